Background: an optimization exercise with open tools, aiming at small area, a short achievable clock period and few clock cycles per item. Do not read the settings as production practice. Function was checked by simulation only, so behaviour that the tests miss may differ from the original. Order is by start time. A run may have started before the one above it ended, and the first run may already hold edits. Some runs may be left out. An edit can pass the tests and still lose a function that they never use.

File: flow/run.sh
#!/bin/bash
# synth_recipe.tcl (not shown) runs the flow's synth.tcl, then flattens the netlist and writes it again
# the make line also repeats each setting of config.mk as NAME=value (left out here)
make -C /OpenROAD-flow-scripts/flow DESIGN_CONFIG=/design/flow/config.mk WORK_HOME=/design/flow/orfs CLKGATE_MAP_FILE= SYNTH_SCRIPT=/design/flow/synth_recipe.tcl finish
File: flow/config.mk
export PLATFORM = sky130hd
export DESIGN_NAME = dc25_mixer
export DESIGN_NICKNAME = dc25_mixer
export VERILOG_FILES = /design/flow/design.v
export SDC_FILE = /design/flow/constraint.sdc
export NUM_CORES = 4
export LEC_CHECK = 0
export CAP_MARGIN = 20
export CORE_MARGIN = 2
export CORE_UTILIZATION = 40
export SLEW_MARGIN = 20
File: flow/constraint.sdc
create_clock -name core_clock -period 24.0 [get_ports {clk}]
set_input_delay 4.8000 -clock core_clock [delete_from_list [all_inputs] [get_ports {clk}]]
set_output_delay 4.8000 -clock core_clock [all_outputs]
set_load 0.01 [all_outputs]
File: flow/design.v
module fp_round #(
    parameter W = 28
) (
    input  wire              sign,
    input  wire signed [11:0] exp,
    input  wire [W-1:0]      man,
    output reg  [31:0]       res
);
    integer i;
    integer lz;
    integer e1;
    integer sh;
    integer efield;
    reg [W-1:0] norm;
    reg         sticky;
    reg [23:0]  mant;
    reg         guard;
    reg         rnd_bit;
    always @* begin
        lz = W;
        for (i = 0; i < W; i = i + 1)
            if (man[i]) lz = W - 1 - i;
        norm   = {W{1'b0}};
        sticky = 1'b0;
        efield = 0;
        e1     = exp - lz;
        if (e1 >= 1) begin
            norm   = man << lz;
            efield = e1;
        end else begin
            sh = exp - 1;
            if (sh >= 0) begin
                norm = man << sh;
            end else if (-sh >= W) begin
                norm   = {W{1'b0}};
                sticky = |man;
            end else begin
                norm   = man >> (-sh);
                sticky = |(man & ~({W{1'b1}} << (-sh)));
            end
            efield = 0;
        end
        mant    = norm[W-1 -: 24];
        guard   = norm[W-25];
        sticky  = sticky | (|norm[W-26:0]);
        rnd_bit = guard & (sticky | mant[0]);
        if (man == {W{1'b0}})
            res = {sign, 31'b0};
        else if (efield >= 255)
            res = {sign, 8'hff, 23'b0};
        else
            res = {sign, {efield[7:0], mant[22:0]} + {30'b0, rnd_bit}};
    end
endmodule
module fp_mul (
    input  wire [31:0] a,
    input  wire [31:0] b,
    output reg  [31:0] y
);
    wire       sa = a[31];
    wire       sb = b[31];
    wire [7:0] ea = a[30:23];
    wire [7:0] eb = b[30:23];
    wire [22:0] fa = a[22:0];
    wire [22:0] fb = b[22:0];
    wire a_nan  = (ea == 8'hff) && (fa != 0);
    wire b_nan  = (eb == 8'hff) && (fb != 0);
    wire a_inf  = (ea == 8'hff) && (fa == 0);
    wire b_inf  = (eb == 8'hff) && (fb == 0);
    wire a_zero = (ea == 8'h00) && (fa == 0);
    wire b_zero = (eb == 8'h00) && (fb == 0);
    wire s      = sa ^ sb;
    wire [23:0] ma = {ea != 8'h00, fa};
    wire [23:0] mb = {eb != 8'h00, fb};
    wire [11:0] ea_eff = (ea == 8'h00) ? 12'd1 : {4'b0, ea};
    wire [11:0] eb_eff = (eb == 8'h00) ? 12'd1 : {4'b0, eb};
    wire [47:0] prod = ma * mb;
    wire signed [11:0] pexp = ea_eff + eb_eff - 12'd126;
    wire [31:0] rounded;
    fp_round #(.W(48)) u_round (
        .sign(s),
        .exp (pexp),
        .man (prod),
        .res (rounded)
    );
    always @* begin
        if (a_nan || b_nan || (a_inf && b_zero) || (b_inf && a_zero))
            y = 32'h7fc00000;
        else if (a_inf || b_inf)
            y = {s, 8'hff, 23'b0};
        else
            y = rounded;
    end
endmodule
module fp_add (
    input  wire [31:0] a,
    input  wire [31:0] b,
    output reg  [31:0] y
);
    wire a_nan = (a[30:23] == 8'hff) && (a[22:0] != 0);
    wire b_nan = (b[30:23] == 8'hff) && (b[22:0] != 0);
    wire a_inf = (a[30:23] == 8'hff) && (a[22:0] == 0);
    wire b_inf = (b[30:23] == 8'hff) && (b[22:0] == 0);
    wire        swap = b[30:0] > a[30:0];
    wire [31:0] x = swap ? b : a;
    wire [31:0] z = swap ? a : b;
    wire [23:0] mx = {x[30:23] != 8'h00, x[22:0]};
    wire [23:0] mz = {z[30:23] != 8'h00, z[22:0]};
    wire [7:0]  ex = (x[30:23] == 8'h00) ? 8'd1 : x[30:23];
    wire [7:0]  ez = (z[30:23] == 8'h00) ? 8'd1 : z[30:23];
    wire [7:0]  d  = ex - ez;
    reg  [26:0] mz_sh;
    reg  [27:0] sum;
    reg         rsign;
    always @* begin
        if (d >= 8'd27)
            mz_sh = {26'b0, |mz};
        else
            mz_sh = ({mz, 3'b0} >> d) | {26'b0, |({mz, 3'b0} & ~({27{1'b1}} << d))};
        if (x[31] == z[31])
            sum = {1'b0, mx, 3'b0} + {1'b0, mz_sh};
        else
            sum = {1'b0, mx, 3'b0} - {1'b0, mz_sh};
        rsign = (sum == 28'b0) ? (a[31] & b[31]) : x[31];
    end
    wire signed [11:0] rexp = {4'b0, ex} + 12'sd1;
    wire [31:0] rounded;
    fp_round #(.W(28)) u_round (
        .sign(rsign),
        .exp (rexp),
        .man (sum),
        .res (rounded)
    );
    always @* begin
        if (a_nan || b_nan || (a_inf && b_inf && (a[31] != b[31])))
            y = 32'h7fc00000;
        else if (a_inf)
            y = a;
        else if (b_inf)
            y = b;
        else
            y = rounded;
    end
endmodule
module fp_div (
    input  wire        clk,
    input  wire        rst,
    input  wire        start,
    input  wire [31:0] a,
    input  wire [31:0] b,
    output reg         done,
    output reg  [31:0] y
);
    localparam S_IDLE = 2'd0, S_ITER = 2'd1, S_ROUND = 2'd2;
    reg  [1:0]  state;
    reg  [4:0]  count;
    reg  [25:0] rem;
    reg  [23:0] divisor;
    reg  [26:0] quot;
    reg         qsign;
    reg signed [11:0] qexp;
    wire a_nan  = (a[30:23] == 8'hff) && (a[22:0] != 0);
    wire b_nan  = (b[30:23] == 8'hff) && (b[22:0] != 0);
    wire a_inf  = (a[30:23] == 8'hff) && (a[22:0] == 0);
    wire b_inf  = (b[30:23] == 8'hff) && (b[22:0] == 0);
    wire a_zero = (a[30:0] == 31'b0);
    wire b_zero = (b[30:0] == 31'b0);
    wire s      = a[31] ^ b[31];
    reg [23:0] ma, mb;
    reg signed [11:0] ea, eb;
    integer i, lza, lzb;
    always @* begin
        ma = {a[30:23] != 8'h00, a[22:0]};
        mb = {b[30:23] != 8'h00, b[22:0]};
        lza = 0;
        lzb = 0;
        for (i = 0; i < 24; i = i + 1) begin
            if (ma[i]) lza = 23 - i;
            if (mb[i]) lzb = 23 - i;
        end
        ea = ((a[30:23] == 8'h00) ? 12'sd1 : $signed({4'b0, a[30:23]})) - lza;
        eb = ((b[30:23] == 8'h00) ? 12'sd1 : $signed({4'b0, b[30:23]})) - lzb;
        ma = ma << lza;
        mb = mb << lzb;
    end
    wire [25:0] diff  = rem - {2'b0, divisor};
    wire        q_bit = (rem >= {2'b0, divisor});
    wire [31:0] rounded;
    fp_round #(.W(28)) u_round (
        .sign(qsign),
        .exp (qexp),
        .man ({quot, rem != 26'b0}),
        .res (rounded)
    );
    always @(posedge clk) begin
        if (rst) begin
            state <= S_IDLE;
            done  <= 1'b0;
        end else begin
            done <= 1'b0;
            case (state)
                S_IDLE: if (start) begin
                    if (a_nan || b_nan || (a_inf && b_inf) || (a_zero && b_zero)) begin
                        y    <= 32'h7fc00000;
                        done <= 1'b1;
                    end else if (a_inf || b_zero) begin
                        y    <= {s, 8'hff, 23'b0};
                        done <= 1'b1;
                    end else if (a_zero || b_inf) begin
                        y    <= {s, 31'b0};
                        done <= 1'b1;
                    end else begin
                        rem     <= {2'b0, ma};
                        divisor <= mb;
                        quot    <= 27'b0;
                        qsign   <= s;
                        qexp    <= ea - eb + 12'sd127;
                        count   <= 5'd0;
                        state   <= S_ITER;
                    end
                end
                S_ITER: begin
                    quot <= {quot[25:0], q_bit};
                    rem  <= (q_bit ? diff : rem) << 1;
                    count <= count + 5'd1;
                    if (count == 5'd26) state <= S_ROUND;
                end
                S_ROUND: begin
                    y     <= rounded;
                    done  <= 1'b1;
                    state <= S_IDLE;
                end
                default: state <= S_IDLE;
            endcase
        end
    end
endmodule
module dc25_mixer (
    input  wire         clk,
    input  wire         rst,
    input  wire         start,
    input  wire [255:0] y,        
    input  wire [255:0] level,    
    input  wire [15:0]  route,    
    input  wire [31:0]  in_l,
    input  wire [31:0]  in_r,
    input  wire [31:0]  mix,
    output reg          done,
    output reg  [31:0]  out_l,
    output reg  [31:0]  out_r,
    output wire         nonfin
);
    localparam [31:0] ONE  = 32'h3f800000;
    localparam [31:0] HALF = 32'h3f000000;
    localparam [4:0] S_IDLE  = 5'd0,
                     S_MUL   = 5'd1,
                     S_HALF  = 5'd2,
                     S_ADDL  = 5'd3,
                     S_ADDR  = 5'd4,
                     S_DIVL  = 5'd5,
                     S_WAITL = 5'd6,
                     S_DIVR  = 5'd7,
                     S_WAITR = 5'd8,
                     S_SUB   = 5'd9,
                     S_PL    = 5'd10,
                     S_QL    = 5'd11,
                     S_OL    = 5'd12,
                     S_PR    = 5'd13,
                     S_QR    = 5'd14,
                     S_OR    = 5'd15;
    reg [4:0]  state;
    reg [2:0]  line;
    reg [31:0] c;         
    reg [31:0] sum_l, sum_r;
    reg [3:0]  k_l, k_r;
    reg [31:0] wet_l, wet_r;
    reg [31:0] dry_w;     
    reg [31:0] p;         
    reg [31:0] q;         
    wire [31:0] y_d     = y[line*32 +: 32];
    wire [31:0] level_d = level[line*32 +: 32];
    wire [1:0]  route_d = route[line*2 +: 2];
    wire        active  = !level_d[31] && (level_d[30:0] != 31'b0) &&
                          !((level_d[30:23] == 8'hff) && (level_d[22:0] != 23'b0));
    reg  [31:0] mul_a, mul_b;
    wire [31:0] mul_y;
    fp_mul u_mul (.a(mul_a), .b(mul_b), .y(mul_y));
    always @* begin
        case (state)
            S_HALF:  begin mul_a = c;     mul_b = HALF;  end
            S_PL:    begin mul_a = in_l;  mul_b = dry_w; end
            S_QL:    begin mul_a = wet_l; mul_b = mix;   end
            S_PR:    begin mul_a = in_r;  mul_b = dry_w; end
            S_QR:    begin mul_a = wet_r; mul_b = mix;   end
            default: begin mul_a = y_d;   mul_b = level_d; end
        endcase
    end
    reg  [31:0] add_a, add_b;
    wire [31:0] add_y;
    fp_add u_add (.a(add_a), .b(add_b), .y(add_y));
    always @* begin
        case (state)
            S_ADDR:  begin add_a = sum_r; add_b = c; end
            S_SUB:   begin add_a = ONE;   add_b = {~mix[31], mix[30:0]}; end
            S_OL,
            S_OR:    begin add_a = p;     add_b = q; end
            default: begin add_a = sum_l; add_b = c; end
        endcase
    end
    reg         div_start;
    reg  [31:0] div_a, div_b;
    wire        div_done;
    wire [31:0] div_y;
    fp_div u_div (
        .clk  (clk),
        .rst  (rst),
        .start(div_start),
        .a    (div_a),
        .b    (div_b),
        .done (div_done),
        .y    (div_y)
    );
    function [31:0] count_to_f32;
        input [3:0] k;
        case (k)
            4'd1:    count_to_f32 = 32'h3f800000;
            4'd2:    count_to_f32 = 32'h40000000;
            4'd3:    count_to_f32 = 32'h40400000;
            4'd4:    count_to_f32 = 32'h40800000;
            4'd5:    count_to_f32 = 32'h40a00000;
            4'd6:    count_to_f32 = 32'h40c00000;
            4'd7:    count_to_f32 = 32'h40e00000;
            default: count_to_f32 = 32'h41000000;
        endcase
    endfunction
    always @* begin
        div_start = 1'b0;
        div_a     = sum_l;
        div_b     = count_to_f32(k_l);
        if (state == S_DIVL && k_l != 4'd0)
            div_start = 1'b1;
        if (state == S_DIVR) begin
            div_a = sum_r;
            div_b = count_to_f32(k_r);
            if (k_r != 4'd0)
                div_start = 1'b1;
        end
    end
    assign nonfin = (out_l[30:23] == 8'hff) || (out_r[30:23] == 8'hff);
    always @(posedge clk) begin
        if (rst) begin
            state <= S_IDLE;
            done  <= 1'b0;
            out_l <= 32'b0;
            out_r <= 32'b0;
        end else begin
            done <= 1'b0;
            case (state)
                S_IDLE: if (start) begin
                    line  <= 3'd0;
                    sum_l <= 32'b0;
                    sum_r <= 32'b0;
                    k_l   <= 4'd0;
                    k_r   <= 4'd0;
                    state <= S_MUL;
                end
                S_MUL: begin
                    c <= mul_y;
                    if (!active) begin
                        line <= line + 3'd1;
                        if (line == 3'd7) state <= S_DIVL;
                    end else if (route_d == 2'd2)
                        state <= S_HALF;
                    else if (route_d == 2'd1)
                        state <= S_ADDR;
                    else
                        state <= S_ADDL;
                end
                S_HALF: begin
                    c     <= mul_y;
                    state <= S_ADDL;
                end
                S_ADDL: begin
                    sum_l <= add_y;
                    k_l   <= k_l + 4'd1;
                    if (route_d == 2'd2)
                        state <= S_ADDR;
                    else begin
                        line  <= line + 3'd1;
                        state <= (line == 3'd7) ? S_DIVL : S_MUL;
                    end
                end
                S_ADDR: begin
                    sum_r <= add_y;
                    k_r   <= k_r + 4'd1;
                    line  <= line + 3'd1;
                    state <= (line == 3'd7) ? S_DIVL : S_MUL;
                end
                S_DIVL: begin
                    wet_l <= 32'b0;
                    state <= (k_l != 4'd0) ? S_WAITL : S_DIVR;
                end
                S_WAITL: if (div_done) begin
                    wet_l <= div_y;
                    state <= S_DIVR;
                end
                S_DIVR: begin
                    wet_r <= 32'b0;
                    state <= (k_r != 4'd0) ? S_WAITR : S_SUB;
                end
                S_WAITR: if (div_done) begin
                    wet_r <= div_y;
                    state <= S_SUB;
                end
                S_SUB: begin
                    dry_w <= add_y;
                    state <= S_PL;
                end
                S_PL: begin
                    p     <= mul_y;
                    state <= S_QL;
                end
                S_QL: begin
                    q     <= mul_y;
                    state <= S_OL;
                end
                S_OL: begin
                    out_l <= add_y;
                    state <= S_PR;
                end
                S_PR: begin
                    p     <= mul_y;
                    state <= S_QR;
                end
                S_QR: begin
                    q     <= mul_y;
                    state <= S_OR;
                end
                S_OR: begin
                    out_r <= add_y;
                    done  <= 1'b1;
                    state <= S_IDLE;
                end
                default: state <= S_IDLE;
            endcase
        end
    end
endmodule
==> results of run 1 <==
==> layout by cell type (no fill, tap or decap), types with 66 or more instances in the layout <==
master	netlist	routed
nand4_1	103	103
a211oi_1	152	150
mux2i_1	282	278
or2_2	102	102
fa_1	496	496
dfxtp_1	72	68
nand2_1	963	961
nand2b_1	125	125
a21oi_1	659	645
o21ai_0	546	544
or3_1	78	78
a31oi_1	112	111
and3_1	104	104
xnor2_1	149	125
ha_1	359	355
mux4_2	171	171
edfxtp_1	373	373
nor2_1	1334	1320
a22oi_1	94	93
and2_1	122	123
o211ai_1	133	133
clkdlybuf4s50_1	0	691
nor4_1	88	84
o31ai_1	80	77
buf_4	3	627
o22ai_1	90	88
a21o_1	117	116
mux2_2	66	66
diode_2	0	130
xor2_1	93	84
nor3_1	259	254
nand3_1	220	220
inv_1	732	732
==> per-stage QoR <==
stage / instance area (µm²) / utilization
5_1_grt: 93000 / 0.482
6_report: 93200 / 0.483
3_3_place_gp: 91100 / 0.472
3_5_place_dp: 91100 / 0.472
4_1_cts: 92800 / 0.481
2_1_floorplan: 77800 / -
==> sequential cells by signal, summed over array words and instances, names as in the netlist, 32 cells and up <==
name / count
wet_l: 32
c: 32
q: 32
p: 32
out_l: 32
sum_r: 32
dry_w: 32
sum_l: 32
wet_r: 32
out_r: 32
u_div.y: 32
==> layout make-up <==
cell class / count / area share
Clock buffer: 57 / 0.0147
Antenna cell: 130 / 0.00349
Inverter: 745 / 0.0300
Sequential cell: 445 / 0.136
Multi-Input combinational cell: 8027 / 0.649
Clock inverter: 30 / 0.00278
Timing Repair Buffer: 1344 / 0.130
Tap cell: 2526 / 0.0339
==> worst max path at each step <==
stage                from         to  slack (ps)  depth (start not counted)
6_report       level[202]       c[2]         760                         59
5_1_grt        level[202]      p[30]         390                         57
4_1_cts         level[72]       q[4]        1380                         59
3_5_place_dp   level[202]       q[4]         780                         59
3_3_place_gp   level[202]       c[2]         170                         59
2_1_floorplan     mix[13]  sum_l[27]        3080                         77
==> critical path: cells and delay by family <==
family / cells / cell delay [ps]
AND/OR/NAND/NOR: 19 / 5270
buffers and inverters: 10 / 1770
AO/OA/AOI/OAI: 17 / 5530
adder cells (fa/ha/maj): 11 / 4690
multiplexers: 2 / 1470
==> metal layers <==
layer / up-vias / routed length [µm] / track usage
li1: 37400 / - / -
met1: 44700 / 184000 / 0.607
met2: 7252 / 195000 / 0.664
met3: 1630 / 73100 / 0.211
met4: 56 / 45700 / 0.359
met5: - / 811 / 0
==> logic make-up after synthesis <==
kind of cell,after synthesis,synth area share
simple gates,3694,0.221
compound gates,2707,0.234
buf+inv,1488,0.0732
fa+ha+maj,856,0.185
mux,521,0.0956
flops,445,0.162
xor+xnor,245,0.0282
other cells,2,0.0000965
==> impl_metrics.json, run 1 <==
{
  "slew_viol_final": 0,
  "first_iter_violations": 15900,
  "synth-edff-count": 373,
  "dr_total_vias": 91000,
  "slowest_delay_ps": 910,
  "ys_seq_area_frac": 0.162,
  "post_cts_resized": 0,
  "fin_ws_ps": 764,
  "netlist_area_um2": 77800,
  "min_path_cells": 2,
  "synth_async_sr_flop_share": 0,
  "first_global_vias": 84900,
  "ctsHtreeMaxLevel": 2,
  "ant_nets": 0,
  "io_buffers": 692,
  "cts_tree": "built",
  "path_class": "input pin to register",
  "yosys.area.top_type": "edfxtp_1",
  "cpMaxStageDelayCell": "nor3b_2",
  "place_ws_ps": 778,
  "die_width_um": 445,
  "synth.area.top_cells": "edfxtp_1 (14%), fa_1 (13%), nor2_1 (6.4%)",
  "routed_via_density": 6.84,
  "postCtsSetupBuffers": 0,
  "yosysMostFrequentCell": "nor2_1",
  "stdcell_count": 13300,
  "grt_pass1_wl_um": 683000,
  "layout-drive-gt1-share": 0.122,
  "r2r-start": "line[0]",
  "hold_viol": 0,
  "wire_per_inst_um": 37.5,
  "rows": 161,
  "synthDistinctLibCells": 136,
  "worst_r2r_endpoint": "c[2]",
  "grt_overflow_total": 0,
  "synth_common_cells": "nor2_1 (1,334), nand2_1 (963), inv_1 (732), a21oi_1 (659), clkbuf_1 (610)",
  "end_kind": "register",
  "critPathMaxFanout": 25,
  "path_common_cell": "fa_1",
  "totalWireLength_um": 498000,
  "antenna_found_initial": 118,
  "syn_avg_cell_area_um2": 7.81,
  "final_net_count": 12100,
  "boundaryPins": 693,
  "worst_hold_path.endpoint": "out_r[21]",
  "placed_cells": 13100,
  "synth.ff_latch_count": 445,
  "grt_max_degree": 90,
  "clock-sinks": 445,
  "clk_pin_slew_ps": 70,
  "maxCapViolCount": 0,
  "drt_first_pass_iters": 12,
  "numCtsBuffers": 47,
  "insertion_delay_ps": 680,
  "worst_ep_arrival_time_ps": 23580,
  "fillers": 18800,
  "worstSetupStartpointType": "input pin",
  "netlist.area_leader.share": 0.144,
  "synth_cells": 9958,
  "hp-class": "register to register",
  "holdBufCountCts": 0,
  "root_buffer": "clkbuf_16",
  "design.core.area_um2": 193000,
  "fp.dieH_um": 445,
  "post-route-drc-count": 0,
  "place_congestion": 1.17,
  "tightest_slew_ps": 1350,
  "skew_ps": 48.2,
  "r2r_setup_slack_ps": 3300,
  "min_period_ps": 23240,
  "setup_tns_ps": 0,
  "finalSetupViolCount": 0,
  "slew_headroom": 0.0951,
  "seq_area_um2": 12600,
  "dp_hpwl_um": 407000,
  "multi_input_area_um2": 60500,
  "cts_buffer_depth": 3,
  "grt.total_usage": 0.488,
  "ys.flop_type": "edfxtp_1",
  "required_ps": 24340,
  "status": "complete, no violations",
  "fmax_mhz": 43.0,
  "dieArea_um2": 198000,
  "holdWs_ps": 460,
  "finalCritPeriodShare": 0.968,
  "yosys_warnings": 6,
  "rsz0062_at_grt": "no",
  "start_util": 0.403,
  "area_growth_pct": 19.7,
  "hold_start": "out_r[21]",
  "reg2regPathDepth": 60
}
Testbench counts, summed over its fixed seeds: cycles 701,078, frames 8,000.
Power of run 1 is left out: the tool's default activity adds up to more than one toggle a clock period on the data nets, which glitch-free logic cannot reach.
==> run 2: changes to the inputs <==
==> flow/design.v (replaced) <==
module fp_mul (
    input  wire [31:0] a,
    input  wire [31:0] b,
    input  wire        half,
    output reg  [31:0] y
);
    wire [7:0]  ea = a[30:23];
    wire [7:0]  eb = b[30:23];
    wire [22:0] fa = a[22:0];
    wire [22:0] fb = b[22:0];
    wire a_nan  = (ea == 8'hff) && (fa != 0);
    wire b_nan  = (eb == 8'hff) && (fb != 0);
    wire a_inf  = (ea == 8'hff) && (fa == 0);
    wire b_inf  = (eb == 8'hff) && (fb == 0);
    wire a_zero = (ea == 8'h00) && (fa == 0);
    wire b_zero = (eb == 8'h00) && (fb == 0);
    wire s      = a[31] ^ b[31];
    wire [23:0] ma0 = {ea != 8'h00, fa};
    wire [23:0] mb0 = {eb != 8'h00, fb};
    reg  [4:0]  la, lb;
    integer i;
    always @* begin
        la = 5'd0;
        lb = 5'd0;
        for (i = 0; i < 24; i = i + 1) begin
            if (ma0[i]) la = 5'd23 - i[4:0];
            if (mb0[i]) lb = 5'd23 - i[4:0];
        end
    end
    wire [23:0] ma = ma0 << la;
    wire [23:0] mb = mb0 << lb;
    wire signed [9:0] xa = ((ea == 8'h00) ? 10'sd1 : $signed({2'b0, ea})) - $signed({5'b0, la});
    wire signed [9:0] xb = ((eb == 8'h00) ? 10'sd1 : $signed({2'b0, eb})) - $signed({5'b0, lb});
    wire [47:0] p = ma * mb;
    wire signed [9:0] e47 = xa + xb - 10'sd126;
    wire top = p[47];
    wire signed [9:0] ex = top ? e47 : e47 - 10'sd1;
    wire [46:0] pn = top ? p[46:0] : {p[45:0], 1'b0};
    wire [25:0] win = {1'b1, pn[46:23], |pn[22:0]};
    wire [9:0]  shr = (ex >= 10'sd1) ? 10'd0 : (10'sd1 - ex);
    reg  [25:0] w;
    always @* begin
        if (shr >= 10'd26)
            w = 26'd1;
        else
            w = (win >> shr[4:0]) | {25'b0, |(win & ~({26{1'b1}} << shr[4:0]))};
    end
    wire [7:0]  ef  = (ex >= 10'sd1) ? ex[7:0] : 8'd0;
    wire        rnd = w[1] & (w[0] | w[2]);
    wire [30:0] rounded = {ef, w[24:2]} + {30'b0, rnd};
    wire        c_ovf  = (ex == 10'sd254) && (w[24:2] == 23'h7fffff) && rnd;
    wire [30:0] h_norm = {ex[7:0] - 8'd1, w[24:2]} + {30'b0, rnd};
    wire        h_inc  = rnd ? (w[2] | w[3]) : (w[2] & w[3]);
    wire [30:0] h_sub  = {1'b0, ef, w[24:3]} + {30'b0, h_inc};
    wire [30:0] h_res  = (ex >= 10'sd2) ? h_norm : h_sub;
    always @* begin
        if (a_nan || b_nan || (a_inf && b_zero) || (b_inf && a_zero))
            y = 32'h7fc00000;
        else if (a_inf || b_inf)
            y = {s, 8'hff, 23'b0};
        else if (a_zero || b_zero)
            y = {s, 31'b0};
        else if (ex >= 10'sd255 || (half && c_ovf))
            y = {s, 8'hff, 23'b0};
        else
            y = {s, half ? h_res : rounded};
    end
endmodule
module fp_add (
    input  wire [31:0] a,
    input  wire [31:0] b,
    output reg  [31:0] y
);
    wire a_nan = (a[30:23] == 8'hff) && (a[22:0] != 0);
    wire b_nan = (b[30:23] == 8'hff) && (b[22:0] != 0);
    wire a_inf = (a[30:23] == 8'hff) && (a[22:0] == 0);
    wire b_inf = (b[30:23] == 8'hff) && (b[22:0] == 0);
    wire        swap = b[30:0] > a[30:0];
    wire [31:0] x = swap ? b : a;
    wire [31:0] z = swap ? a : b;
    wire        xs = (x[30:23] == 8'h00);
    wire        zs = (z[30:23] == 8'h00);
    wire [23:0] mx = {~xs, x[22:0]};
    wire [23:0] mz = {~zs, z[22:0]};
    wire [7:0]  ex = xs ? 8'd1 : x[30:23];
    wire [7:0]  ez = zs ? 8'd1 : z[30:23];
    wire [7:0]  d  = ex - ez;
    reg  [26:0] zal;
    always @* begin
        if (d >= 8'd27)
            zal = {26'b0, |mz};
        else
            zal = ({mz, 3'b0} >> d[4:0]) | {26'b0, |({mz, 3'b0} & ~({27{1'b1}} << d[4:0]))};
    end
    wire        sub = x[31] ^ z[31];
    wire [27:0] s = sub ? ({1'b0, mx, 3'b0} - {1'b0, zal}) : ({1'b0, mx, 3'b0} + {1'b0, zal});
    wire [7:0]  lim = ex - 8'd1;
    wire [26:0] sm = s[26:0] | ((lim <= 8'd26) ? (27'h4000000 >> lim[4:0]) : 27'b0);
    reg  [4:0]  lz;
    integer i;
    always @* begin
        lz = 5'd0;
        for (i = 0; i < 27; i = i + 1)
            if (sm[i]) lz = 5'd26 - i[4:0];
    end
    wire [26:0] sl = s[26:0] << lz;
    wire [26:0] n  = s[27] ? {s[27:2], |s[1:0]} : sl;
    wire [8:0]  e  = s[27] ? {1'b0, ex} + 9'd1 : {1'b0, ex} - {4'b0, lz};
    wire        rnd = n[2] & (n[1] | n[0] | n[3]);
    wire [30:0] rounded = {e[7:0] - 8'd1, 23'b0} + {7'b0, n[26:3]} + {30'b0, rnd};
    always @* begin
        if (a_nan || b_nan || (a_inf && b_inf && (a[31] != b[31])))
            y = 32'h7fc00000;
        else if (a_inf)
            y = a;
        else if (b_inf)
            y = b;
        else if (s == 28'b0)
            y = {a[31] & b[31], 31'b0};
        else if (e >= 9'd255)
            y = {x[31], 8'hff, 23'b0};
        else
            y = {x[31], rounded};
    end
endmodule
module divc3 (
    input  wire [23:0] x,
    output reg  [27:0] q,
    output reg         rnz
);
    integer i, n;
    reg [2:0] s, s2;    
    reg       b;
    always @* begin
        s = 3'b1;
        for (i = 27; i >= 0; i = i - 1) begin
            b = (i >= 4) ? x[i - 4] : 1'b0;
            q[i] = 1'b0;
            for (n = 0; n < 3; n = n + 1)
                if (2 * n + 1 >= 3)
                    q[i] = q[i] | (s[n] & (b || (2 * n >= 3)));
            s2 = 3'b0;
            for (n = 0; n < 3; n = n + 1) begin
                s2[(2 * n) % 3]     = s2[(2 * n) % 3]     | (s[n] & ~b);
                s2[(2 * n + 1) % 3] = s2[(2 * n + 1) % 3] | (s[n] & b);
            end
            s = s2;
        end
        rnz = !s[0];
    end
endmodule
module divc5 (
    input  wire [23:0] x,
    output reg  [27:0] q,
    output reg         rnz
);
    integer i, n;
    reg [4:0] s, s2;    
    reg       b;
    always @* begin
        s = 5'b1;
        for (i = 27; i >= 0; i = i - 1) begin
            b = (i >= 4) ? x[i - 4] : 1'b0;
            q[i] = 1'b0;
            for (n = 0; n < 5; n = n + 1)
                if (2 * n + 1 >= 5)
                    q[i] = q[i] | (s[n] & (b || (2 * n >= 5)));
            s2 = 5'b0;
            for (n = 0; n < 5; n = n + 1) begin
                s2[(2 * n) % 5]     = s2[(2 * n) % 5]     | (s[n] & ~b);
                s2[(2 * n + 1) % 5] = s2[(2 * n + 1) % 5] | (s[n] & b);
            end
            s = s2;
        end
        rnz = !s[0];
    end
endmodule
module divc7 (
    input  wire [23:0] x,
    output reg  [27:0] q,
    output reg         rnz
);
    integer i, n;
    reg [6:0] s, s2;    
    reg       b;
    always @* begin
        s = 7'b1;
        for (i = 27; i >= 0; i = i - 1) begin
            b = (i >= 4) ? x[i - 4] : 1'b0;
            q[i] = 1'b0;
            for (n = 0; n < 7; n = n + 1)
                if (2 * n + 1 >= 7)
                    q[i] = q[i] | (s[n] & (b || (2 * n >= 7)));
            s2 = 7'b0;
            for (n = 0; n < 7; n = n + 1) begin
                s2[(2 * n) % 7]     = s2[(2 * n) % 7]     | (s[n] & ~b);
                s2[(2 * n + 1) % 7] = s2[(2 * n + 1) % 7] | (s[n] & b);
            end
            s = s2;
        end
        rnz = !s[0];
    end
endmodule
module fp_divk (
    input  wire [31:0] a,
    input  wire [3:0]  k,
    output reg  [31:0] y
);
    wire [7:0]  e = a[30:23];
    wire [23:0] m = {e != 8'h00, a[22:0]};
    wire [27:0] q3, q5, q7;
    wire        r3, r5, r7;
    divc3 u_d3 (.x(m), .q(q3), .rnz(r3));
    divc5 u_d5 (.x(m), .q(q5), .rnz(r5));
    divc7 u_d7 (.x(m), .q(q7), .rnz(r7));
    reg  [27:0] q16;
    reg         rnz;
    reg  [1:0]  j;
    always @* begin
        case (k)
            4'd3, 4'd6: begin q16 = q3; rnz = r3; end
            4'd5:       begin q16 = q5; rnz = r5; end
            4'd7:       begin q16 = q7; rnz = r7; end
            default:    begin q16 = {m, 4'b0}; rnz = 1'b0; end
        endcase
        case (k)
            4'd2, 4'd6: j = 2'd1;
            4'd4:       j = 2'd2;
            4'd8:       j = 2'd3;
            default:    j = 2'd0;
        endcase
    end
    wire [27:0] q    = q16 >> j;
    wire        qlow = (j == 2'd1 && q16[0]) || (j == 2'd2 && q16[1:0] != 2'b0) ||
                       (j == 2'd3 && q16[2:0] != 3'b0);
    wire [7:0]  ee = (e == 8'h00) ? 8'd1 : e;
    wire [1:0]  lz = q[27] ? 2'd0 : q[26] ? 2'd1 : q[25] ? 2'd2 : 2'd3;
    wire [1:0]  sh = (ee - 8'd1 < {6'b0, lz}) ? ee[1:0] - 2'd1 : lz;
    wire [27:0] n  = q << sh;
    wire [7:0]  ef = n[27] ? ee - {6'b0, sh} : 8'd0;
    wire        sticky = (n[2:0] != 3'b0) || rnz || qlow;
    wire        rnd = n[3] & (sticky | n[4]);
    wire [30:0] rounded = {ef, n[26:4]} + {30'b0, rnd};
    always @* begin
        if (e == 8'hff)
            y = (a[22:0] != 23'b0) ? 32'h7fc00000 : a;
        else if (a[30:0] == 31'b0)
            y = a;
        else
            y = {a[31], rounded};
    end
endmodule
module dc25_mixer (
    input  wire         clk,
    input  wire         rst,
    input  wire         start,
    input  wire [255:0] y,        
    input  wire [255:0] level,    
    input  wire [15:0]  route,    
    input  wire [31:0]  in_l,
    input  wire [31:0]  in_r,
    input  wire [31:0]  mix,
    output reg          done,
    output reg  [31:0]  out_l,
    output reg  [31:0]  out_r,
    output wire         nonfin
);
    localparam [31:0] ONE = 32'h3f800000;
    localparam [2:0] S_IDLE = 3'd0,
                     S_T    = 3'd1,    
                     S_LINE = 3'd2,    
                     S_PR   = 3'd3,    
                     S_QL   = 3'd4,    
                     S_QR   = 3'd5;    
    localparam G_T  = 0,    
               G_L  = 1,    
               G_R  = 2,    
               G_C  = 3,    
               G_PL = 4,    
               G_PR = 5,    
               G_QL = 6,    
               G_QR = 7;    
    reg [2:0]  state;
    reg [7:0]  mask;       
    reg [31:0] ma, mb;     
    reg        mh;         
    reg [7:0]  op1;        
    reg [31:0] c;          
    reg [7:0]  op2;        
    reg [31:0] t;          
    reg [31:0] reg_l, reg_r;   
    reg [3:0]  k_l, k_r;
    wire [7:0] act;
    genvar g;
    generate
        for (g = 0; g < 8; g = g + 1) begin : g_act
            wire [31:0] lv = level[32*g +: 32];
            assign act[g] = !lv[31] && (lv[30:0] != 31'b0) &&
                            !((lv[30:23] == 8'hff) && (lv[22:0] != 23'b0));
        end
    endgenerate
    wire [7:0] avail = (state == S_IDLE) ? act : mask;
    wire [7:0] pick  = avail & ~(avail - 8'd1);
    wire       any   = (avail != 8'b0);
    reg [31:0] y_s, l_s;
    reg [1:0]  r_s;
    integer d;
    always @* begin
        y_s = 32'b0;
        l_s = 32'b0;
        r_s = 2'b0;
        for (d = 0; d < 8; d = d + 1) begin
            y_s = y_s | ({32{pick[d]}} & y[32*d +: 32]);
            l_s = l_s | ({32{pick[d]}} & level[32*d +: 32]);
            r_s = r_s | ({2{pick[d]}} & route[2*d +: 2]);
        end
    end
    wire [7:0] line_op = (r_s == 2'd1) ? (8'd1 << G_R) :
                         (r_s == 2'd2) ? (8'd1 << G_C) : (8'd1 << G_L);
    wire        div_r = (state == S_QR);
    wire [31:0] div_a = div_r ? reg_r : reg_l;
    wire [3:0]  div_k = div_r ? k_r : k_l;
    wire [31:0] wet;
    fp_divk u_div (.a(div_a), .k(div_k), .y(wet));
    wire [31:0] prod;
    fp_mul u_mul (.a(ma), .b(mb), .half(mh), .y(prod));
    wire [31:0] sum_l, sum_r;
    fp_add u_addl (.a(reg_l), .b(c), .y(sum_l));
    fp_add u_addr (.a(reg_r), .b(c), .y(sum_r));
    assign nonfin = (out_l[30:23] == 8'hff) || (out_r[30:23] == 8'hff);
    always @(posedge clk) begin
        c <= prod;
        if (op2[G_T]) begin
            t     <= sum_l;
            reg_l <= 32'b0;
        end
        if (op2[G_L] || op2[G_C]) begin
            reg_l <= sum_l;
            k_l   <= k_l + 4'd1;
        end
        if (op2[G_R] || op2[G_C]) begin
            reg_r <= sum_r;
            k_r   <= k_r + 4'd1;
        end
        if (op2[G_PL])
            reg_l <= c;
        if (op2[G_PR])
            reg_r <= c;
        if (op2[G_QL])
            out_l <= sum_l;
        if (op2[G_QR])
            out_r <= sum_r;
        case (state)
            S_IDLE: if (start) begin
                ma    <= y_s;
                mb    <= l_s;
                mh    <= (r_s == 2'd2);
                mask  <= act & ~pick;
                t     <= mix;
                c     <= {~mix[31], mix[30:0]};
                reg_l <= ONE;
                reg_r <= 32'b0;
                k_l   <= 4'd0;
                k_r   <= 4'd0;
            end
            S_T, S_LINE: begin
                if (any) begin
                    ma   <= y_s;
                    mb   <= l_s;
                    mh   <= (r_s == 2'd2);
                    mask <= mask & ~pick;
                end else if (state == S_LINE) begin
                    ma <= in_l;
                    mb <= t;
                    mh <= 1'b0;
                end
            end
            S_PR: begin
                ma <= in_r;
                mb <= t;
            end
            S_QL, S_QR: begin
                ma <= (div_k != 4'd0) ? wet : 32'b0;
                mb <= mix;
            end
            default: ;
        endcase
        if (rst) begin
            state <= S_IDLE;
            op1   <= 8'b0;
            op2   <= 8'b0;
            done  <= 1'b0;
        end else begin
            op2  <= op1;
            done <= op2[G_QR];
            op1  <= 8'b0;
            case (state)
                S_IDLE: if (start) begin
                    op1   <= any ? line_op : 8'b0;
                    op2   <= 8'd1 << G_T;
                    state <= S_T;
                end
                S_T: begin
                    if (any)
                        op1 <= line_op;
                    state <= S_LINE;
                end
                S_LINE: begin
                    if (any)
                        op1 <= line_op;
                    else begin
                        op1   <= 8'd1 << G_PL;
                        state <= S_PR;
                    end
                end
                S_PR: begin
                    op1   <= 8'd1 << G_PR;
                    state <= S_QL;
                end
                S_QL: begin
                    op1   <= 8'd1 << G_QL;
                    state <= S_QR;
                end
                S_QR: begin
                    op1   <= 8'd1 << G_QR;
                    state <= S_IDLE;
                end
                default: state <= S_IDLE;
            endcase
        end
    end
endmodule
--- a/flow/config.mk
+++ b/flow/config.mk
@@ -7,5 +7,6 @@
 export LEC_CHECK = 0
+export ABC_AREA = 1
 export CAP_MARGIN = 20
 export CORE_MARGIN = 2
-export CORE_UTILIZATION = 40
+export CORE_UTILIZATION = 55
 export SLEW_MARGIN = 20
==> run 2 against run 1 <==
Effect of this change: critical path type is now register to register; still clean on timing, DRC and antenna; synthesized cell count rose by 22%; critical path depth rose by 22; synthesized area fell by 6.2%; first-iteration DRC count rose by 0.78%.
==> impl_metrics.json, run 2 <==
{
  "grt_max_degree": 110,
  "grt.total_usage": 0.546,
  "layout-drive-gt1-share": 0.0582,
  "synth_async_sr_flop_share": 0,
  "synth.ff_latch_count": 292,
  "yosys.area.top_type": "nand2_1",
  "grt.met3_usage": 0.236,
  "placed_cells": 14200,
  "drt_first_pass_iters": 10,
  "stdcell_count": 14300,
  "die_width_um": 368,
  "path_common_cell": "nand2_1",
  "top_usage_layer": "met2",
  "grt_pass1_wl_um": 556000,
  "post-route-drc-count": 0,
  "fmax_mhz": 53.9,
  "ys.flop_type": "dfxtp_1",
  "path_class": "register to register",
  "layout_commonest_cell": "nand2_1",
  "dr_total_vias": 92900,
  "min_period_ps": 18550,
  "skew_ps": 38.6,
  "totalWireLength_um": 382000,
  "clock-sinks": 292,
  "first_global_vias": 86700,
  "dp_hpwl_um": 306000,
  "netlist_area_um2": 73000,
  "rsz0062_at_grt": "no",
  "insertion_delay_ps": 620,
  "hold_viol": 0,
  "routed_via_density": 6.49,
  "finalSetupViolCount": 0,
  "ant_nets": 0,
  "place_congestion": 1.15,
  "synth.area.top_cells": "nand2_1 (17%), fa_1 (14%), nand3_1 (9.1%)",
  "post_cts_resized": 0,
  "fillers": 12400,
  "design.core.area_um2": 132000,
  "area_growth_pct": 13.1,
  "dieArea_um2": 136000,
  "cts_tree": "built",
  "required_ps": 24390,
  "yosysMostFrequentCell": "nand2_1",
  "synth-edff-count": 137,
  "finalCritPeriodShare": 0.773,
  "setup_tns_ps": 0,
  "yosys_warnings": 7,
  "clk_pin_slew_ps": 70,
  "hp-class": "register to register",
  "slew_headroom": 0.0761,
  "status": "complete, no violations",
  "start_util": 0.555,
  "root_buffer": "clkbuf_16",
  "postCtsSetupBuffers": 0,
  "r2r_setup_slack_ps": 5450,
  "gr-usage-met2": 0.775,
  "final_net_count": 14000,
  "critPathMaxFanout": 33,
  "grtUsageMet1": 0.599,
  "wire_per_inst_um": 26.7,
  "numCtsBuffers": 37,
  "holdBufCountCts": 0,
  "worst_ep_arrival_time_ps": 18940,
  "ctsHtreeMaxLevel": 2,
  "boundaryPins": 693,
  "synthDistinctLibCells": 93,
  "synth_cells": 12100,
  "rows": 133,
  "io_buffers": 692,
  "netlist.area_leader.share": 0.173,
  "synth_common_cells": "nand2_1 (3,362), inv_1 (1,688), nand3_1 (1,332), nor2_1 (1,092), a21oi_1 (568)",
  "slew_viol_final": 0,
  "fp.dieH_um": 368,
  "grt_overflow_total": 0,
  "first_iter_violations": 16100,
  "slowest_delay_ps": 1030,
  "maxCapViolCount": 0,
  "cpMaxStageDelayCell": "a21oi_1",
  "final_cell_mix": "nand2_1 (3,362), inv_1 (1,683), nand3_1 (1,332)",
  "ys_seq_area_frac": 0.0989,
  "worstSetupStartpointType": "register",
  "tightest_slew_ps": 1390,
  "cts_buffer_depth": 3,
  "end_kind": "register",
  "antenna_found_initial": 53,
  "syn_avg_cell_area_um2": 6.03
}
run 2: critical path, delay by kind of cell (launching register included):
family                     cells  cell delay (ps)
adders and majority gates      9             4010
xor gates and xnor gates       1              170
AOI/OAI and AO/OA             14             4340
and+or+nand+nor               42             6090
buffers and inverters         15             3200
DFF                            1              450
run 2: metrics by stage:
stage / setup slack [ps] / cell area, µm² / hold slack, ps / utilization
floorplan: 10880 / 73000 / 394 / -
global placement: 7030 / 81000 / 395 / 0.615
detailed placement: 6620 / 81000 / 403 / 0.616
CTS: 6600 / 82300 / 401 / 0.625
global route: 4620 / 82500 / 427 / 0.627
finish: 5450 / 82600 / 408 / 0.627
run 2: path summary, 6_finish.rpt:
check,start,to,depth (start not counted)
setup reg to reg,mb[3],c[0],81
hold reg to reg,op1[3],op2[3],2
setup / recovery,mb[3],c[0],81
hold / removal,op1[3],op2[3],2
run 2: layout make-up:
cell class	instances	area, µm²	share of cell area
multi-input combinational	9484	56800	0.688
timing repair buffer	847	8100	0.0981
sequential	292	7220	0.0875
inverter	1828	6870	0.0832
tap	1755	2200	0.0266
clock buffer	45	1030	0.0125
clock inverter	23	283	0.00342
antenna	39	97.6	0.00118
run 2: metal layers:
metal  wire, µm  vias to the layer above
met3      57600                     2299
met1     123000                    42400
met4      49200                       40
met2     152000                     7906
met5        459                        -
li1           -                    40300
run 2: kinds of logic (layout without fill, tap and decap cells):
logic type	Yosys count	after routing	share of synthesized area
compound gates	1845	1845	0.153
other cells	0	39	0
mux	9	9	0.00123
fa+ha+maj	924	924	0.210
flops	292	292	0.0989
simple gates	6548	6548	0.390
xor+xnor	158	158	0.0202
buf+inv	2338	2743	0.126
Testbench counts for the RTL of run 2, summed over its fixed seeds: cycles 108,090, frames 8,000.
Power of run 2 is left out for the same reason.
==> run 3: changes to the inputs <==
--- a/flow/design.v
+++ b/flow/design.v
@@ -1,34 +1,38 @@
-module fp_mul (
+module fp_unpack (
     input  wire [31:0] a,
-    input  wire [31:0] b,
-    input  wire        half,
-    output reg  [31:0] y
+    output wire [37:0] u
 );
-    wire [7:0]  ea = a[30:23];
-    wire [7:0]  eb = b[30:23];
-    wire [22:0] fa = a[22:0];
-    wire [22:0] fb = b[22:0];
-    wire a_nan  = (ea == 8'hff) && (fa != 0);
-    wire b_nan  = (eb == 8'hff) && (fb != 0);
-    wire a_inf  = (ea == 8'hff) && (fa == 0);
-    wire b_inf  = (eb == 8'hff) && (fb == 0);
-    wire a_zero = (ea == 8'h00) && (fa == 0);
-    wire b_zero = (eb == 8'h00) && (fb == 0);
-    wire s      = a[31] ^ b[31];
-    wire [23:0] ma0 = {ea != 8'h00, fa};
-    wire [23:0] mb0 = {eb != 8'h00, fb};
-    reg  [4:0]  la, lb;
+    wire [7:0]  e    = a[30:23];
+    wire        den  = (e == 8'h00);
+    wire        emax = (e == 8'hff);
+    wire        frz  = (a[22:0] == 23'b0);
+    wire [23:0] m0   = {~den, a[22:0]};
+    reg  [4:0]  lz;
     integer i;
     always @* begin
-        la = 5'd0;
-        lb = 5'd0;
-        for (i = 0; i < 24; i = i + 1) begin
-            if (ma0[i]) la = 5'd23 - i[4:0];
-            if (mb0[i]) lb = 5'd23 - i[4:0];
-        end
+        lz = 5'd0;
+        for (i = 0; i < 24; i = i + 1)
+            if (m0[i]) lz = 5'd23 - i[4:0];
     end
-    wire [23:0] ma = ma0 << la;
-    wire [23:0] mb = mb0 << lb;
-    wire signed [9:0] xa = ((ea == 8'h00) ? 10'sd1 : $signed({2'b0, ea})) - $signed({5'b0, la});
-    wire signed [9:0] xb = ((eb == 8'h00) ? 10'sd1 : $signed({2'b0, eb})) - $signed({5'b0, lb});
+    wire [23:0] m = m0 << lz;
+    wire [9:0]  x = den ? (10'd1 - {5'b0, lz}) : {2'b0, e};
+    assign u = {a[31], emax && !frz, emax && frz, den && frz, x, m};
+endmodule
+module fp_mul (
+    input  wire [37:0] ua,
+    input  wire [37:0] ub,
+    input  wire        half,
+    output reg  [31:0] y
+);
+    wire        s      = ua[37] ^ ub[37];
+    wire        a_nan  = ua[36];
+    wire        b_nan  = ub[36];
+    wire        a_inf  = ua[35];
+    wire        b_inf  = ub[35];
+    wire        a_zero = ua[34];
+    wire        b_zero = ub[34];
+    wire signed [9:0] xa = ua[33:24];
+    wire signed [9:0] xb = ub[33:24];
+    wire [23:0] ma = ua[23:0];
+    wire [23:0] mb = ub[23:0];
     wire [47:0] p = ma * mb;
@@ -37,19 +41,30 @@
     wire signed [9:0] ex = top ? e47 : e47 - 10'sd1;
-    wire [46:0] pn = top ? p[46:0] : {p[45:0], 1'b0};
-    wire [25:0] win = {1'b1, pn[46:23], |pn[22:0]};
-    wire [9:0]  shr = (ex >= 10'sd1) ? 10'd0 : (10'sd1 - ex);
-    reg  [25:0] w;
-    always @* begin
-        if (shr >= 10'd26)
-            w = 26'd1;
-        else
-            w = (win >> shr[4:0]) | {25'b0, |(win & ~({26{1'b1}} << shr[4:0]))};
-    end
-    wire [7:0]  ef  = (ex >= 10'sd1) ? ex[7:0] : 8'd0;
+    wire [26:0] win = {p[47:22], |p[21:0]};
+    wire        big = (e47 >= 10'sd2);
+    wire [9:0]  shs = 10'sd2 - e47;
+    wire [26:0] wsf = win >> shs[4:0];
+    wire        wso = |(win & ~({27{1'b1}} << shs[4:0]));
+    wire [25:0] ws  = (shs >= 10'd27) ? 26'd1 : {wsf[25:1], wsf[0] | wso};
+    wire [25:0] wn = top ? {win[26:2], win[1] | win[0]} : win[25:0];
+    wire [25:0] w  = big ? wn : ws;
+    wire [7:0]  ef = big ? ex[7:0] : {7'b0, w[25]};
     wire        rnd = w[1] & (w[0] | w[2]);
-    wire [30:0] rounded = {ef, w[24:2]} + {30'b0, rnd};
+    function [30:0] inc31;
+        input [30:0] v;
+        input        c;
+        reg   [7:0]  i0, i1, i2;
+        reg   [9:0]  i3;
+        begin
+            i0 = {1'b0, v[6:0]} + {7'b0, c};
+            i1 = i0[7] ? {1'b0, v[13:7]} + 8'd1 : {1'b0, v[13:7]};
+            i2 = i1[7] ? {1'b0, v[20:14]} + 8'd1 : {1'b0, v[20:14]};
+            i3 = i2[7] ? v[30:21] + 10'd1 : v[30:21];
+            inc31 = {i3, i2[6:0], i1[6:0], i0[6:0]};
+        end
+    endfunction
+    wire [30:0] rounded = inc31({ef, w[24:2]}, rnd);
     wire        c_ovf  = (ex == 10'sd254) && (w[24:2] == 23'h7fffff) && rnd;
-    wire [30:0] h_norm = {ex[7:0] - 8'd1, w[24:2]} + {30'b0, rnd};
+    wire [30:0] h_norm = inc31({ex[7:0] - 8'd1, w[24:2]}, rnd);
     wire        h_inc  = rnd ? (w[2] | w[3]) : (w[2] & w[3]);
-    wire [30:0] h_sub  = {1'b0, ef, w[24:3]} + {30'b0, h_inc};
+    wire [30:0] h_sub  = inc31({1'b0, ef, w[24:3]}, h_inc);
     wire [30:0] h_res  = (ex >= 10'sd2) ? h_norm : h_sub;
@@ -86,3 +101,6 @@
     wire [7:0]  ez = zs ? 8'd1 : z[30:23];
-    wire [7:0]  d  = ex - ez;
+    wire [7:0]  dxz = x[30:23] - z[30:23];
+    wire [7:0]  d_ab = ((a[30:23] == 8'h00) ? 8'd1 : a[30:23]) - ((b[30:23] == 8'h00) ? 8'd1 : b[30:23]);
+    wire [7:0]  d_ba = ((b[30:23] == 8'h00) ? 8'd1 : b[30:23]) - ((a[30:23] == 8'h00) ? 8'd1 : a[30:23]);
+    wire [7:0]  d  = swap ? d_ba : d_ab;
     reg  [26:0] zal;
@@ -95,3 +113,18 @@
     wire        sub = x[31] ^ z[31];
-    wire [27:0] s = sub ? ({1'b0, mx, 3'b0} - {1'b0, zal}) : ({1'b0, mx, 3'b0} + {1'b0, zal});
+    wire [27:0] opx = {1'b0, mx, 3'b0};
+    wire [27:0] opz = sub ? ~{1'b0, zal} : {1'b0, zal};
+    wire [7:0]  b0  = {1'b0, opx[6:0]} + {1'b0, opz[6:0]} + {7'b0, sub};
+    wire [7:0]  b1a = {1'b0, opx[13:7]} + {1'b0, opz[13:7]};
+    wire [7:0]  b1b = {1'b0, opx[13:7]} + {1'b0, opz[13:7]} + 8'd1;
+    wire [7:0]  b2a = {1'b0, opx[20:14]} + {1'b0, opz[20:14]};
+    wire [7:0]  b2b = {1'b0, opx[20:14]} + {1'b0, opz[20:14]} + 8'd1;
+    wire [7:0]  b3a = {1'b0, opx[27:21]} + {1'b0, opz[27:21]};
+    wire [7:0]  b3b = {1'b0, opx[27:21]} + {1'b0, opz[27:21]} + 8'd1;
+    wire        c1 = b0[7];
+    wire [7:0]  b1 = c1 ? b1b : b1a;
+    wire        c2 = b1[7];
+    wire [7:0]  b2 = c2 ? b2b : b2a;
+    wire        c3 = b2[7];
+    wire [7:0]  b3 = c3 ? b3b : b3a;
+    wire [27:0] s = {b3[6:0], b2[6:0], b1[6:0], b0[6:0]};
     wire [7:0]  lim = ex - 8'd1;
@@ -109,3 +142,14 @@
     wire        rnd = n[2] & (n[1] | n[0] | n[3]);
-    wire [30:0] rounded = {e[7:0] - 8'd1, 23'b0} + {7'b0, n[26:3]} + {30'b0, rnd};
+    wire [30:0] pk = {n[26] ? e[7:0] : 8'd0, n[25:3]};
+    wire [7:0]  i0  = {1'b0, pk[6:0]} + {7'b0, rnd};
+    wire [7:0]  i1a = {1'b0, pk[13:7]};
+    wire [7:0]  i1b = {1'b0, pk[13:7]} + 8'd1;
+    wire [7:0]  i2a = {1'b0, pk[20:14]};
+    wire [7:0]  i2b = {1'b0, pk[20:14]} + 8'd1;
+    wire [9:0]  i3a = pk[30:21];
+    wire [9:0]  i3b = pk[30:21] + 10'd1;
+    wire [7:0]  i1  = i0[7] ? i1b : i1a;
+    wire [7:0]  i2  = i1[7] ? i2b : i2a;
+    wire [9:0]  i3  = i2[7] ? i3b : i3a;
+    wire [30:0] rounded = {i3[9:0], i2[6:0], i1[6:0], i0[6:0]};
     always @* begin
@@ -263,4 +307,4 @@
     output reg          done,
-    output reg  [31:0]  out_l,
-    output reg  [31:0]  out_r,
+    output wire [31:0]  out_l,
+    output wire [31:0]  out_r,
     output wire         nonfin
@@ -284,3 +328,3 @@
     reg [7:0]  mask;       
-    reg [31:0] ma, mb;     
+    reg [37:0] ma, mb;     
     reg        mh;         
@@ -324,4 +368,16 @@
     fp_divk u_div (.a(div_a), .k(div_k), .y(wet));
+    reg  [31:0] a_s, b_s;
+    always @* begin
+        case (state)
+            S_IDLE, S_T: begin a_s = y_s;  b_s = l_s; end
+            S_LINE:      begin a_s = any ? y_s : in_l; b_s = any ? l_s : t; end
+            S_PR:        begin a_s = in_r; b_s = t;   end
+            default:     begin a_s = (div_k != 4'd0) ? wet : 32'b0; b_s = mix; end
+        endcase
+    end
+    wire [37:0] ua, ub;
+    fp_unpack u_ua (.a(a_s), .u(ua));
+    fp_unpack u_ub (.a(b_s), .u(ub));
     wire [31:0] prod;
-    fp_mul u_mul (.a(ma), .b(mb), .half(mh), .y(prod));
+    fp_mul u_mul (.ua(ma), .ub(mb), .half(mh), .y(prod));
     wire [31:0] sum_l, sum_r;
@@ -329,3 +385,5 @@
     fp_add u_addr (.a(reg_r), .b(c), .y(sum_r));
-    assign nonfin = (out_l[30:23] == 8'hff) || (out_r[30:23] == 8'hff);
+    assign out_l  = reg_l;
+    assign out_r  = reg_r;
+    assign nonfin = (reg_l[30:23] == 8'hff) || (reg_r[30:23] == 8'hff);
     always @(posedge clk) begin
@@ -349,9 +407,9 @@
         if (op2[G_QL])
-            out_l <= sum_l;
+            reg_l <= sum_l;
         if (op2[G_QR])
-            out_r <= sum_r;
+            reg_r <= sum_r;
         case (state)
             S_IDLE: if (start) begin
-                ma    <= y_s;
-                mb    <= l_s;
+                ma    <= ua;
+                mb    <= ub;
                 mh    <= (r_s == 2'd2);
@@ -367,4 +425,4 @@
                 if (any) begin
-                    ma   <= y_s;
-                    mb   <= l_s;
+                    ma   <= ua;
+                    mb   <= ub;
                     mh   <= (r_s == 2'd2);
@@ -372,4 +430,4 @@
                 end else if (state == S_LINE) begin
-                    ma <= in_l;
-                    mb <= t;
+                    ma <= ua;
+                    mb <= ub;
                     mh <= 1'b0;
@@ -377,9 +435,5 @@
             end
-            S_PR: begin
-                ma <= in_r;
-                mb <= t;
-            end
-            S_QL, S_QR: begin
-                ma <= (div_k != 4'd0) ? wet : 32'b0;
-                mb <= mix;
+            S_PR, S_QL, S_QR: begin
+                ma <= ua;
+                mb <= ub;
             end
--- a/flow/config.mk
+++ b/flow/config.mk
@@ -10,3 +10,3 @@
 export CORE_MARGIN = 2
-export CORE_UTILIZATION = 55
+export CORE_UTILIZATION = 40
 export SLEW_MARGIN = 20
==> run 3 against run 2 <==
Effect of this change: still clean on timing, DRC and antenna; first-iteration DRC count shrank 24%; hold slack improved by 4.1 ps; sequential share of layout area is 1.6 points lower; largest cell class unchanged; highest routed layer unchanged.
==> impl_metrics.json, run 3 <==
{
  "final_cell_mix": "nand2_1 (3,190), inv_1 (1,594), nand3_1 (1,243)",
  "cpMaxStageDelayCell": "inv_1",
  "top_usage_layer": "met2",
  "layout_commonest_cell": "nand2_1",
  "finalCritPeriodShare": 0.666,
  "maxCapViolCount": 0,
  "postCtsSetupBuffers": 0,
  "netlist_area_um2": 68300,
  "tightest_slew_ps": 1290,
  "end_kind": "register",
  "setup_tns_ps": 0,
  "synth_cells": 11400,
  "cts_buffer_depth": 3,
  "r2r_setup_slack_ps": 8020,
  "ys_seq_area_frac": 0.0819,
  "syn_avg_cell_area_um2": 6.00,
  "cts_tree": "built",
  "min_period_ps": 15980,
  "postPlaceCellArea_um2": 77100,
  "required_ps": 24530,
  "insertion_delay_ps": 670,
  "min_path_cells": 2,
  "slew_headroom": 0.139,
  "grt_overflow_total": 0,
  "clock-sinks": 238,
  "stdcell_count": 14000,
  "status": "complete, no violations",
  "post_cts_resized": 0,
  "ctsHtreeMaxLevel": 1,
  "worst_hold_path.endpoint": "op2[2]",
  "wire_per_inst_um": 27.2,
  "finalSetupViolCount": 0,
  "slowest_delay_ps": 810,
  "totalWireLength_um": 380000,
  "grt.met3_usage": 0.0858,
  "yosys_warnings": 8,
  "boundaryPins": 693,
  "final_net_count": 13300,
  "die_width_um": 417,
  "drt_first_pass_iters": 7,
  "first_global_vias": 78200,
  "ant_nets": 0,
  "reg2regPathDepth": 70,
  "antenna_found_initial": 79,
  "layout-drive-gt1-share": 0.0369,
  "ys.flop_type": "dfxtp_1",
  "synthDistinctLibCells": 91,
  "crit_start": "c[24]",
  "rsz0062_at_grt": "no",
  "root_buffer": "clkbuf_16",
  "first_iter_violations": 12100,
  "fmax_mhz": 62.6,
  "clk_pin_slew_ps": 70,
  "place_congestion": 1.09,
  "grt_max_degree": 111,
  "io_buffers": 692,
  "placed_cells": 13900,
  "fin_area_um2": 78200,
  "synth-edff-count": 83,
  "r2r-start": "c[24]",
  "synth_common_cells": "nand2_1 (3,191), inv_1 (1,596), nand3_1 (1,243), o21ai_0 (757), nor2_1 (644)",
  "area_growth_pct": 14.5,
  "grt.total_usage": 0.420,
  "skew_ps": 46.5,
  "path_common_cell": "nand2_1",
  "path_class": "register to register",
  "design.core.area_um2": 169000,
  "hold_viol": 0,
  "reg_top3": "ma: 37 flops, mb: 37 flops",
  "holdWs_ps": 412,
  "slew_viol_final": 0,
  "grt_pass1_wl_um": 541000,
  "synth.ff_latch_count": 238,
  "rows": 151,
  "start_util": 0.403,
  "synth_async_sr_flop_share": 0,
  "gr-usage-met2": 0.608,
  "fillers": 17900,
  "hp-class": "register to register",
  "numCtsBuffers": 30,
  "dr_total_vias": 84700,
  "fp.dieH_um": 417,
  "netlist.area_leader.share": 0.175,
  "worst_r2r_endpoint": "reg_r[0]",
  "synth.area.top_cells": "nand2_1 (18%), fa_1 (15%), nand3_1 (9.1%)",
  "worst_ep_arrival_time_ps": 16510,
  "holdBufCountCts": 0,
  "yosysMostFrequentCell": "nand2_1",
  "critPathMaxFanout": 27,
  "dp_hpwl_um": 318000,
  "routed_via_density": 6.05,
  "yosys.area.top_type": "nand2_1",
  "grtUsageMet1": 0.597,
  "post-route-drc-count": 0,
  "dieArea_um2": 174000,
  "hold_start": "op1[2]",
  "worstSetupStartpointType": "register"
}
-- run 3: changes by cell type in the layout (fill, tap and decap cells not counted), moves of 59 or more --
| cell | change |
|---|---|
| o21ai_0 | +269 |
| inv_2 | -69 |
| nor2_2 | -59 |
| o21ai_1 | -127 |
| nand3_1 | -89 |
| xor2_1 | +92 |
| nand2_1 | -172 |
| o22ai_1 | +62 |
| nor2_1 | -443 |
| inv_1 | -89 |
-- run 3: cell type report --
class                   count  area [µm²]  share of cell area
repair buffers            855        8170               0.104
inverters                1669        6270              0.0802
clock inverters            23         231             0.00296
multi-input cells        8921       54300               0.694
clock buffers              33         783              0.0100
diodes                     36        90.1             0.00115
well taps                2218        2780              0.0355
flip-flops and latches    238        5600              0.0716
-- run 3: worst max-delay path by stage --
| stage | to | cells after the start |
|---|---|---|
| floorplan | c[26] | 74 |
| global placement | reg_r[0] | 70 |
| global route | reg_r[0] | 70 |
| finish | reg_r[0] | 70 |
| CTS | reg_r[0] | 70 |
| detailed placement | reg_r[0] | 70 |
-- run 3: through the flow --
step	setup slack (ps)	utilization
finish	8020	0.462
detailed placement	8860	0.455
floorplan	12520	-
CTS	8790	0.461
global route	6870	0.461
global placement	8830	0.455
-- run 3: cell families after synthesis --
kind of cell	share of synthesized area
AOI/OAI and AO/OA	0.171
xor gates and xnor gates	0.0328
adders and majority gates	0.221
buffers and inverters	0.125
DFF	0.0819
muxes	0.00471
and+or+nand+nor	0.363
-- run 3: metal layers --
| metal | up-vias | part of all wire |
|---|---|---|
| li1 | 38200 | - |
| met1 | 40400 | 0.43 |
| met2 | 5208 | 0.41 |
| met3 | 843 | 0.11 |
| met4 | 22 | 0.050 |
| met5 | - | 0.00034 |
-- run 3: worst max-delay path, delay by kind of cell (launching register included) --
family | cells | cell delay, ps
xor gates and xnor gates | 6 | 1140
AOI/OAI and AO/OA | 14 | 2680
adders and majority gates | 5 | 1720
buffers and inverters | 11 | 3170
and+or+nand+nor | 34 | 6390
DFF | 1 | 710
Testbench counts for the RTL of run 3, summed over its fixed seeds: cycles 108,090, frames 8,000.
Power of run 3 is left out for the same reason.
==> run 4: changes to the inputs <==
--- a/flow/design.v
+++ b/flow/design.v
@@ -101,3 +101,2 @@
     wire [7:0]  ez = zs ? 8'd1 : z[30:23];
-    wire [7:0]  dxz = x[30:23] - z[30:23];
     wire [7:0]  d_ab = ((a[30:23] == 8'h00) ? 8'd1 : a[30:23]) - ((b[30:23] == 8'h00) ? 8'd1 : b[30:23]);
@@ -154,2 +153,4 @@
     wire [30:0] rounded = {i3[9:0], i2[6:0], i1[6:0], i0[6:0]};
+    wire zero = (a[30:0] == b[30:0]) && (sub || (a[30:0] == 31'b0));
+    wire ovf  = s[27] && (ex == 8'd254);
     always @* begin
@@ -161,5 +162,5 @@
             y = b;
-        else if (s == 28'b0)
+        else if (zero)
             y = {a[31] & b[31], 31'b0};
-        else if (e >= 9'd255)
+        else if (ovf)
             y = {x[31], 8'hff, 23'b0};
@@ -331,3 +332,3 @@
     reg [7:0]  op1;        
-    reg [31:0] c;          
+    reg [31:0] c_l, c_r;   
     reg [7:0]  op2;        
@@ -383,4 +384,4 @@
     wire [31:0] sum_l, sum_r;
-    fp_add u_addl (.a(reg_l), .b(c), .y(sum_l));
-    fp_add u_addr (.a(reg_r), .b(c), .y(sum_r));
+    fp_add u_addl (.a(reg_l), .b(c_l), .y(sum_l));
+    fp_add u_addr (.a(reg_r), .b(c_r), .y(sum_r));
     assign out_l  = reg_l;
@@ -389,3 +390,4 @@
     always @(posedge clk) begin
-        c <= prod;
+        c_l <= prod;
+        c_r <= prod;
         if (op2[G_T]) begin
@@ -403,5 +405,5 @@
         if (op2[G_PL])
-            reg_l <= c;
+            reg_l <= c_l;
         if (op2[G_PR])
-            reg_r <= c;
+            reg_r <= c_r;
         if (op2[G_QL])
@@ -417,3 +419,3 @@
                 t     <= mix;
-                c     <= {~mix[31], mix[30:0]};
+                c_l   <= {~mix[31], mix[30:0]};
                 reg_l <= ONE;
==> run 4 against run 3 <==
Effect of this change: critical endpoint is now mb[15]; still clean on timing, DRC and antenna; via count shrank 0.40%; design area grew 2.2%; setup slack gained 1800 ps; count of clock-buffer cells in the layout grew 8; non-clock buffer count shrank 6; global-route usage shrank 3.4 points; flip-flop and latch count grew 32; hold slack gained 32 ps; cell count grew 2.6%.
==> impl_metrics.json, run 4 <==
{
  "critPathMaxFanout": 36,
  "layout-drive-gt1-share": 0.0367,
  "cpMaxStageDelayCell": "nor2_4",
  "first_global_vias": 79000,
  "ctsHtreeMaxLevel": 2,
  "cp-endpoint": "mb[15]",
  "setup_tns_ps": 0,
  "netlist_area_um2": 70000,
  "grt_pass1_wl_um": 521000,
  "r2r-start": "reg_r[29]",
  "worstSetupStartpointType": "input pin",
  "path_class": "input pin to register",
  "slowest_delay_ps": 850,
  "yosys_warnings": 8,
  "cts_buffer_depth": 3,
  "insertion_delay_ps": 580,
  "wire_per_inst_um": 24.9,
  "rows": 153,
  "netlist.area_leader.share": 0.180,
  "clock-sinks": 270,
  "synth_cells": 11700,
  "grt_overflow_total": 0,
  "layout_commonest_cell": "nand2_1",
  "dieArea_um2": 178000,
  "ys_seq_area_frac": 0.0891,
  "ant_nets": 0,
  "ys.flop_type": "dfxtp_1",
  "crit_start": "level[5]",
  "worst_r2r_endpoint": "reg_r[30]",
  "status": "complete, no violations",
  "reg_top3": "ma: 37 flops, mb: 37 flops",
  "dp_hpwl_um": 297000,
  "final_cell_mix": "nand2_1 (3,349), inv_1 (1,655), nand3_1 (1,344)",
  "postCtsSetupBuffers": 0,
  "numCtsBuffers": 34,
  "first_iter_violations": 10400,
  "cts_tree": "built",
  "synth.area.top_cells": "nand2_1 (18%), fa_1 (14%), nand3_1 (9.6%)",
  "fmax_mhz": 70.8,
  "syn_avg_cell_area_um2": 6.00,
  "reg2regPathDepth": 69,
  "maxCapViolCount": 0,
  "fillers": 18600,
  "post_cts_resized": 0,
  "dr_total_vias": 84400,
  "totalWireLength_um": 358000,
  "finalSetupViolCount": 0,
  "finalCritPeriodShare": 0.589,
  "boundaryPins": 693,
  "skew_ps": 31.2,
  "required_ps": 24410,
  "rsz0062_at_grt": "no",
  "synth-edff-count": 83,
  "io_buffers": 692,
  "root_buffer": "clkbuf_16",
  "antenna_found_initial": 34,
  "place_congestion": 1.06,
  "postPlaceCellArea_um2": 78700,
  "worst_ep_arrival_time_ps": 14540,
  "fin_util": 0.460,
  "tightest_slew_ps": 1120,
  "routed_via_density": 5.87,
  "grt_max_degree": 89,
  "slew_headroom": 0.244,
  "fp.dieH_um": 422,
  "final_net_count": 13500,
  "holdBufCountCts": 0,
  "hp-class": "register to register",
  "drt_first_pass_iters": 8,
  "fin_area_um2": 80000,
  "yosysMostFrequentCell": "nand2_1",
  "slew_viol_final": 0,
  "start_util": 0.403,
  "synth.ff_latch_count": 270,
  "hold_viol": 0,
  "min_period_ps": 14130,
  "post-route-drc-count": 0,
  "die_width_um": 422,
  "synth_common_cells": "nand2_1 (3,350), inv_1 (1,659), nand3_1 (1,344), o21ai_0 (774), nor2_1 (685)",
  "synthDistinctLibCells": 96,
  "end_kind": "register",
  "r2r_setup_slack_ps": 9940,
  "synth_async_sr_flop_share": 0,
  "area_growth_pct": 14.2,
  "yosys.area.top_type": "nand2_1",
  "grt.total_usage": 0.386,
  "clk_pin_slew_ps": 60,
  "design.core.area_um2": 174000
}
==> run 4: worst max-delay path: cells and delay by family <==
kind | cells | cell delay, ps
AO/OA/AOI/OAI | 17 | 3010
AND/OR/NAND/NOR | 15 | 4070
buffers and inverters | 12 | 2630
==> run 4: worst min-delay path by stage <==
stage	start	end	slack [ps]	cells past startpoint
final	op1[6]	op2[6]	440	2
after global placement	op1[6]	op2[6]	450	2
after global routing	op1[2]	op2[2]	460	2
after floorplan	op1[1]	op2[1]	390	2
after detailed placement	op1[7]	op2[7]	440	2
after CTS	op1[6]	op2[6]	450	2
==> run 4: layer usage <==
| layer | global-route usage | wire (µm) | up-vias |
|---|---|---|---|
| li1 | - | - | 38900 |
| met1 | 0.529 | 151000 | 40200 |
| met2 | 0.577 | 152000 | 4519 |
| met3 | 0.0746 | 35300 | 712 |
| met4 | 0.188 | 20200 | 18 |
| met5 | 0 | 122 | - |
==> run 4: cells by family (layout without fill, tap and decap cells) <==
kind of cell | Yosys count | count (layout) | share of synthesized area
simple gates | 6002 | 6002 | 0.371
buf+inv | 2290 | 2640 | 0.128
compound gates | 1919 | 1919 | 0.161
fa+ha+maj | 905 | 905 | 0.215
flops | 270 | 270 | 0.0891
xor+xnor | 255 | 255 | 0.0325
mux | 27 | 27 | 0.00388
other cells | 0 | 20 | 0
==> run 4: final cells by class <==
type / count / area (µm²) / share of cell area
Multi-Input combinational cell: 9108 / 55000 / 0.687
Timing Repair Buffer: 849 / 8110 / 0.101
Inverter: 1730 / 6500 / 0.0813
Sequential cell: 270 / 6240 / 0.0781
Tap cell: 2325 / 2910 / 0.0364
Clock buffer: 41 / 908 / 0.0114
Clock inverter: 20 / 267 / 0.00333
Antenna cell: 20 / 50.0 / 0.000626
==> run 4: metrics by stage <==
| step | instances | hold slack [ps] | setup WS, ps |
|---|---|---|---|
| floorplan | 11700 | 394 | 12660 |
| global placement | 14300 | 449 | 9670 |
| detailed placement | 14300 | 441 | 9590 |
| CTS | 14300 | 454 | 10130 |
| global route | 14400 | 457 | 8520 |
| finish | 14400 | 444 | 9870 |
Testbench counts for the RTL of run 4, summed over its fixed seeds: cycles 108,090, frames 8,000.
Power of run 4 is left out for the same reason.
==> run 5: changes to the inputs <==
--- a/flow/design.v
+++ b/flow/design.v
@@ -337,2 +337,3 @@
     reg [3:0]  k_l, k_r;
+    reg        div_r;      
     wire [7:0] act;
@@ -364,3 +365,2 @@
                          (r_s == 2'd2) ? (8'd1 << G_C) : (8'd1 << G_L);
-    wire        div_r = (state == S_QR);
     wire [31:0] div_a = div_r ? reg_r : reg_l;
@@ -445,2 +445,3 @@
             state <= S_IDLE;
+            div_r <= 1'b0;
             op1   <= 8'b0;
@@ -478,2 +479,3 @@
                     state <= S_QR;
+                    div_r <= 1'b1;
                 end
@@ -482,2 +484,3 @@
                     state <= S_IDLE;
+                    div_r <= 1'b0;
                 end
==> run 5 against run 4 <==
Effect of this change: cell count is 0.69% higher; critical endpoint unchanged; highest routed layer unchanged; register-to-register slack better by 860 ps; hold slack worse by 29 ps; via count is 0.56% higher; synthesized cell count is 0.62% higher; first-iteration DRC count is 5.0% lower; clock skew is 5.1 ps higher; setup slack better by 850 ps; critical path depth is 1 lower.
==> impl_metrics.json, run 5 <==
{
  "post-route-drc-count": 0,
  "status": "complete, no violations",
  "worst_ep_arrival_time_ps": 13710,
  "numCtsBuffers": 36,
  "synth_common_cells": "nand2_1 (3,347), inv_1 (1,633), nand3_1 (1,193), o21ai_0 (710), nor2_1 (704)",
  "clk_pin_slew_ps": 60,
  "maxCapViolCount": 0,
  "slew_headroom": 0.166,
  "synth_cells": 11700,
  "design.core.area_um2": 179000,
  "yosys.area.top_type": "nand2_1",
  "boundaryPins": 693,
  "fp.dieH_um": 428,
  "wire_per_inst_um": 25.8,
  "drt_first_pass_iters": 7,
  "path_common_cell": "o21ai_0",
  "rows": 155,
  "fillers": 19100,
  "holdBufCountCts": 0,
  "die_width_um": 428,
  "grt_overflow_total": 0,
  "setup_tns_ps": 0,
  "synthDistinctLibCells": 106,
  "place_congestion": 1.07,
  "syn_avg_cell_area_um2": 6.14,
  "post_cts_resized": 0,
  "finalCritPeriodShare": 0.553,
  "slew_viol_final": 0,
  "ys.flop_type": "dfxtp_1",
  "required_ps": 24430,
  "grt_max_degree": 113,
  "ctsHtreeMaxLevel": 2,
  "insertion_delay_ps": 610,
  "grt_pass1_wl_um": 539000,
  "fmax_mhz": 75.3,
  "hp-class": "register to register",
  "cpMaxStageDelayCell": "nand2_1",
  "synth.ff_latch_count": 271,
  "synth-edff-count": 83,
  "netlist_area_um2": 72100,
  "yosysMostFrequentCell": "nand2_1",
  "finalSetupViolCount": 0,
  "antenna_found_initial": 33,
  "dieArea_um2": 184000,
  "yosys_warnings": 8,
  "final_net_count": 13600,
  "dr_total_vias": 84900,
  "root_buffer": "clkbuf_16",
  "routed_via_density": 5.87,
  "rsz0062_at_grt": "no",
  "grt.total_usage": 0.390,
  "io_buffers": 692,
  "hold_viol": 0,
  "netlist.area_leader.share": 0.174,
  "cts_tree": "built",
  "final_cell_mix": "nand2_1 (3,347), inv_1 (1,628), nand3_1 (1,193)",
  "clock-sinks": 271,
  "synth_async_sr_flop_share": 0,
  "start_util": 0.403,
  "reg_top3": "ma: 37 flops, mb: 37 flops",
  "synth.area.top_cells": "nand2_1 (17%), fa_1 (14%), inv_1 (8.5%)",
  "first_global_vias": 80400,
  "min_period_ps": 13280,
  "ant_nets": 0,
  "worstSetupStartpointType": "input pin",
  "path_class": "input pin to register",
  "layout-drive-gt1-share": 0.0595,
  "first_iter_violations": 9852,
  "cts_buffer_depth": 3,
  "totalWireLength_um": 372000,
  "dp_hpwl_um": 310000,
  "end_kind": "register",
  "slowest_delay_ps": 680,
  "skew_ps": 36.3,
  "critPathMaxFanout": 39,
  "postCtsSetupBuffers": 0,
  "tightest_slew_ps": 1240,
  "ys_seq_area_frac": 0.0868,
  "area_growth_pct": 13.0,
  "layout_commonest_cell": "nand2_1"
}
run 5: changes by cell type after synthesis, moves of 39 or more:
cell      change
o21ai_0      -64
clkbuf_8     +48
nand3_2      +66
clkbuf_1     -46
nand3_1     -151
o21ai_2      +39
nand2_2      +51
run 5: layer usage:
layer / share of wire / global-route usage / vias up
li1: - / - / 39200
met1: 0.42 / 0.527 / 40500
met2: 0.43 / 0.589 / 4336
met3: 0.093 / 0.0753 / 833
met4: 0.061 / 0.205 / 18
met5: 0.00034 / 0 / -
run 5: path summary, 6_finish.rpt:
path,from,end,slack [ps],cells after the start
max,level[4],mb[15],10720,43
min,op1[4],op2[4],410,2
max reg2reg,mb[3],c_l[19],10800,66
min reg2reg,op1[4],op2[4],410,2
run 5: critical path, delay by kind of cell:
family | cells | cell delay (ps)
compound gates | 18 | 3430
simple gates | 13 | 2820
buf+inv | 12 | 2620
run 5: final cells by class:
| cell class | instances | area [µm²] | area share |
|---|---|---|---|
| inverter | 1728 | 6520 | 0.0801 |
| timing repair buffer | 843 | 8080 | 0.0993 |
| antenna | 23 | 57.6 | 0.000707 |
| multi-input combinational | 9178 | 56300 | 0.691 |
| tap | 2355 | 2950 | 0.0362 |
| clock inverter | 19 | 258 | 0.00317 |
| sequential | 271 | 6260 | 0.0769 |
| clock buffer | 45 | 1020 | 0.0125 |
run 5: cells by family after synthesis:
| kind of cell | count (synthesis) | share of synthesized area |
|---|---|---|
| simple gates | 6054 | 0.374 |
| buf+inv | 2291 | 0.134 |
| compound gates | 1951 | 0.163 |
| fa+ha+maj | 905 | 0.209 |
| flops | 271 | 0.0868 |
| xor+xnor | 247 | 0.0302 |
| mux | 21 | 0.00292 |
run 5: per-stage QoR:
| stage | hold slack, ps | instance area [µm²] | setup slack, ps | instances | util |
|---|---|---|---|---|---|
| final | 415 | 81400 | 10720 | 14500 | 0.455 |
| after global routing | 443 | 81400 | 9780 | 14500 | 0.455 |
| after CTS | 413 | 81300 | 10850 | 14400 | 0.455 |
| after detailed placement | 402 | 80100 | 10310 | 14400 | 0.448 |
| after global placement | 398 | 80000 | 10390 | 14400 | 0.448 |
| after floorplan | 394 | 72100 | 13010 | 11700 | - |
Testbench counts for the RTL of run 5, summed over its fixed seeds: cycles 108,090, frames 8,000.
Power of run 5 is left out for the same reason.
==> run 6: changes to the inputs <==
--- a/flow/config.mk
+++ b/flow/config.mk
@@ -10,3 +10,3 @@
 export CORE_MARGIN = 2
-export CORE_UTILIZATION = 40
+export CORE_UTILIZATION = 50
 export SLEW_MARGIN = 20
==> run 6 against run 5 <==
Effect of this change: cell count is 2.9% lower; register-to-register slack worse by 850 ps; setup slack worse by 770 ps; via count is 4.2% higher; hold slack better by 22 ps; synthesized area stayed put; design area is 0.65% lower; first-iteration DRC count is 30% higher; count of clock-buffer cells in the layout is 1 lower; highest routed layer unchanged; still clean.
==> impl_metrics.json, run 6 <==
{
  "netlist.area_leader.share": 0.174,
  "antenna_found_initial": 59,
  "layout_commonest_cell": "nand2_1",
  "r2r_setup_slack_ps": 9950,
  "rsz0062_at_grt": "no",
  "drt_first_pass_iters": 12,
  "synth_comb_area_leader": "simple AND/OR/NAND/NOR gates",
  "grt_max_degree": 97,
  "yosys.area_share.simple": 0.374,
  "synthAdderAreaFrac": 0.209,
  "reg2regPathDepth": 72,
  "area_growth_pct": 12.2,
  "cpMaxStageDelayCell": "edfxtp_1",
  "cts_buffer_depth": 3,
  "insertion_delay_ps": 600,
  "finalCritPeriodShare": 0.586,
  "path_class": "register to register",
  "required_ps": 24510,
  "tightest_slew_ps": 1350,
  "slew_headroom": 0.101,
  "place_congestion": 1.14,
  "end_kind": "register",
  "final_net_count": 13600,
  "first_global_vias": 82600,
  "clk_pin_slew_ps": 60,
  "boundaryPins": 693,
  "fin_util": 0.564,
  "yosys_warnings": 8,
  "setup_tns_ps": 0,
  "hold_viol": 0,
  "hold_start": "op1[6]",
  "ant_nets": 0,
  "maxCapViolCount": 0,
  "synth_cells": 11700,
  "grt.total_usage": 0.479,
  "hp-class": "register to register",
  "syn_avg_cell_area_um2": 6.14,
  "synth_compound_area_frac": 0.163,
  "stdcell_count": 14000,
  "holdWs_ps": 437,
  "die_width_um": 384,
  "finalSetupViolCount": 0,
  "r2r-start": "ma[10]",
  "wire_per_inst_um": 26.2,
  "path_common_cell": "nand2_1",
  "grt_overflow_total": 0,
  "slowest_delay_ps": 1200,
  "min_path_cells": 2,
  "post_cts_resized": 0,
  "synth_common_cells": "nand2_1 (3,347), inv_1 (1,633), nand3_1 (1,193), o21ai_0 (710), nor2_1 (704)",
  "yosys.area.top_type": "nand2_1",
  "synth.area.top_cells": "nand2_1 (17%), fa_1 (14%), inv_1 (8.5%)",
  "yosysMostFrequentCell": "nand2_1",
  "status": "complete, no violations",
  "dr_total_vias": 88500,
  "worst_hold_path.endpoint": "op2[6]",
  "worst_r2r_endpoint": "c_l[28]",
  "grt_pass1_wl_um": 530000,
  "routed_via_density": 6.30,
  "synthMuxAreaShare": 0.00292,
  "clock-sinks": 271,
  "worst_ep_arrival_time_ps": 14560,
  "reg_top3": "ma: 37 flops, mb: 37 flops",
  "placed_cells": 13900,
  "synth-edff-count": 83,
  "final_cell_mix": "nand2_1 (3,346), inv_1 (1,627), nand3_1 (1,193)",
  "postCtsSetupBuffers": 0,
  "ctsHtreeMaxLevel": 2,
  "cts_tree": "built",
  "io_buffers": 692,
  "synth.ff_latch_count": 271,
  "synth_async_sr_flop_share": 0,
  "fmax_mhz": 71.2,
  "ys.flop_type": "dfxtp_1",
  "fp.dieH_um": 384,
  "critPathMaxFanout": 34,
  "min_period_ps": 14050,
  "skew_ps": 43.1,
  "layout-drive-gt1-share": 0.0604,
  "rows": 139,
  "synthDistinctLibCells": 106,
  "dp_hpwl_um": 298000,
  "root_buffer": "clkbuf_16",
  "holdBufCountCts": 0,
  "post-route-drc-count": 0,
  "worstSetupStartpointType": "register",
  "start_util": 0.503,
  "numCtsBuffers": 35,
  "dieArea_um2": 147000,
  "totalWireLength_um": 367000,
  "design.core.area_um2": 143000,
  "netlist_area_um2": 72100,
  "slew_viol_final": 0,
  "ys_seq_area_frac": 0.0868,
  "first_iter_violations": 12800,
  "yosys.area_share.xor_xnor": 0.0302,
  "fillers": 14200
}
-- run 6: critical path: cells and delay by family (launching register included) --
family / cells / cell delay, ps
xor+xnor: 1 / 200
simple gates: 36 / 4300
compound gates: 13 / 2500
fa+ha+maj: 10 / 4550
mux: 1 / 140
flops: 1 / 1200
buf+inv: 11 / 1050
-- run 6: area by class of cell --
class | instances | area (µm²) | share of cell area
clock inverter | 19 | 194 | 0.00240
sequential | 271 | 6260 | 0.0774
antenna | 50 | 125 | 0.00155
timing repair buffer | 849 | 8110 | 0.100
inverter | 1728 | 6520 | 0.0806
multi-input combinational | 9178 | 56300 | 0.697
tap | 1903 | 2380 | 0.0294
clock buffer | 44 | 953 | 0.0118
-- run 6: worst max path at each step --
stage	start	to	slack, ps	cells past startpoint
CTS	ma[10]	c_l[27]	10460	70
floorplan	mb[0]	c_l[28]	13010	81
global route	ma[10]	c_l[26]	9140	70
global placement	ma[10]	c_l[26]	10610	70
detailed placement	level[130]	mb[15]	10420	42
finish	ma[10]	c_l[28]	9950	72
-- run 6: layer usage --
| layer | wire length, µm | GRT usage | up-vias |
|---|---|---|---|
| li1 | - | - | 39200 |
| met1 | 134000 | 0.585 | 41200 |
| met2 | 148000 | 0.684 | 6491 |
| met3 | 51200 | 0.177 | 1449 |
| met4 | 33200 | 0.347 | 36 |
| met5 | 822 | 0.0315 | - |
-- run 6: logic make-up (layout without fill, tap and decap cells) --
kind of cell	after synthesis	in the layout
xor+xnor	247	247
buf+inv	2291	2640
fa+ha+maj	905	905
mux	21	21
other cells	0	50
flops	271	271
compound gates	1951	1951
simple gates	6054	6054
-- run 6: per-stage QoR --
stage / worst slack [ps] / instance area, µm²
6_report: 9950 / 80900
5_1_grt: 9140 / 80800
4_1_cts: 10460 / 80700
3_5_place_dp: 10420 / 79600
3_3_place_gp: 10610 / 79500
2_1_floorplan: 13010 / 72100
Power of run 6 is left out for the same reason.

[port drivers added, routing unchanged]
The results above use ideal ports. As a check the final layouts listed here were re-extracted and re-timed, cells and wires unchanged. Step 1 (the two cells are an assumption about what drives the block):
set clk [get_ports {clk}]
set_driving_cell -lib_cell sky130_fd_sc_hd__clkbuf_16 $clk
set_driving_cell -lib_cell sky130_fd_sc_hd__buf_2 [delete_from_list [all_inputs] $clk]
Step 2 moves the port delays by t, midway between the first and last clock arrival at a register: inputs arrive t later, outputs are due t later. That takes back most of the time a late clock gives input paths. a / b / c = ideal / step 1 / step 2; a / b = the first two.
run | t (ns) | setup slack, ns | hold WS [ns]
run 1 | 0.733 | 0.764 / 0.809 / 0.076 | 0.460 / 0.460 / 0.460
run 2 | 0.663 | 5.451 / 5.451 / 5.451 | 0.408 / 0.408 / 0.408
run 3 | 0.718 | 8.024 / 8.024 / 8.024 | 0.412 / 0.412 / 0.412
run 4 | 0.639 | 9.868 / 9.917 / 9.277 | 0.444 / 0.444 / 0.444
run 5 | 0.700 | 10.717 / 10.794 / 10.094 | 0.415 / 0.415 / 0.415
run 6 | 0.653 | 9.946 / 9.946 / 9.946 | 0.437 / 0.437 / 0.437
After both steps setup and hold are still met in every run listed. The setup slack of run 1, which loses most, moves by +0.045 ns with the drivers and by -0.688 ns with both steps.
